What follows belongs to an exercise in optimizing a design on an open flow for a short achievable clock period and few clock cycles; a production flow would make more cautious choices.
The RTL was checked by simulation tests, not by an equivalence proof against the original design.
The runs stand in the order in which they began. Some may have run side by side, so a run need not build on the results above it, and the first need not be the original design.
Not every run is shown, and edits may drop behaviour that the tests do not exercise.

===== run.sh =====
#!/bin/bash
# synth_recipe.tcl (not shown) runs the flow's synth.tcl, then flattens the netlist and writes it again
# the make line also repeats each setting of config.mk as NAME=value (left out here)
make -C /OpenROAD-flow-scripts/flow DESIGN_CONFIG=/design/flow/config.mk WORK_HOME=/design/flow/orfs CLKGATE_MAP_FILE= SYNTH_SCRIPT=/design/flow/synth_recipe.tcl finish

===== config.mk =====
export PLATFORM = sky130hd
export DESIGN_NAME = gnp_bitio
export DESIGN_NICKNAME = gnp_bitio
export VERILOG_FILES = /design/flow/design.v
export SDC_FILE = /design/flow/constraint.sdc
export NUM_CORES = 4
export LEC_CHECK = 0
export CAP_MARGIN = 20
export CORE_MARGIN = 2
export CORE_UTILIZATION = 30
export SLEW_MARGIN = 20

===== design.v =====
module gnp_bitmath (
    input  wire [31:0] x,         
    input  wire [31:0] mn,        
    input  wire [31:0] mx,        
    output reg  [5:0]  popcnt,    
    output reg  [5:0]  bitsreq,   
    output wire        gt,        
    output wire        eq         
);
    integer i;
    reg [31:0] d;
    reg [31:0] s;
    reg [5:0]  cnt;
    assign gt = $signed(mn) > $signed(mx);
    assign eq = (mn == mx);
    always @* begin
        popcnt = 6'd0;
        for (i = 0; i < 32; i = i + 1)
            popcnt = popcnt + {5'd0, x[i]};
    end
    always @* begin
        d = mx - mn;
        s = d | (d >> 1);
        s = s | (s >> 2);
        s = s | (s >> 4);
        s = s | (s >> 8);
        s = s | (s >> 16);
        s = s >> 1;
        cnt = 6'd0;
        for (i = 0; i < 32; i = i + 1)
            cnt = cnt + {5'd0, s[i]};
        bitsreq = eq ? 6'd0 : cnt + 6'd1;
    end
endmodule
module gnp_bitio (
    input  wire        clk,
    input  wire        rst,           
    input  wire        cmd_valid,
    output reg         cmd_ready,
    input  wire [31:0] cmd_data,
    output reg         rsp_valid,
    input  wire        rsp_ready,
    output reg  [31:0] rsp_data,
    output reg         rsp_last,
    output reg         mem_req,
    output reg         mem_we,
    output reg  [11:0] mem_addr,
    output reg  [31:0] mem_wdata,
    input  wire        mem_gnt,
    input  wire        mem_rvalid,
    input  wire [31:0] mem_rdata
);
    localparam [32:0] MEM_WORDS = 33'd4096;
    localparam [7:0] C_POPCNT  = 8'h01, C_BITSREQ = 8'h02,
                     W_NEW     = 8'h10, W_BITS    = 8'h11, W_FLUSH = 8'h12,
                     W_ALIGN   = 8'h13, W_BYTES   = 8'h14, W_INT   = 8'h15,
                     R_NEW     = 8'h20, R_BITS    = 8'h21, R_ALIGN = 8'h23,
                     R_BYTES   = 8'h24, R_INT     = 8'h25;
    localparam [3:0] ST_OK = 4'd0, ST_INVCAP = 4'd1, ST_CAPEXC = 4'd2,
                     ST_OVF = 4'd3, ST_PADNZ = 4'd4, ST_MISAL = 4'd5,
                     ST_BITSR = 4'd6, ST_RANGE = 4'd7, ST_BUFB = 4'd8,
                     ST_NOTB = 4'd9, ST_FAULTED = 4'd10, ST_ILLEGAL = 4'd11,
                     ST_DESYNC = 4'd12;
    localparam [3:0] S_HDR = 4'd0, S_OPS = 4'd1, S_EXEC = 4'd2, S_WMEM = 4'd3,
                     S_RREQ = 4'd4, S_RWAIT = 4'd5, S_EXTRACT = 4'd6,
                     S_RSP = 4'd7, S_RSPDATA = 4'd8, S_WBPAY = 4'd9,
                     S_DRAIN = 4'd10, S_RBW = 4'd11;
    reg [3:0]  state;
    reg [3:0]  wret;           
    reg [31:0] hdr;
    reg [31:0] op1, op2, op3;
    reg [1:0]  opidx;          
    reg [1:0]  opneed;         
    reg [23:0] bytes_left;     
    reg [5:0]  rlen;           
    reg [3:0]  status;
    reg        has_data;
    reg [31:0] data_r;
    reg        w_bound;
    reg [3:0]  w_fault;
    reg [31:0] w_base;
    reg [31:0] w_nw;
    reg [63:0] w_scratch;
    reg [5:0]  w_sbits;
    reg [31:0] w_widx;
    reg [31:0] w_bw;
    reg        r_bound;
    reg [31:0] r_base;
    reg [31:0] r_nw;
    reg [63:0] r_scratch;
    reg [6:0]  r_sbits;
    reg [31:0] r_widx;
    reg [31:0] r_br;
    wire [7:0]  opc = hdr[7:0];
    wire [5:0]  len = hdr[13:8];
    wire [23:0] nbytes = hdr[31:8];
    reg       dec_legal;
    reg [1:0] dec_ops;
    always @* begin
        dec_legal = 1'b0;
        dec_ops   = 2'd0;
        case (cmd_data[7:0])
            C_POPCNT:  begin dec_legal = cmd_data[31:8] == 24'd0;  dec_ops = 2'd1; end
            C_BITSREQ: begin dec_legal = cmd_data[31:8] == 24'd0;  dec_ops = 2'd2; end
            W_NEW:     begin dec_legal = cmd_data[31:8] == 24'd0;  dec_ops = 2'd2; end
            W_BITS:    begin dec_legal = cmd_data[31:14] == 18'd0; dec_ops = 2'd1; end
            W_FLUSH:   begin dec_legal = cmd_data[31:8] == 24'd0;  dec_ops = 2'd0; end
            W_ALIGN:   begin dec_legal = cmd_data[31:8] == 24'd0;  dec_ops = 2'd0; end
            W_BYTES:   begin dec_legal = 1'b1;                     dec_ops = 2'd0; end
            W_INT:     begin dec_legal = cmd_data[31:8] == 24'd0;  dec_ops = 2'd3; end
            R_NEW:     begin dec_legal = cmd_data[31:8] == 24'd0;  dec_ops = 2'd2; end
            R_BITS:    begin dec_legal = cmd_data[31:14] == 18'd0; dec_ops = 2'd0; end
            R_ALIGN:   begin dec_legal = cmd_data[31:8] == 24'd0;  dec_ops = 2'd0; end
            R_BYTES:   begin dec_legal = 1'b1;                     dec_ops = 2'd0; end
            R_INT:     begin dec_legal = cmd_data[31:8] == 24'd0;  dec_ops = 2'd2; end
            default:   begin dec_legal = 1'b0;                     dec_ops = 2'd0; end
        endcase
    end
    wire [31:0] bm_min = (opc == W_INT) ? op2 : op1;
    wire [31:0] bm_max = (opc == W_INT) ? op3 : op2;
    wire [5:0]  bm_pop, bm_bits;
    wire        bm_gt, bm_eq;
    gnp_bitmath u_math (
        .x(op1), .mn(bm_min), .mx(bm_max),
        .popcnt(bm_pop), .bitsreq(bm_bits), .gt(bm_gt), .eq(bm_eq)
    );
    wire wint_ok = !bm_gt && !bm_eq &&
                   ($signed(op2) <= $signed(op1)) && ($signed(op1) <= $signed(op3));
    wire [32:0] w_nbits = {1'b0, w_nw[26:0], 5'd0};
    wire        w_sync  = ({w_widx[26:0], 5'd0} + {26'd0, w_sbits}) == w_bw;
    wire [2:0]  w_pad   = 3'd0 - w_bw[2:0];
    wire        w_full  = w_widx >= w_nw;
    reg  [31:0] wb_v;
    reg  [5:0]  wb_len;
    always @* begin
        wb_v   = 32'd0;
        wb_len = 6'd0;
        if (state == S_WBPAY) begin
            wb_v   = cmd_data;
            wb_len = (bytes_left >= 24'd4) ? 6'd32 : {1'b0, bytes_left[1:0], 3'd0};
        end else begin
            case (opc)
                W_BITS:  begin wb_v = op1;       wb_len = len;   end
                W_INT:   begin wb_v = op1 - op2; wb_len = bm_bits; end
                W_ALIGN: begin wb_v = 32'd0;     wb_len = {3'd0, w_pad}; end
                default: begin wb_v = 32'd0;     wb_len = 6'd0;  end
            endcase
        end
    end
    wire [31:0] wb_mask   = (wb_len >= 6'd32) ? 32'hFFFF_FFFF : ((32'd1 << wb_len) - 32'd1);
    wire [63:0] wb_new    = w_scratch | ({32'd0, wb_v & wb_mask} << w_sbits);
    wire [6:0]  wb_nsb    = {1'b0, w_sbits} + {1'b0, wb_len};
    wire        wb_flush  = wb_nsb >= 7'd32;
    wire [32:0] wb_bwsum  = {1'b0, w_bw} + {27'd0, wb_len};
    wire        wb_capexc = wb_bwsum > w_nbits;
    wire        wb_bufb   = wb_flush && w_full;
    wire [32:0] wy_bwsum  = {1'b0, w_bw} + {6'd0, nbytes, 3'd0};
    wire [27:0] wy_words  = ({1'b0, nbytes, 3'd0} + {22'd0, w_sbits}) >> 5;
    wire [32:0] wy_wsum   = {1'b0, w_widx} + {5'd0, wy_words};
    wire [32:0] r_nbits = {1'b0, r_nw[26:0], 5'd0};
    wire [2:0]  r_pad   = 3'd0 - r_br[2:0];
    wire        r_full  = r_widx >= r_nw;
    reg  [5:0]  rc_len;
    always @* begin
        case (opc)
            R_BITS:  rc_len = len;
            R_INT:   rc_len = bm_bits;
            R_ALIGN: rc_len = {3'd0, r_pad};
            default: rc_len = 6'd0;
        endcase
    end
    wire [32:0] rc_brsum = {1'b0, r_br} + {27'd0, rc_len};
    wire        rc_ovf   = rc_brsum > r_nbits;
    wire        rc_bufb  = ({1'b0, r_sbits} < {2'b0, rc_len}) && r_full;
    wire [32:0] ry_brsum = {1'b0, r_br} + {6'd0, nbytes, 3'd0};
    wire [27:0] ry_bits  = {1'b0, nbytes, 3'd0};
    wire [27:0] ry_loads = (ry_bits <= {21'd0, r_sbits}) ? 28'd0 :
                           ((ry_bits - {21'd0, r_sbits}) + 28'd31) >> 5;
    wire [32:0] ry_wsum  = {1'b0, r_widx} + {5'd0, ry_loads};
    wire [31:0] rx_mask = (rlen >= 6'd32) ? 32'hFFFF_FFFF : ((32'd1 << rlen) - 32'd1);
    wire [31:0] rx_out  = r_scratch[31:0] & rx_mask;
    wire [32:0] new_end = {1'b0, op1} + {3'd0, op2[31:2]};
    wire        new_inv = op2[1:0] != 2'd0;
    wire        new_bb  = new_end > MEM_WORDS;
    wire [5:0]  byte_len = (bytes_left >= 24'd4) ? 6'd32 : {1'b0, bytes_left[1:0], 3'd0};
    wire [23:0] byte_dec = (bytes_left >= 24'd4) ? 24'd4 : {22'd0, bytes_left[1:0]};
    always @* begin
        cmd_ready = (state == S_HDR) || (state == S_OPS) ||
                    (state == S_WBPAY) || (state == S_DRAIN);
        rsp_valid = (state == S_RSP) || (state == S_RSPDATA);
        rsp_data  = (state == S_RSPDATA) ? data_r : {28'd0, status};
        rsp_last  = (state == S_RSP) ? !has_data :
                    !((opc == R_BYTES) && (bytes_left != 24'd0));
        mem_req   = (state == S_WMEM) || (state == S_RREQ);
        mem_we    = (state == S_WMEM);
    end
    always @(posedge clk) begin
        if (rst) begin
            state     <= S_HDR;
            wret      <= S_HDR;
            w_bound   <= 1'b0;
            w_fault   <= 4'd0;
            w_base    <= 32'd0;
            w_nw      <= 32'd0;
            w_scratch <= 64'd0;
            w_sbits   <= 6'd0;
            w_widx    <= 32'd0;
            w_bw      <= 32'd0;
            r_bound   <= 1'b0;
            r_base    <= 32'd0;
            r_nw      <= 32'd0;
            r_scratch <= 64'd0;
            r_sbits   <= 7'd0;
            r_widx    <= 32'd0;
            r_br      <= 32'd0;
            status    <= ST_OK;
            has_data  <= 1'b0;
        end else begin
            case (state)
            S_HDR: if (cmd_valid) begin
                hdr      <= cmd_data;
                opidx    <= 2'd0;
                opneed   <= dec_ops;
                has_data <= 1'b0;
                status   <= ST_OK;
                if (!dec_legal) begin
                    status <= ST_ILLEGAL;
                    state  <= S_RSP;
                end else if (dec_ops != 2'd0) begin
                    state <= S_OPS;
                end else begin
                    state <= S_EXEC;
                end
            end
            S_OPS: if (cmd_valid) begin
                case (opidx)
                    2'd0:    op1 <= cmd_data;
                    2'd1:    op2 <= cmd_data;
                    default: op3 <= cmd_data;
                endcase
                opidx <= opidx + 2'd1;
                if (opidx + 2'd1 == opneed)
                    state <= S_EXEC;
            end
            S_EXEC: begin
                state <= S_RSP;
                case (opc)
                C_POPCNT: begin
                    data_r   <= {26'd0, bm_pop};
                    has_data <= 1'b1;
                end
                C_BITSREQ: begin
                    if (bm_gt) status <= ST_RANGE;
                    else begin
                        data_r   <= {26'd0, bm_bits};
                        has_data <= 1'b1;
                    end
                end
                W_NEW: begin
                    if (new_inv)     status <= ST_INVCAP;
                    else if (new_bb) status <= ST_BUFB;
                    else begin
                        w_base    <= op1;
                        w_nw      <= {2'd0, op2[31:2]};
                        w_scratch <= 64'd0;
                        w_sbits   <= 6'd0;
                        w_widx    <= 32'd0;
                        w_bw      <= 32'd0;
                        w_fault   <= 4'd0;
                        w_bound   <= 1'b1;
                    end
                end
                R_NEW: begin
                    if (new_inv)     status <= ST_INVCAP;
                    else if (new_bb) status <= ST_BUFB;
                    else begin
                        r_base    <= op1;
                        r_nw      <= {2'd0, op2[31:2]};
                        r_scratch <= 64'd0;
                        r_sbits   <= 7'd0;
                        r_widx    <= 32'd0;
                        r_br      <= 32'd0;
                        r_bound   <= 1'b1;
                    end
                end
                W_BITS, W_INT, W_ALIGN: begin
                    if (!w_bound)                              status <= ST_NOTB;
                    else if (w_fault != 4'd0)                  status <= ST_FAULTED;
                    else if (!w_sync) begin
                        status <= ST_DESYNC;   w_fault <= ST_DESYNC;
                    end else if (opc == W_BITS && len > 6'd32) begin
                        status <= ST_BITSR;    w_fault <= ST_BITSR;
                    end else if (opc == W_INT && !wint_ok) begin
                        status <= ST_RANGE;    w_fault <= ST_RANGE;
                    end else if (opc == W_ALIGN && w_pad == 3'd0) begin
                        status <= ST_OK;
                    end else if (wb_capexc) begin
                        status <= ST_CAPEXC;   w_fault <= ST_CAPEXC;
                    end else if (wb_bufb) begin
                        status <= ST_BUFB;     w_fault <= ST_BUFB;
                    end else begin
                        w_bw <= wb_bwsum[31:0];
                        if (wb_flush) begin
                            mem_addr  <= w_base[11:0] + w_widx[11:0];
                            mem_wdata <= wb_new[31:0];
                            w_scratch <= wb_new >> 32;
                            w_sbits   <= wb_nsb[5:0] - 6'd32;
                            w_widx    <= w_widx + 32'd1;
                            wret      <= S_RSP;
                            state     <= S_WMEM;
                        end else begin
                            w_scratch <= wb_new;
                            w_sbits   <= wb_nsb[5:0];
                        end
                    end
                end
                W_FLUSH: begin
                    if (!w_bound)                 status <= ST_NOTB;
                    else if (w_fault != 4'd0)     status <= ST_FAULTED;
                    else if (w_sbits == 6'd0)     status <= ST_OK;
                    else if (w_full) begin
                        status <= ST_BUFB;        w_fault <= ST_BUFB;
                    end else begin
                        mem_addr  <= w_base[11:0] + w_widx[11:0];
                        mem_wdata <= w_scratch[31:0];
                        w_scratch <= w_scratch >> 32;
                        w_sbits   <= 6'd0;
                        w_widx    <= w_widx + 32'd1;
                        wret      <= S_RSP;
                        state     <= S_WMEM;
                    end
                end
                W_BYTES: begin
                    bytes_left <= nbytes;
                    if (!w_bound)                    status <= ST_NOTB;
                    else if (w_fault != 4'd0)        status <= ST_FAULTED;
                    else if (!w_sync) begin
                        status <= ST_DESYNC;  w_fault <= ST_DESYNC;
                    end else if (w_bw[2:0] != 3'd0) begin
                        status <= ST_MISAL;   w_fault <= ST_MISAL;
                    end else if (wy_bwsum > w_nbits) begin
                        status <= ST_CAPEXC;  w_fault <= ST_CAPEXC;
                    end else if (wy_wsum > {1'b0, w_nw}) begin
                        status <= ST_BUFB;    w_fault <= ST_BUFB;
                    end
                    if (nbytes != 24'd0) begin
                        if (!w_bound || w_fault != 4'd0 || !w_sync || w_bw[2:0] != 3'd0 ||
                            wy_bwsum > w_nbits || wy_wsum > {1'b0, w_nw})
                            state <= S_DRAIN;
                        else
                            state <= S_WBPAY;
                    end
                end
                R_BITS, R_INT, R_ALIGN: begin
                    rlen <= rc_len;
                    if (!r_bound)                                  status <= ST_NOTB;
                    else if (opc == R_BITS && len > 6'd32)         status <= ST_BITSR;
                    else if (opc == R_INT && (bm_gt || bm_eq))     status <= ST_RANGE;
                    else if (opc == R_ALIGN && r_pad == 3'd0)      status <= ST_OK;
                    else if (rc_ovf)                               status <= ST_OVF;
                    else if (rc_bufb)                              status <= ST_BUFB;
                    else begin
                        if (opc != R_ALIGN) has_data <= 1'b1;
                        if ({1'b0, r_sbits} < {2'b0, rc_len}) begin
                            mem_addr <= r_base[11:0] + r_widx[11:0];
                            state    <= S_RREQ;
                        end else begin
                            state    <= S_EXTRACT;
                        end
                    end
                end
                R_BYTES: begin
                    bytes_left <= nbytes;
                    if (!r_bound)                         status <= ST_NOTB;
                    else if (r_br[2:0] != 3'd0)           status <= ST_MISAL;
                    else if (ry_brsum > r_nbits)          status <= ST_OVF;
                    else if (ry_wsum > {1'b0, r_nw})      status <= ST_BUFB;
                    else if (nbytes != 24'd0)             has_data <= 1'b1;
                end
                default: status <= ST_ILLEGAL;
                endcase
            end
            S_WBPAY: if (cmd_valid) begin
                bytes_left <= bytes_left - byte_dec;
                w_bw       <= wb_bwsum[31:0];
                if (wb_flush) begin
                    mem_addr  <= w_base[11:0] + w_widx[11:0];
                    mem_wdata <= wb_new[31:0];
                    w_scratch <= wb_new >> 32;
                    w_sbits   <= wb_nsb[5:0] - 6'd32;
                    w_widx    <= w_widx + 32'd1;
                    wret      <= (bytes_left == byte_dec) ? S_RSP : S_WBPAY;
                    state     <= S_WMEM;
                end else begin
                    w_scratch <= wb_new;
                    w_sbits   <= wb_nsb[5:0];
                    if (bytes_left == byte_dec) state <= S_RSP;
                end
            end
            S_DRAIN: if (cmd_valid) begin
                bytes_left <= bytes_left - byte_dec;
                if (bytes_left == byte_dec) state <= S_RSP;
            end
            S_WMEM: if (mem_gnt) state <= wret;
            S_RREQ: if (mem_gnt) state <= S_RWAIT;
            S_RWAIT: if (mem_rvalid) begin
                r_scratch <= r_scratch | ({32'd0, mem_rdata} << r_sbits);
                r_sbits   <= r_sbits + 7'd32;
                r_widx    <= r_widx + 32'd1;
                state     <= S_EXTRACT;
            end
            S_EXTRACT: begin
                r_scratch <= r_scratch >> rlen;
                r_sbits   <= r_sbits - {1'b0, rlen};
                r_br      <= r_br + {26'd0, rlen};
                case (opc)
                    R_INT:   begin data_r <= rx_out + op1; state <= S_RSP; end
                    R_ALIGN: begin
                        if (rx_out != 32'd0) status <= ST_PADNZ;
                        state <= S_RSP;
                    end
                    R_BYTES: begin
                        data_r     <= rx_out;
                        bytes_left <= bytes_left - byte_dec;
                        state      <= S_RSPDATA;
                    end
                    default: begin data_r <= rx_out; state <= S_RSP; end
                endcase
            end
            S_RSP: if (rsp_ready) begin
                if (!has_data)             state <= S_HDR;
                else if (opc == R_BYTES)   state <= S_RBW;
                else                       state <= S_RSPDATA;
            end
            S_RBW: begin
                rlen <= byte_len;
                if ({1'b0, r_sbits} < {2'b0, byte_len}) begin
                    mem_addr <= r_base[11:0] + r_widx[11:0];
                    state    <= S_RREQ;
                end else begin
                    state    <= S_EXTRACT;
                end
            end
            S_RSPDATA: if (rsp_ready) begin
                if (opc == R_BYTES && bytes_left != 24'd0) state <= S_RBW;
                else                                       state <= S_HDR;
            end
            default: state <= S_HDR;
            endcase
        end
    end
endmodule

===== constraint.sdc =====
create_clock -name core_clock -period 18.0 [get_ports {clk}]
set_input_delay 3.6000 -clock core_clock [delete_from_list [all_inputs] [get_ports {clk}]]
set_output_delay 3.6000 -clock core_clock [all_outputs]
set_load 0.01 [all_outputs]

==> results of run 1 <==
[area by class of cell]
cell class	count	area, um2
fillers	22900	145000
repair buffers	387	3320
well taps	2871	3590
multi-input cells	7010	48200
flip-flops and latches	609	14600
diodes	14	35.0
inverters	487	1830
clock buffers	106	2210
clock inverters	45	444
[sequential cells by signal, indices dropped and copies added, names as in the netlist, 12 cells and up]
name / count
r_scratch: 64
bytes_left: 24
r_widx: 32
r_br: 32
w_base: 12
w_bw: 32
op2: 32
w_scratch: 64
r_nw: 30
mem_wdata: 32
r_base: 12
w_widx: 32
hdr: 32
w_nw: 30
data_r: 32
mem_addr: 12
op3: 32
op1: 32
[metal layers]
layer	part of all wire [%]	track usage, %	up-vias	wire length (um)
met2	43	42.4	3702	139000
met3	8.7	5.18	824	28300
met4	7.7	18.6	20	24900
li1	-	-	31400	-
met5	0.044	0	-	142
met1	41	36.1	33500	132000
[path summary, 6_finish.rpt]
path                  from            end  slack [ps]  cells past startpoint
min          w_scratch[32]  w_scratch[32]         450                      2
max                 hdr[5]      status[1]         560                     56
max reg2reg         hdr[5]      status[1]         560                     56
min reg2reg  w_scratch[32]  w_scratch[32]         450                      2
[timing repair]
| item | in CTS | in global routing |
|---|---|---|
| setup endpoints to repair | 3 | 193 |
| gates resized for setup | 1 | 23 |
| pin swaps | 0 | 2 |
| setup buffers | 0 | 6 |
[kinds of logic (layout without fill, tap and decap cells)]
group                      count (synthesis)  after routing
buffers and inverters                    947           1025
and+or+nand+nor                         3054           3054
DFF                                      609            609
adders and majority gates                763            763
AOI/OAI and AO/OA                       2534           2534
other                                      1             15
xor gates and xnor gates                 421            421
muxes                                    237            237
[critical path, delay by kind of cell (launching register included)]
kind / cells / cell delay [ps]
compound gates: 24 / 7230
xor+xnor: 2 / 330
fa+ha+maj: 11 / 4710
buf+inv: 7 / 730
flops: 1 / 440
simple gates: 12 / 3860
[through the flow]
stage	utilization (%)	hold WS, ps	cells	instance area, um2	setup WS [ps]
after CTS	33.8	453	11500	74000	73.6
after floorplan	-	420	8566	66100	1050
after global placement	32.5	438	11400	71400	161
after detailed placement	32.6	444	11400	71400	8.40
final	33.9	451	11500	74300	559
after global routing	33.8	471	11500	74200	19.9
[cells in the final DEF (no fill, tap or decap), drive strengths merged, types with 149 or more instances in the layout]
cell type      instances
nor2                1071
nand2                777
a21oi                741
ha                   700
inv                  490
o21ai                481
dfxtp                371
xnor2                289
edfxtp               238
buf                  237
a21o                 224
nor3                 220
nand3                217
clkdlybuf4s50        149
==> flow_summary.toml, run 1 <==
[outcome]
status = "timing/DRC/antenna clean"

[detailed_routing]
wirelength_mm = 325
drtIter0Drc = 8180
wl_per_cell_um = 28.2
first_pass_iters = 9
vias_per_cell = 6.02
num_vias = 69400
route.detailed.drc = 0
antenna_left = 0

[sta]
rsz0062_at_grt = "no"
period_minus_slack_ps = 17440
setup_violations = 0
max_freq_mhz = 57.3
tightestPinTransition_ps = 1220
report.final.hold_viol_count = 0
drv_slew = 0
fin_setup_tns_ps = 0
final.period_utilization_pct = 96.9
relSlewSlack_pct = 16.2
fin_skew_ps = 59.9

[clock_network]
holdBufCountCts = 0
tritoncts = "done"
cts_buffer_depth = 3
cts-buffers-inserted = 81
clk_latency_ps = 760
clkTransAtPathRegs_ps = 60
cts-root-buf = "clkbuf_16"
clock_sinks = 609
htree_num_levels = 3

[synthesis]
avgSynthCellArea_um2 = 7.71
synth-simple-area-share_pct = 21.5
yosysTopAreaCell = "ha_1"
netlist_area_um2 = 66100
synthArstFlopShare_pct = 0
synth-edff-count = 238
synthMuxAreaShare_pct = 5.10
synth_warnings = 2
yosys.area_share.adder_pct = 15.2
synth_xor_area_share_pct = 5.58
synthTopCellsByArea = "ha_1, dfxtp_1, edfxtp_1, nor2_1, a21oi_1"
seq_area_frac_synth_pct = 22.1
syn_nets = 9399
yosysTopAreaCellShare_pct = 13.3
ys_seq_elements = 609
ys_types = 115
ys.flop_type = "dfxtp_1"
synth_comb_area_leader = "compound AO/OA/AOI/OAI gates"
syn_inst = 8566
synth_most_common_cell = "nor2_1"
synth_compound_area_share_pct = 25.2
netlist_top_cells_count = "nor2_1, nand2_1, a21oi_1"

[setup_path]
slowest_delay_ps = 1010
cp.arrival_ps = 18080
critPathMaxFanout = 24
worst_path_most_repeated_cell = "fa_1"
cp_data_required_time_ps = 18640
crit_path_top_delay_cell = "a311oi_1"
cp-start-kind = "register"
endpoint_kind = "register"
path_class = "reg2reg"

[global_route]
grt_max_degree = 159
antenna_found_initial = 26
grt_pass1_wl_mm = 463
track_usage_pct = 28.0
grt_pass1_vias = 64900
grt_overflow = 0

[die]
io-pin-count = 151
die_y_um = 473
row_count = 172
core_um2 = 219000
dieArea_um2 = 224000
die_w_um = 473
start_util_pct = 30.1

[layout]
nets = 9409
area_growth_pct = 12.4
drive_gt1_share_pct = 7.16

[worst_hold_path]
hp-class = "reg2reg"

[placement]
port_buffers = 150
dp_hpwl_mm = 254
gp_congestion = 1.00

[job]
drv_cap = 0
Testbench counts, summed over its fixed seeds: cycles 100,185.
Power of run 1 is not shown: the default activity estimate is doubtful for this run.
==> run 2, diff against run 1 <==
==> design.v (replaced) <==
module gnp_bitmath (
    input  wire [31:0] x,         
    input  wire [31:0] d,         
    output wire [5:0]  popcnt,    
    output wire [5:0]  blen,      
    output wire [31:0] smear      
);
    wire [1:0] p1 [0:15];
    wire [2:0] p2 [0:7];
    wire [3:0] p3 [0:3];
    wire [4:0] p4 [0:1];
    genvar g;
    generate
        for (g = 0; g < 16; g = g + 1) begin : l1
            assign p1[g] = {1'b0, x[2*g]} + {1'b0, x[2*g+1]};
        end
        for (g = 0; g < 8; g = g + 1) begin : l2
            assign p2[g] = {1'b0, p1[2*g]} + {1'b0, p1[2*g+1]};
        end
        for (g = 0; g < 4; g = g + 1) begin : l3
            assign p3[g] = {1'b0, p2[2*g]} + {1'b0, p2[2*g+1]};
        end
        for (g = 0; g < 2; g = g + 1) begin : l4
            assign p4[g] = {1'b0, p3[2*g]} + {1'b0, p3[2*g+1]};
        end
    endgenerate
    assign popcnt = {1'b0, p4[0]} + {1'b0, p4[1]};
    wire [31:0] s1 = d  | {1'b0,  d[31:1]};
    wire [31:0] s2 = s1 | {2'b0,  s1[31:2]};
    wire [31:0] s3 = s2 | {4'b0,  s2[31:4]};
    wire [31:0] s4 = s3 | {8'b0,  s3[31:8]};
    assign smear   = s4 | {16'b0, s4[31:16]};
    wire        h16 = |d[31:16];
    wire [15:0] t1  = h16 ? d[31:16] : d[15:0];
    wire        h8  = |t1[15:8];
    wire [7:0]  t2  = h8 ? t1[15:8] : t1[7:0];
    wire        h4  = |t2[7:4];
    wire [3:0]  t3  = h4 ? t2[7:4] : t2[3:0];
    wire        h2  = |t3[3:2];
    wire [1:0]  t4  = h2 ? t3[3:2] : t3[1:0];
    wire        h1  = t4[1];
    wire        nz  = |t4;
    assign blen = nz ? ({1'b0, h16, h8, h4, h2, h1} + 6'd1) : 6'd0;
endmodule
module gnp_bitio (
    input  wire        clk,
    input  wire        rst,           
    input  wire        cmd_valid,
    output reg         cmd_ready,
    input  wire [31:0] cmd_data,
    output reg         rsp_valid,
    input  wire        rsp_ready,
    output reg  [31:0] rsp_data,
    output reg         rsp_last,
    output reg         mem_req,
    output reg         mem_we,
    output reg  [11:0] mem_addr,
    output reg  [31:0] mem_wdata,
    input  wire        mem_gnt,
    input  wire        mem_rvalid,
    input  wire [31:0] mem_rdata
);
    localparam RQ_AW = 5, RQ_D = 32;    
    localparam MQ_AW = 4, MQ_D = 16;    
    localparam LQ_AW = 5, LQ_D = 32;    
    localparam XQ_AW = 3, XQ_D = 8;     
    localparam CR_K  = 5;               
    localparam [7:0] C_POPCNT  = 8'h01, C_BITSREQ = 8'h02,
                     W_NEW     = 8'h10, W_BITS    = 8'h11, W_FLUSH = 8'h12,
                     W_ALIGN   = 8'h13, W_BYTES   = 8'h14, W_INT   = 8'h15,
                     R_NEW     = 8'h20, R_BITS    = 8'h21, R_ALIGN = 8'h23,
                     R_BYTES   = 8'h24, R_INT     = 8'h25;
    localparam [3:0] K_ILL = 4'd0, K_POP = 4'd1, K_BREQ = 4'd2, K_WNEW = 4'd3,
                     K_WBITS = 4'd4, K_WFLUSH = 4'd5, K_WALIGN = 4'd6,
                     K_WYH = 4'd7, K_WINT = 4'd8, K_RNEW = 4'd9,
                     K_RBITS = 4'd10, K_RALIGN = 4'd11, K_RBYTES = 4'd12,
                     K_RINT = 4'd13, K_WYP = 4'd14;
    localparam [3:0] ST_OK = 4'd0, ST_INVCAP = 4'd1, ST_CAPEXC = 4'd2,
                     ST_OVF = 4'd3, ST_PADNZ = 4'd4, ST_MISAL = 4'd5,
                     ST_BITSR = 4'd6, ST_RANGE = 4'd7, ST_BUFB = 4'd8,
                     ST_NOTB = 4'd9, ST_FAULTED = 4'd10, ST_ILLEGAL = 4'd11,
                     ST_DESYNC = 4'd12;
    localparam [1:0] T_ST = 2'd0,     
                     T_IMM = 2'd1,    
                     T_RD = 2'd2,     
                     T_PAD = 2'd3;    
    reg rst_r;
    always @(posedge clk) rst_r <= rst;
    reg        in_v;
    reg [31:0] in_d;
    always @(posedge clk) begin
        in_v <= cmd_valid & cmd_ready & ~rst_r;
        in_d <= cmd_data;
    end
    wire [7:0] h_op  = in_d[7:0];
    wire       h_a0  = (in_d[31:8] == 24'd0);
    wire       h_a14 = (in_d[31:14] == 18'd0);
    reg        h_legal;
    reg [1:0]  h_nops;
    reg [3:0]  h_kind;
    always @* begin
        h_legal = 1'b0; h_nops = 2'd0; h_kind = K_ILL;
        case (h_op)
            C_POPCNT:  begin h_legal = h_a0;  h_nops = 2'd1; h_kind = K_POP;    end
            C_BITSREQ: begin h_legal = h_a0;  h_nops = 2'd2; h_kind = K_BREQ;   end
            W_NEW:     begin h_legal = h_a0;  h_nops = 2'd2; h_kind = K_WNEW;   end
            W_BITS:    begin h_legal = h_a14; h_nops = 2'd1; h_kind = K_WBITS;  end
            W_FLUSH:   begin h_legal = h_a0;  h_nops = 2'd0; h_kind = K_WFLUSH; end
            W_ALIGN:   begin h_legal = h_a0;  h_nops = 2'd0; h_kind = K_WALIGN; end
            W_BYTES:   begin h_legal = 1'b1;  h_nops = 2'd0; h_kind = K_WYH;    end
            W_INT:     begin h_legal = h_a0;  h_nops = 2'd3; h_kind = K_WINT;   end
            R_NEW:     begin h_legal = h_a0;  h_nops = 2'd2; h_kind = K_RNEW;   end
            R_BITS:    begin h_legal = h_a14; h_nops = 2'd0; h_kind = K_RBITS;  end
            R_ALIGN:   begin h_legal = h_a0;  h_nops = 2'd0; h_kind = K_RALIGN; end
            R_BYTES:   begin h_legal = 1'b1;  h_nops = 2'd0; h_kind = K_RBYTES; end
            R_INT:     begin h_legal = h_a0;  h_nops = 2'd2; h_kind = K_RINT;   end
            default:   begin h_legal = 1'b0;  h_nops = 2'd0; h_kind = K_ILL;    end
        endcase
    end
    reg [1:0]  d_st;           
    reg [3:0]  d_kind;
    reg [5:0]  d_len;
    reg [1:0]  d_need, d_got;
    reg [31:0] d_a, d_b;
    reg [22:0] d_pw;           
    reg [1:0]  d_nm;           
    wire [31:0] d_sub  = (d_kind == K_WINT) ? d_b : d_a;      
    wire [31:0] d_diff = in_d - d_sub;                         
    wire        d_gt   = $signed(d_sub) > $signed(in_d);
    wire        d_eq   = d_sub == in_d;
    wire        d_vge  = $signed(d_a) >= $signed(d_b);         
    wire        d_vle  = $signed(d_a) <= $signed(in_d);        
    wire [31:0] d_vmn  = d_a - d_b;
    wire [32:0] d_end  = {1'b0, d_a} + {3'b0, in_d[31:2]};
    wire        d_bb   = d_end > 33'd4096;
    wire        p_last = (d_pw == 23'd1);
    wire [1:0]  p_nb   = p_last ? d_nm : 2'd0;                 
    wire [31:0] p_mask = (p_nb == 2'd1) ? 32'h0000_00FF :
                         (p_nb == 2'd2) ? 32'h0000_FFFF :
                         (p_nb == 2'd3) ? 32'h00FF_FFFF : 32'hFFFF_FFFF;
    wire [5:0]  p_len  = (p_nb == 2'd0) ? 6'd32 : {1'b0, p_nb, 3'b0};
    wire        p_big  = (d_pw >= 23'd3) || (d_pw == 23'd2 && d_nm == 2'd0);
    wire [1:0]  p_ra   = (d_pw == 23'd2) ? d_nm : 2'd0;
    reg        r1_v;
    reg [3:0]  r1_k;
    reg [5:0]  r1_len;
    reg [31:0] r1_a, r1_c, r1_d;
    reg        r1_gt, r1_eq, r1_vge, r1_vle, r1_bb, r1_inv;
    reg [23:0] r1_n;
    reg        r1_plast, r1_big;
    reg [1:0]  r1_ra;
    always @(posedge clk) begin
        r1_v <= 1'b0;
        if (rst_r) begin
            d_st <= 2'd0;
        end else if (in_v) begin
            case (d_st)
            2'd0: begin
                r1_k   <= h_legal ? h_kind : K_ILL;
                r1_len <= in_d[13:8];
                r1_n   <= in_d[31:8];
                d_kind <= h_kind;
                d_len  <= in_d[13:8];
                d_need <= h_nops;
                d_got  <= 2'd0;
                d_pw   <= {1'b0, in_d[31:10]} + {22'd0, (in_d[9:8] != 2'd0)};
                d_nm   <= in_d[9:8];
                if (!h_legal || h_nops == 2'd0) begin
                    r1_v <= 1'b1;
                    if (h_legal && h_kind == K_WYH && in_d[31:8] != 24'd0)
                        d_st <= 2'd2;
                end else begin
                    d_st <= 2'd1;
                end
            end
            2'd1: begin
                if (d_got + 2'd1 == d_need) begin
                    r1_v   <= 1'b1;
                    r1_k   <= d_kind;
                    r1_len <= d_len;
                    r1_c   <= in_d;
                    r1_a   <= (d_kind == K_WINT) ? d_vmn : d_a;
                    r1_d   <= d_diff;
                    r1_gt  <= d_gt;
                    r1_eq  <= d_eq;
                    r1_vge <= d_vge;
                    r1_vle <= d_vle;
                    r1_bb  <= d_bb;
                    r1_inv <= in_d[1:0] != 2'd0;
                    d_st   <= 2'd0;
                end
                if (d_got == 2'd0) d_a <= in_d;
                if (d_got == 2'd1) d_b <= in_d;
                d_got <= d_got + 2'd1;
            end
            default: begin
                r1_v     <= 1'b1;
                r1_k     <= K_WYP;
                r1_len   <= p_len;
                r1_c     <= in_d & p_mask;
                r1_plast <= p_last;
                r1_big   <= p_big;
                r1_ra    <= p_ra;
                d_pw     <= d_pw - 23'd1;
                if (p_last) d_st <= 2'd0;
            end
            endcase
        end
    end
    wire [5:0]  bm_pop, bm_blen;
    wire [31:0] bm_smear;
    gnp_bitmath u_math (.x(r1_c), .d(r1_d), .popcnt(bm_pop), .blen(bm_blen), .smear(bm_smear));
    wire [31:0] len_mask = (r1_len >= 6'd32) ? 32'hFFFF_FFFF : ((32'd1 << r1_len[4:0]) - 32'd1);
    wire [15:0] n16 = {1'b0, r1_n[14:0]};
    reg        r2_v;
    reg [3:0]  r2_k;
    reg [5:0]  r2_L;
    reg [31:0] r2_val;
    reg        r2_bad, r2_bb;
    reg [11:0] r2_base;
    reg [17:0] r2_rem;
    reg        r2_nhi, r2_nz;
    reg [14:0] r2_n15;
    reg [12:0] r2_cnt;
    reg [13:0] r2_ld0, r2_ld1, r2_ld2, r2_ld3;
    reg        r2_plast, r2_big;
    reg [1:0]  r2_ra;
    always @(posedge clk) begin
        r2_v     <= r1_v & ~rst_r;
        r2_k     <= r1_k;
        r2_L     <= (r1_k == K_WINT || r1_k == K_RINT) ? bm_blen : r1_len;
        case (r1_k)
            K_POP:   r2_val <= {26'd0, bm_pop};
            K_BREQ:  r2_val <= {26'd0, bm_blen};
            K_WINT:  r2_val <= r1_a & bm_smear;
            K_RINT:  r2_val <= r1_a;
            K_WBITS: r2_val <= r1_c & len_mask;
            K_WYP:   r2_val <= r1_c;
            default: r2_val <= 32'd0;
        endcase
        case (r1_k)
            K_WBITS, K_RBITS: r2_bad <= r1_len > 6'd32;
            K_WINT:  r2_bad <= !(!r1_gt && !r1_eq && r1_vge && r1_vle);
            K_RINT:  r2_bad <= r1_gt | r1_eq;
            K_BREQ:  r2_bad <= r1_gt;
            default: r2_bad <= r1_inv;
        endcase
        r2_bb    <= r1_bb;
        r2_base  <= r1_a[11:0];
        r2_rem   <= {r1_c[14:0], 3'b0};
        r2_nhi   <= r1_n[23:15] != 9'd0;
        r2_nz    <= r1_n != 24'd0;
        r2_n15   <= r1_n[14:0];
        r2_cnt   <= n16[14:2] + {12'd0, (n16[1:0] != 2'd0)};
        r2_ld0   <= (n16 + 16'd3) >> 2;
        r2_ld1   <= (n16 + 16'd2) >> 2;
        r2_ld2   <= (n16 + 16'd1) >> 2;
        r2_ld3   <= n16 >> 2;
        r2_plast <= r1_plast;
        r2_big   <= r1_big;
        r2_ra    <= r1_ra;
    end
    reg [49:0]    rq_mem [0:RQ_D-1];
    reg [RQ_AW:0] rq_wr, rq_x, rq_rd;
    reg [45:0]    mq_mem [0:MQ_D-1];
    reg [MQ_AW:0] mq_wr, mq_rd;
    reg [31:0]    lq_mem [0:LQ_D-1];
    reg [LQ_AW:0] lq_wr, lq_rd;
    reg [31:0]    xq_mem [0:XQ_D-1];
    reg [XQ_AW:0] xq_wr, xq_rd;
    reg        w_bound, w_fault, w_desync;
    reg [4:0]  w_sb;
    reg [31:0] w_scr;
    reg [11:0] w_addr;
    reg [17:0] w_rem;
    reg        wy_ok, wy_g;
    reg [3:0]  wy_st;
    reg        r_bound;
    reg [4:0]  r_sb;
    reg [11:0] r_addr;
    reg [17:0] r_rem;
    wire [2:0]  w_pad  = 3'd0 - w_sb[2:0];
    wire [5:0]  wL     = (r2_k == K_WALIGN) ? {3'd0, w_pad} : r2_L;
    wire [63:0] w_comb = {32'd0, w_scr} | ({32'd0, r2_val} << w_sb);
    wire [5:0]  w_nsb  = {1'b0, w_sb} + wL;
    wire        w_fl   = w_nsb[5];
    wire        w_cap  = {12'd0, wL} > w_rem;
    wire [5:0]  w_after = {1'b0, w_nsb[4:0]} + {1'b0, r2_ra, 3'b0};
    wire        w_laststore = w_fl && !r2_big && !w_after[5];
    wire        wy_capx = r2_nhi || (r2_n15 > w_rem[17:3]);
    wire [2:0]  r_pad  = r_sb[2:0];
    wire [5:0]  rL     = (r2_k == K_RALIGN) ? {3'd0, r_pad} : r2_L;
    wire        r_ovf  = {12'd0, rL} > r_rem;
    wire        r_refill = {1'b0, r_sb} < rL;
    wire        ry_ovf = r2_nhi || (r2_n15 > r_rem[17:3]);
    reg  [13:0] ry_loads;
    always @* begin
        case (r_sb[4:3])
            2'd0: ry_loads = r2_ld0;
            2'd1: ry_loads = r2_ld1;
            2'd2: ry_loads = r2_ld2;
            default: ry_loads = r2_ld3;
        endcase
    end
    reg        rq_push;
    reg [49:0] rq_din;
    reg        mq_push;
    reg [45:0] mq_din;
    function [49:0] ent;
        input [1:0] typ; input [3:0] st; input gate; input rnew; input isint;
        input isbytes; input [5:0] len; input [1:0] nm; input [31:0] imm;
        ent = {imm, nm, len, isbytes, isint, rnew, gate, st, typ};
    endfunction
    reg        e_wbits;        
    reg        e_wflush;       
    reg        e_wlatch;
    reg [3:0]  e_wst;
    always @* begin
        rq_push = 1'b0; rq_din = 50'd0;
        mq_push = 1'b0; mq_din = 46'd0;
        e_wbits = 1'b0; e_wflush = 1'b0; e_wlatch = 1'b0; e_wst = ST_OK;
        if (r2_v) begin
            case (r2_k)
            K_ILL: begin rq_push = 1'b1; rq_din = ent(T_ST, ST_ILLEGAL, 0,0,0,0, 6'd0, 2'd0, 32'd0); end
            K_POP: begin rq_push = 1'b1; rq_din = ent(T_IMM, ST_OK, 0,0,0,0, 6'd0, 2'd0, r2_val); end
            K_BREQ: begin
                rq_push = 1'b1;
                rq_din  = r2_bad ? ent(T_ST, ST_RANGE, 0,0,0,0, 6'd0, 2'd0, 32'd0)
                                 : ent(T_IMM, ST_OK, 0,0,0,0, 6'd0, 2'd0, r2_val);
            end
            K_WNEW: begin
                rq_push = 1'b1;
                rq_din  = ent(T_ST, r2_bad ? ST_INVCAP : r2_bb ? ST_BUFB : ST_OK,
                              0,0,0,0, 6'd0, 2'd0, 32'd0);
            end
            K_RNEW: begin
                rq_push = 1'b1;
                rq_din  = ent(T_ST, r2_bad ? ST_INVCAP : r2_bb ? ST_BUFB : ST_OK,
                              0, !r2_bad && !r2_bb, 0,0, 6'd0, 2'd0, 32'd0);
            end
            K_WBITS, K_WINT, K_WALIGN: begin
                rq_push = 1'b1;
                if (!w_bound)                        e_wst = ST_NOTB;
                else if (w_fault)                    e_wst = ST_FAULTED;
                else if (w_desync)                   begin e_wst = ST_DESYNC; e_wlatch = 1'b1; end
                else if (r2_k == K_WBITS && r2_bad)  begin e_wst = ST_BITSR;  e_wlatch = 1'b1; end
                else if (r2_k == K_WINT && r2_bad)   begin e_wst = ST_RANGE;  e_wlatch = 1'b1; end
                else if (r2_k == K_WALIGN && w_pad == 3'd0) e_wst = ST_OK;
                else if (w_cap)                      begin e_wst = ST_CAPEXC; e_wlatch = 1'b1; end
                else                                 e_wbits = 1'b1;
                rq_din  = ent(T_ST, e_wst, e_wbits & w_fl, 0,0,0, 6'd0, 2'd0, 32'd0);
                if (e_wbits && w_fl) begin
                    mq_push = 1'b1;
                    mq_din  = {1'b1, w_comb[31:0], w_addr, 1'b1};
                end
            end
            K_WFLUSH: begin
                rq_push = 1'b1;
                if (!w_bound)            e_wst = ST_NOTB;
                else if (w_fault)        e_wst = ST_FAULTED;
                else if (w_sb != 5'd0)   e_wflush = 1'b1;
                rq_din  = ent(T_ST, e_wst, e_wflush, 0,0,0, 6'd0, 2'd0, 32'd0);
                if (e_wflush) begin
                    mq_push = 1'b1;
                    mq_din  = {1'b1, w_scr, w_addr, 1'b1};
                end
            end
            K_WYH: begin
                if (!w_bound)                 e_wst = ST_NOTB;
                else if (w_fault)             e_wst = ST_FAULTED;
                else if (w_desync)            begin e_wst = ST_DESYNC; e_wlatch = 1'b1; end
                else if (w_sb[2:0] != 3'd0)   begin e_wst = ST_MISAL;  e_wlatch = 1'b1; end
                else if (wy_capx)             begin e_wst = ST_CAPEXC; e_wlatch = 1'b1; end
                rq_push = !r2_nz;
                rq_din  = ent(T_ST, e_wst, 0,0,0,0, 6'd0, 2'd0, 32'd0);
            end
            K_WYP: begin
                e_wbits = wy_ok;
                rq_push = r2_plast;
                rq_din  = ent(T_ST, wy_st, wy_g | (wy_ok & w_laststore), 0,0,0, 6'd0, 2'd0, 32'd0);
                if (wy_ok && w_fl) begin
                    mq_push = 1'b1;
                    mq_din  = {w_laststore, w_comb[31:0], w_addr, 1'b1};
                end
            end
            K_RBITS, K_RINT, K_RALIGN: begin
                rq_push = 1'b1;
                if (!r_bound)
                    rq_din = ent(T_ST, ST_NOTB, 0,0,0,0, 6'd0, 2'd0, 32'd0);
                else if (r2_k == K_RBITS && r2_bad)
                    rq_din = ent(T_ST, ST_BITSR, 0,0,0,0, 6'd0, 2'd0, 32'd0);
                else if (r2_k == K_RINT && r2_bad)
                    rq_din = ent(T_ST, ST_RANGE, 0,0,0,0, 6'd0, 2'd0, 32'd0);
                else if (r2_k == K_RALIGN && r_pad == 3'd0)
                    rq_din = ent(T_ST, ST_OK, 0,0,0,0, 6'd0, 2'd0, 32'd0);
                else if (r_ovf)
                    rq_din = ent(T_ST, ST_OVF, 0,0,0,0, 6'd0, 2'd0, 32'd0);
                else begin
                    rq_din = ent((r2_k == K_RALIGN) ? T_PAD : T_RD, ST_OK, 0, 0,
                                 r2_k == K_RINT, 0, rL, 2'd0, r2_val);
                    if (r_refill) begin
                        mq_push = 1'b1;
                        mq_din  = {1'b0, 32'd1, r_addr, 1'b0};
                    end
                end
            end
            K_RBYTES: begin
                rq_push = 1'b1;
                if (!r_bound)
                    rq_din = ent(T_ST, ST_NOTB, 0,0,0,0, 6'd0, 2'd0, 32'd0);
                else if (r_sb[2:0] != 3'd0)
                    rq_din = ent(T_ST, ST_MISAL, 0,0,0,0, 6'd0, 2'd0, 32'd0);
                else if (ry_ovf)
                    rq_din = ent(T_ST, ST_OVF, 0,0,0,0, 6'd0, 2'd0, 32'd0);
                else begin
                    rq_din = ent(T_RD, ST_OK, 0, 0, 0, 1, 6'd0, r2_n15[1:0], {19'd0, r2_cnt});
                    if (ry_loads != 14'd0) begin
                        mq_push = 1'b1;
                        mq_din  = {1'b0, 18'd0, ry_loads, r_addr, 1'b0};
                    end
                end
            end
            default: ;
            endcase
        end
    end
    always @(posedge clk) begin
        if (rst_r) begin
            w_bound <= 1'b0; w_fault <= 1'b0; w_desync <= 1'b0;
            w_sb <= 5'd0; w_scr <= 32'd0; w_addr <= 12'd0; w_rem <= 18'd0;
            wy_ok <= 1'b0; wy_g <= 1'b0; wy_st <= ST_OK;
            r_bound <= 1'b0; r_sb <= 5'd0; r_addr <= 12'd0; r_rem <= 18'd0;
        end else if (r2_v) begin
            if (e_wlatch) w_fault <= 1'b1;
            if (e_wbits) begin
                w_sb  <= w_nsb[4:0];
                w_scr <= w_fl ? w_comb[63:32] : w_comb[31:0];
                w_rem <= w_rem - {12'd0, wL};
                if (w_fl) w_addr <= w_addr + 12'd1;
            end
            if (e_wflush) begin
                w_sb     <= 5'd0;
                w_scr    <= 32'd0;
                w_addr   <= w_addr + 12'd1;
                w_desync <= 1'b1;
            end
            case (r2_k)
            K_WNEW: if (!r2_bad && !r2_bb) begin
                w_bound <= 1'b1; w_fault <= 1'b0; w_desync <= 1'b0;
                w_sb <= 5'd0; w_scr <= 32'd0; w_addr <= r2_base; w_rem <= r2_rem;
            end
            K_RNEW: if (!r2_bad && !r2_bb) begin
                r_bound <= 1'b1; r_sb <= 5'd0; r_addr <= r2_base; r_rem <= r2_rem;
            end
            K_WYH: begin
                wy_ok <= (e_wst == ST_OK);
                wy_st <= e_wst;
                wy_g  <= 1'b0;
            end
            K_WYP: if (wy_ok && w_laststore) wy_g <= 1'b1;
            K_RBITS, K_RINT, K_RALIGN:
                if (r_bound && !(r2_k == K_RBITS && r2_bad) && !(r2_k == K_RINT && r2_bad) &&
                    !(r2_k == K_RALIGN && r_pad == 3'd0) && !r_ovf) begin
                    r_sb  <= r_sb - rL[4:0];
                    r_rem <= r_rem - {12'd0, rL};
                    if (r_refill) r_addr <= r_addr + 12'd1;
                end
            K_RBYTES:
                if (r_bound && r_sb[2:0] == 3'd0 && !ry_ovf) begin
                    r_sb   <= {r_sb[4:3] - r2_n15[1:0], 3'b0};
                    r_rem  <= r_rem - {r2_n15, 3'b0};
                    r_addr <= r_addr + ry_loads[11:0];
                end
            default: ;
            endcase
        end
    end
    always @(posedge clk) begin
        if (rq_push) rq_mem[rq_wr[RQ_AW-1:0]] <= rq_din;
        if (mq_push) mq_mem[mq_wr[MQ_AW-1:0]] <= mq_din;
    end
    wire [45:0] mq_h    = mq_mem[mq_rd[MQ_AW-1:0]];
    wire        mq_ne   = mq_wr != mq_rd;
    reg  [12:0] b_off;                  
    reg  [LQ_AW:0] ld_cred;             
    reg         mk_v;                   
    reg         mk_we, mk_g;
    reg  [11:0] mk_a;
    reg  [31:0] mk_d;
    reg         mem_g;                  
    wire        bu_rdy  = !mk_v;
    wire        bu_st   = mq_h[0];
    wire        bu_v    = mq_ne && bu_rdy && (bu_st || ld_cred != 0);
    wire [11:0] bu_a    = mq_h[12:1] + (bu_st ? 12'd0 : b_off[11:0]);
    wire        bu_last = bu_st || (b_off + 13'd1 == mq_h[25:13]);
    wire        bu_ld   = bu_v && !bu_st;
    wire        m_load  = !mem_req || mem_gnt;
    reg         tg_r;                   
    reg         rv_r;
    reg  [31:0] rd_r;
    wire        lq_pop;
    always @(posedge clk) begin
        if (rst_r) begin
            mq_rd <= 0; b_off <= 13'd0; ld_cred <= LQ_D[LQ_AW:0];
            mk_v <= 1'b0; mem_req <= 1'b0; tg_r <= 1'b0; rv_r <= 1'b0;
        end else begin
            if (bu_v) begin
                if (bu_last) begin mq_rd <= mq_rd + 1'b1; b_off <= 13'd0; end
                else b_off <= b_off + 13'd1;
            end
            ld_cred <= ld_cred - {{LQ_AW{1'b0}}, bu_ld} + {{LQ_AW{1'b0}}, lq_pop};
            if (m_load) begin
                if (mk_v) begin
                    mem_req <= 1'b1; mem_we <= mk_we; mem_addr <= mk_a; mem_wdata <= mk_d; mem_g <= mk_g;
                    mk_v <= 1'b0;
                end else begin
                    mem_req <= bu_v; mem_we <= bu_st; mem_addr <= bu_a; mem_wdata <= mq_h[44:13];
                    mem_g <= mq_h[45] & bu_st;
                end
            end else if (bu_v) begin
                mk_v <= 1'b1; mk_we <= bu_st; mk_a <= bu_a; mk_d <= mq_h[44:13]; mk_g <= mq_h[45] & bu_st;
            end
            tg_r <= mem_req & mem_gnt & mem_g;
            rv_r <= mem_rvalid;
        end
        rd_r <= mem_rdata;
    end
    always @(posedge clk) begin
        if (rst_r) lq_wr <= 0;
        else if (rv_r) begin
            lq_mem[lq_wr[LQ_AW-1:0]] <= rd_r;
            lq_wr <= lq_wr + 1'b1;
        end
    end
    wire        lq_ne = lq_wr != lq_rd;
    wire [31:0] lq_h  = lq_mem[lq_rd[LQ_AW-1:0]];
    wire [49:0] xe      = rq_mem[rq_x[RQ_AW-1:0]];
    wire        x_has   = rq_x != rq_wr;
    wire [1:0]  xe_typ  = xe[1:0];
    wire        xe_rnew = xe[7];
    wire        xe_int  = xe[8];
    wire        xe_byt  = xe[9];
    wire [5:0]  xe_len  = xe[15:10];
    wire [1:0]  xe_nm   = xe[17:16];
    wire [12:0] xe_cnt  = xe[30:18];
    reg  [5:0]  x_p;                    
    reg  [31:0] x_w0;
    reg  [12:0] x_sub;                  
    wire        x_lastw = !xe_byt || (x_sub + 13'd1 == xe_cnt);
    wire        x_data  = (xe_typ == T_PAD) || (xe_typ == T_RD && (!xe_byt || xe_cnt != 13'd0));
    wire [5:0]  x_L     = !xe_byt ? xe_len :
                          (x_lastw && xe_nm != 2'd0) ? {1'b0, xe_nm, 3'b0} : 6'd32;
    wire [6:0]  x_end   = {1'b0, x_p} + {1'b0, x_L};
    wire        x_refill = x_end > 7'd32;
    reg  [XQ_AW:0] xq_cnt;              
    reg         x2_v;
    wire        x_room  = xq_cnt < XQ_D[XQ_AW:0];
    wire        x_go    = x_has && (!x_data || ((!x_refill || lq_ne) && x_room));
    wire [63:0] x_fun   = {lq_h, x_w0} >> x_p;
    wire [31:0] x_mask  = (x_L >= 6'd32) ? 32'hFFFF_FFFF : ((32'd1 << x_L[4:0]) - 32'd1);
    wire [31:0] x_out   = x_fun[31:0] & x_mask;
    assign lq_pop = x_go && x_data && x_refill;
    reg  [31:0] x2_out, x2_min;
    reg         x2_int, x2_pad;
    wire        xq_pop;
    always @(posedge clk) begin
        if (rst_r) begin
            rq_x <= 0; x_p <= 6'd32; x_sub <= 13'd0; lq_rd <= 0; x2_v <= 1'b0;
            xq_wr <= 0; xq_cnt <= 0;
        end else begin
            x2_v <= x_go && x_data;
            if (x_go) begin
                if (xe_rnew) x_p <= 6'd32;
                if (x_data) begin
                    if (x_refill) begin
                        x_w0  <= lq_h;
                        x_p   <= x_end[5:0] - 6'd32;
                        lq_rd <= lq_rd + 1'b1;
                    end else begin
                        x_p   <= x_end[5:0];
                    end
                end
                if (!x_data || x_lastw) begin
                    rq_x  <= rq_x + 1'b1;
                    x_sub <= 13'd0;
                end else begin
                    x_sub <= x_sub + 13'd1;
                end
            end
            if (x2_v) begin
                xq_mem[xq_wr[XQ_AW-1:0]] <= x2_pad ? {28'd0, (x2_out != 32'd0) ? ST_PADNZ : ST_OK} :
                                           x2_int ? x2_out + x2_min : x2_out;
                xq_wr <= xq_wr + 1'b1;
            end
            xq_cnt <= xq_cnt + {{XQ_AW{1'b0}}, x_go && x_data} - {{XQ_AW{1'b0}}, xq_pop};
        end
        x2_out <= x_out;
        x2_min <= xe[49:18];
        x2_int <= xe_int;
        x2_pad <= xe_typ == T_PAD;
    end
    wire [49:0] oe      = rq_mem[rq_rd[RQ_AW-1:0]];
    wire [1:0]  oe_typ  = oe[1:0];
    wire [3:0]  oe_st   = oe[5:2];
    wire        oe_gate = oe[6];
    wire        oe_byt  = oe[9];
    wire [12:0] oe_cnt  = oe_byt ? oe[30:18] : 13'd1;
    wire        xq_ne   = xq_wr != xq_rd;
    wire        o_has   = (rq_rd != rq_wr) &&
                          ((rq_rd != rq_x) || oe_typ == T_PAD || (oe_typ == T_RD && oe_cnt != 13'd0));
    wire [31:0] xq_h    = xq_mem[xq_rd[XQ_AW-1:0]];
    reg         o_sub;
    reg  [12:0] o_cnt;
    reg  [5:0]  gpend;
    reg         sk_v, sk_l;
    reg  [31:0] sk_d;
    wire        ou_rdy  = !sk_v;
    reg         ou_v, ou_l, ou_pop, ou_xpop, ou_gdec;
    reg  [31:0] ou_d;
    always @* begin
        ou_v = 1'b0; ou_l = 1'b0; ou_d = 32'd0; ou_pop = 1'b0; ou_xpop = 1'b0; ou_gdec = 1'b0;
        if (o_has && ou_rdy) begin
            case (oe_typ)
            T_ST: if (!oe_gate || gpend != 6'd0) begin
                ou_v = 1'b1; ou_l = 1'b1; ou_d = {28'd0, oe_st}; ou_pop = 1'b1; ou_gdec = oe_gate;
            end
            T_IMM: begin
                ou_v = 1'b1;
                if (!o_sub) begin ou_l = 1'b0; ou_d = 32'd0; end
                else begin ou_l = 1'b1; ou_d = oe[49:18]; ou_pop = 1'b1; end
            end
            T_RD: begin
                if (!o_sub) begin
                    ou_v = 1'b1; ou_l = (oe_cnt == 13'd0); ou_d = 32'd0; ou_pop = ou_l;
                end else if (xq_ne) begin
                    ou_v = 1'b1; ou_l = (o_cnt == 13'd1); ou_d = xq_h; ou_xpop = 1'b1; ou_pop = ou_l;
                end
            end
            default: if (xq_ne) begin
                ou_v = 1'b1; ou_l = 1'b1; ou_d = xq_h; ou_xpop = 1'b1; ou_pop = 1'b1;
            end
            endcase
        end
    end
    assign xq_pop = ou_xpop;
    wire o_load = !rsp_valid || rsp_ready;
    always @(posedge clk) begin
        if (rst_r) begin
            rq_rd <= 0; o_sub <= 1'b0; gpend <= 6'd0; sk_v <= 1'b0; rsp_valid <= 1'b0; xq_rd <= 0;
        end else begin
            if (ou_v) begin
                if (ou_pop) begin rq_rd <= rq_rd + 1'b1; o_sub <= 1'b0; end
                else if (!o_sub) begin o_sub <= 1'b1; o_cnt <= oe_cnt; end
                else o_cnt <= o_cnt - 13'd1;
            end
            if (ou_xpop) xq_rd <= xq_rd + 1'b1;
            gpend <= gpend + {5'd0, tg_r} - {5'd0, ou_gdec};
            if (o_load) begin
                if (sk_v) begin
                    rsp_valid <= 1'b1; rsp_data <= sk_d; rsp_last <= sk_l; sk_v <= 1'b0;
                end else begin
                    rsp_valid <= ou_v; rsp_data <= ou_d; rsp_last <= ou_l;
                end
            end else if (ou_v) begin
                sk_v <= 1'b1; sk_d <= ou_d; sk_l <= ou_l;
            end
        end
    end
    wire [RQ_AW:0] rq_used = rq_wr - rq_rd;
    wire [MQ_AW:0] mq_used = mq_wr - mq_rd;
    always @(posedge clk) begin
        if (rst_r) begin
            rq_wr <= 0; mq_wr <= 0;
        end else begin
            if (rq_push) rq_wr <= rq_wr + 1'b1;
            if (mq_push) mq_wr <= mq_wr + 1'b1;
        end
        cmd_ready <= !rst && !rst_r &&
                     (rq_used <= RQ_D[RQ_AW:0] - CR_K[RQ_AW:0]) &&
                     (mq_used <= MQ_D[MQ_AW:0] - CR_K[MQ_AW:0]);
    end
endmodule
==> run 2 against run 1 <==
Still clean on timing, DRC and antenna. Worst hold slack worse by 85 ps. Register-to-register slack gained 7400 ps. Clock-buffer cell count rose by 482. First-iteration DRC count increased by 77%. Fmax is 74% higher. Non-clock buffer count is 67 higher. Worst setup slack better by 7400 ps. Via count is 69% higher.
==> flow_summary.toml, run 2 <==
[outcome]
status = "timing/DRC/antenna clean"

[clock_network]
holdBufCountCts = 0
cts_resized = 0
cts-buffers-inserted = 452
clock_sinks = 4575
clkTransAtPathRegs_ps = 70
tritoncts = "done"
post-cts-setup-buffer-count = 0
clk_latency_ps = 1090
cts-root-buf = "clkbuf_16"
htree_num_levels = 5
cts_buffer_depth = 4

[detailed_routing]
num_vias = 117000
wl_per_cell_um = 26.6
drtIter0Drc = 14500
route.detailed.drc = 0
vias_per_cell = 5.33
first_pass_iters = 8
wirelength_mm = 587
antenna_left = 0

[synthesis]
netlist_top_cells_count = "edfxtp_1, mux4_2, nor2_1"
seq_area_frac_synth_pct = 64.6
synth_warnings = 2
ys_types = 104
avgSynthCellArea_um2 = 16.5
yosysTopAreaCellShare_pct = 59.5
yosysTopAreaCell = "edfxtp_1"
syn_inst = 12400
synthArstFlopShare_pct = 0
syn_nets = 12900
synth_most_common_cell = "edfxtp_1"
synthTopCellsByArea = "edfxtp_1, mux4_2, dfxtp_1, ha_1, nor2_1"
synth-edff-count = 4054
netlist_area_um2 = 204000
ys_seq_elements = 4575
ys.flop_type = "edfxtp_1"

[setup_path]
crit_path_top_delay_cell = "buf_4"
path_class = "reg2reg"
cp-start-kind = "register"
cp.arrival_ps = 10890
critPathMaxFanout = 151
cp_data_required_time_ps = 18860
ff2ff_setup_slack_ps = 7970
reg2reg_depth = 30
slowest_delay_ps = 920
endpoint_kind = "register"
timing.rr.end = "ld_cred[4]"

[die]
core_um2 = 680000
start_util_pct = 30.1
row_count = 303
dieArea_um2 = 688000
die_w_um = 830
die_y_um = 830
io-pin-count = 151

[sta]
setup_violations = 0
rsz0062_at_grt = "no"
period_minus_slack_ps = 10030
relSlewSlack_pct = 21.2
fin_skew_ps = 113
drv_slew = 0
max_freq_mhz = 99.7
report.final.hold_viol_count = 0
final.period_utilization_pct = 55.7
tightestPinTransition_ps = 1150
fin_setup_tns_ps = 0

[layout]
final_cell_mix = "edfxtp_1, mux4_2, nor2_1, nand2_1, dfxtp_1"
largest_reg_flops = 1600
area_growth_pct = 13.9
layout_commonest_cell = "edfxtp_1"
nets = 13100
drive_gt1_share_pct = 21.8

[placement]
port_buffers = 150
dp_hpwl_mm = 354
gp_congestion = 0.914

[job]
drv_cap = 0

[global_route]
grt_pass1_vias = 116000
grt_overflow = 0
grt_pass1_wl_mm = 838
track_usage_pct = 16.4
grt_max_degree = 152
antenna_found_initial = 32

[worst_hold_path]
hp-start = "r1_bb"
min_path_cells = 0
hp-class = "reg2reg"
hold_end = "r2_bb"
-- run 2: cell count changes in the layout (fill, tap and decap cells not counted), moves of 267 or more --
cell / delta
edfxtp_1: +3816
nor2_1: -359
clkbuf_16: +373
ha_1: -337
mux4_2: +1364
a21oi_1: -267
-- run 2: worst max path at each step --
stage | slack (ps) | start | endpoint
after floorplan | 11490 | rsp_ready | sk_d[0]
after global placement | 7940 | register | ld_cred[4]
after detailed placement | 8140 | register | ld_cred[4]
after CTS | 8110 | register | ld_cred[4]
after global routing | 7560 | register | ld_cred[4]
final | 7970 | register | ld_cred[4]
-- run 2: layout make-up --
| type | instances | area, um2 |
|---|---|---|
| fill | 64400 | 447000 |
| sequential | 4575 | 132000 |
| multi-input combinational | 6747 | 68800 |
| clock buffer | 588 | 12200 |
| tap | 8997 | 11300 |
| timing repair buffer | 454 | 3900 |
| clock inverter | 261 | 2890 |
| inverter | 390 | 1470 |
| antenna | 15 | 37.5 |
-- run 2: kinds of logic after synthesis --
family | after synthesis | synth area share (%)
flops | 4575 | 64.6
simple gates | 2388 | 5.51
mux | 1899 | 18.2
compound gates | 1705 | 5.37
buf+inv | 1076 | 2.13
fa+ha+maj | 404 | 2.62
xor+xnor | 351 | 1.50
-- run 2: worst max-delay path: cells and delay by family (launching register included) --
family,cells,cell delay [ps]
and+or+nand+nor,10,2950
AOI/OAI and AO/OA,7,1260
muxes,1,610
buffers and inverters,6,2380
adders and majority gates,4,1350
DFF,1,690
xor gates and xnor gates,2,320
-- run 2: metal layers --
metal  share of wire [%]  vias to the layer above  global-route usage [%]
met5               0.017                        -                       0
met1                  42                    61500                    22.7
met3                 7.2                      994                    2.32
li1                    -                    49900                       -
met2                  47                     4971                    26.7
met4                 3.8                       18                    5.46
-- run 2: metrics by stage --
stage	setup WS, ps	instance area (um2)	hold WS [ps]	std cells	utilization (%)
final	7970	233000	365	22000	34.2
after floorplan	11490	204000	323	12400	-
after global routing	7560	233000	364	22000	34.2
after detailed placement	8140	218000	346	21200	32.0
after global placement	7940	218000	329	21200	32.0
after CTS	8110	233000	363	22000	34.2
Testbench counts for the RTL of run 2, summed over its fixed seeds: cycles 33,362.
Power of run 2 is not shown: the default activity estimate is doubtful for this run.
==> run 3, diff against run 2 <==
==> design.v (replaced) <==
module gnp_bitmath (
    input  wire [15:0] pcb,       
    input  wire [31:0] d,         
    output wire [5:0]  popcnt,    
    output wire [5:0]  blen,      
    output wire [31:0] smear      
);
    assign popcnt = ({2'b0, pcb[3:0]} + {2'b0, pcb[7:4]}) +
                    ({2'b0, pcb[11:8]} + {2'b0, pcb[15:12]});
    wire [31:0] s1 = d  | {1'b0,  d[31:1]};
    wire [31:0] s2 = s1 | {2'b0,  s1[31:2]};
    wire [31:0] s3 = s2 | {4'b0,  s2[31:4]};
    wire [31:0] s4 = s3 | {8'b0,  s3[31:8]};
    assign smear   = s4 | {16'b0, s4[31:16]};
    wire        h16 = |d[31:16];
    wire [15:0] t1  = h16 ? d[31:16] : d[15:0];
    wire        h8  = |t1[15:8];
    wire [7:0]  t2  = h8 ? t1[15:8] : t1[7:0];
    wire        h4  = |t2[7:4];
    wire [3:0]  t3  = h4 ? t2[7:4] : t2[3:0];
    wire        h2  = |t3[3:2];
    wire [1:0]  t4  = h2 ? t3[3:2] : t3[1:0];
    wire        h1  = t4[1];
    wire        nz  = |t4;
    assign blen = nz ? ({1'b0, h16, h8, h4, h2, h1} + 6'd1) : 6'd0;
endmodule
module gnp_fifo #(
    parameter W  = 8,
    parameter AW = 4
) (
    input  wire          clk,
    input  wire          rst,
    input  wire          push,
    input  wire [W-1:0]  din,
    input  wire          pop,
    output reg           hv,
    output reg  [W-1:0]  hd,
    output wire [AW:0]   used       
);
    localparam D = 1 << AW;
    reg [W-1:0] mem [0:D-1];
    reg [AW:0]  wr, rd;
    wire        mne = wr != rd;
    wire        ld  = !hv || pop;
    wire        full = (wr[AW] != rd[AW]) && (wr[AW-1:0] == rd[AW-1:0]);
    assign used = wr - rd;
    always @(posedge clk) begin
        if (!full) mem[wr[AW-1:0]] <= din;
        if (ld) hd <= mne ? mem[rd[AW-1:0]] : din;
        if (rst) begin
            wr <= 0; rd <= 0; hv <= 1'b0;
        end else begin
            if (push) wr <= wr + 1'b1;
            if (ld) begin
                hv <= mne || push;
                if (mne || push) rd <= rd + 1'b1;
            end
        end
    end
endmodule
module gnp_bitio (
    input  wire        clk,
    input  wire        rst,           
    input  wire        cmd_valid,
    output reg         cmd_ready,
    input  wire [31:0] cmd_data,
    output reg         rsp_valid,
    input  wire        rsp_ready,
    output reg  [31:0] rsp_data,
    output reg         rsp_last,
    output reg         mem_req,
    output reg         mem_we,
    output reg  [11:0] mem_addr,
    output reg  [31:0] mem_wdata,
    input  wire        mem_gnt,
    input  wire        mem_rvalid,
    input  wire [31:0] mem_rdata
);
    localparam RQ_AW = 5, RQ_D = 32;    
    localparam MQ_AW = 3, MQ_D = 8;     
    localparam OQ_AW = 5, OQ_D = 32;    
    localparam LQ_AW = 4, LQ_D = 16;    
    localparam XQ_AW = 2, XQ_D = 4;     
    localparam CR_K  = 6;               
    localparam [7:0] C_POPCNT  = 8'h01, C_BITSREQ = 8'h02,
                     W_NEW     = 8'h10, W_BITS    = 8'h11, W_FLUSH = 8'h12,
                     W_ALIGN   = 8'h13, W_BYTES   = 8'h14, W_INT   = 8'h15,
                     R_NEW     = 8'h20, R_BITS    = 8'h21, R_ALIGN = 8'h23,
                     R_BYTES   = 8'h24, R_INT     = 8'h25;
    localparam [3:0] K_ILL = 4'd0, K_POP = 4'd1, K_BREQ = 4'd2, K_WNEW = 4'd3,
                     K_WBITS = 4'd4, K_WFLUSH = 4'd5, K_WALIGN = 4'd6,
                     K_WYH = 4'd7, K_WINT = 4'd8, K_RNEW = 4'd9,
                     K_RBITS = 4'd10, K_RALIGN = 4'd11, K_RBYTES = 4'd12,
                     K_RINT = 4'd13, K_WYP = 4'd14;
    localparam [3:0] ST_OK = 4'd0, ST_INVCAP = 4'd1, ST_CAPEXC = 4'd2,
                     ST_OVF = 4'd3, ST_PADNZ = 4'd4, ST_MISAL = 4'd5,
                     ST_BITSR = 4'd6, ST_RANGE = 4'd7, ST_BUFB = 4'd8,
                     ST_NOTB = 4'd9, ST_FAULTED = 4'd10, ST_ILLEGAL = 4'd11,
                     ST_DESYNC = 4'd12;
    localparam [1:0] T_ST = 2'd0,     
                     T_IMM = 2'd1,    
                     T_RD = 2'd2,     
                     T_PAD = 2'd3;    
    reg rst_r;
    always @(posedge clk) rst_r <= rst;
    reg        in_v;
    reg [31:0] in_d;
    always @(posedge clk) begin
        in_v <= cmd_valid & cmd_ready & ~rst_r;
        in_d <= cmd_data;
    end
    wire [7:0] h_op  = in_d[7:0];
    wire       h_a0  = (in_d[31:8] == 24'd0);
    wire       h_a14 = (in_d[31:14] == 18'd0);
    reg        h_legal;
    reg [1:0]  h_nops;
    reg [3:0]  h_kind;
    always @* begin
        h_legal = 1'b0; h_nops = 2'd0; h_kind = K_ILL;
        case (h_op)
            C_POPCNT:  begin h_legal = h_a0;  h_nops = 2'd1; h_kind = K_POP;    end
            C_BITSREQ: begin h_legal = h_a0;  h_nops = 2'd2; h_kind = K_BREQ;   end
            W_NEW:     begin h_legal = h_a0;  h_nops = 2'd2; h_kind = K_WNEW;   end
            W_BITS:    begin h_legal = h_a14; h_nops = 2'd1; h_kind = K_WBITS;  end
            W_FLUSH:   begin h_legal = h_a0;  h_nops = 2'd0; h_kind = K_WFLUSH; end
            W_ALIGN:   begin h_legal = h_a0;  h_nops = 2'd0; h_kind = K_WALIGN; end
            W_BYTES:   begin h_legal = 1'b1;  h_nops = 2'd0; h_kind = K_WYH;    end
            W_INT:     begin h_legal = h_a0;  h_nops = 2'd3; h_kind = K_WINT;   end
            R_NEW:     begin h_legal = h_a0;  h_nops = 2'd2; h_kind = K_RNEW;   end
            R_BITS:    begin h_legal = h_a14; h_nops = 2'd0; h_kind = K_RBITS;  end
            R_ALIGN:   begin h_legal = h_a0;  h_nops = 2'd0; h_kind = K_RALIGN; end
            R_BYTES:   begin h_legal = 1'b1;  h_nops = 2'd0; h_kind = K_RBYTES; end
            R_INT:     begin h_legal = h_a0;  h_nops = 2'd2; h_kind = K_RINT;   end
            default:   begin h_legal = 1'b0;  h_nops = 2'd0; h_kind = K_ILL;    end
        endcase
    end
    reg [1:0]  d_st;           
    reg [3:0]  d_kind;
    reg [5:0]  d_len;
    reg [1:0]  d_need, d_got;
    reg [31:0] d_a, d_b;
    reg [31:0] d_mn;           
    reg [22:0] d_pw;           
    reg [1:0]  d_nm;           
    wire [31:0] d_diff = in_d - d_mn;                          
    wire        d_gt   = $signed(d_mn) > $signed(in_d);
    wire        d_eq   = d_mn == in_d;
    wire        d_vge  = $signed(d_a) >= $signed(d_b);         
    wire        d_vle  = $signed(d_a) <= $signed(in_d);        
    wire [31:0] d_vmn  = d_a - d_b;
    wire [32:0] d_end  = {1'b0, d_a} + {3'b0, in_d[31:2]};
    wire        d_bb   = d_end > 33'd4096;
    wire        p_last = (d_pw == 23'd1);
    wire [1:0]  p_nb   = p_last ? d_nm : 2'd0;                 
    wire [31:0] p_mask = (p_nb == 2'd1) ? 32'h0000_00FF :
                         (p_nb == 2'd2) ? 32'h0000_FFFF :
                         (p_nb == 2'd3) ? 32'h00FF_FFFF : 32'hFFFF_FFFF;
    wire [5:0]  p_len  = (p_nb == 2'd0) ? 6'd32 : {1'b0, p_nb, 3'b0};
    wire        p_big  = (d_pw >= 23'd3) || (d_pw == 23'd2 && d_nm == 2'd0);
    wire [1:0]  p_ra   = (d_pw == 23'd2) ? d_nm : 2'd0;
    function [3:0] pop8;
        input [7:0] b;
        reg [1:0] q0, q1, q2, q3;
        begin
            q0 = {1'b0, b[0]} + {1'b0, b[1]};
            q1 = {1'b0, b[2]} + {1'b0, b[3]};
            q2 = {1'b0, b[4]} + {1'b0, b[5]};
            q3 = {1'b0, b[6]} + {1'b0, b[7]};
            pop8 = ({2'b0, q0} + {2'b0, q1}) + ({2'b0, q2} + {2'b0, q3});
        end
    endfunction
    reg        r1_v;
    reg [3:0]  r1_k;
    reg [5:0]  r1_len;
    reg [31:0] r1_a, r1_c, r1_d;
    reg [15:0] r1_pc;          
    reg        r1_gt, r1_eq, r1_vge, r1_vle, r1_bb, r1_inv;
    reg [23:0] r1_n;
    reg        r1_plast, r1_big;
    reg [1:0]  r1_ra;
    always @(posedge clk) begin
        r1_v <= 1'b0;
        if (rst_r) begin
            d_st <= 2'd0;
        end else if (in_v) begin
            case (d_st)
            2'd0: begin
                r1_k   <= h_legal ? h_kind : K_ILL;
                r1_len <= in_d[13:8];
                r1_n   <= in_d[31:8];
                d_kind <= h_kind;
                d_len  <= in_d[13:8];
                d_need <= h_nops;
                d_got  <= 2'd0;
                d_pw   <= {1'b0, in_d[31:10]} + {22'd0, (in_d[9:8] != 2'd0)};
                d_nm   <= in_d[9:8];
                if (!h_legal || h_nops == 2'd0) begin
                    r1_v <= 1'b1;
                    if (h_legal && h_kind == K_WYH && in_d[31:8] != 24'd0)
                        d_st <= 2'd2;
                end else begin
                    d_st <= 2'd1;
                end
            end
            2'd1: begin
                if (d_got + 2'd1 == d_need) begin
                    r1_v   <= 1'b1;
                    r1_k   <= d_kind;
                    r1_len <= d_len;
                    r1_c   <= in_d;
                    r1_pc  <= {pop8(in_d[31:24]), pop8(in_d[23:16]), pop8(in_d[15:8]), pop8(in_d[7:0])};
                    r1_a   <= (d_kind == K_WINT) ? d_vmn : d_a;
                    r1_d   <= d_diff;
                    r1_gt  <= d_gt;
                    r1_eq  <= d_eq;
                    r1_vge <= d_vge;
                    r1_vle <= d_vle;
                    r1_bb  <= d_bb;
                    r1_inv <= in_d[1:0] != 2'd0;
                    d_st   <= 2'd0;
                end
                if (d_got == 2'd0) d_a <= in_d;
                if (d_got == 2'd1) d_b <= in_d;
                if (d_got == ((d_kind == K_WINT) ? 2'd1 : 2'd0)) d_mn <= in_d;
                d_got <= d_got + 2'd1;
            end
            default: begin
                r1_v     <= 1'b1;
                r1_k     <= K_WYP;
                r1_len   <= p_len;
                r1_c     <= in_d & p_mask;
                r1_plast <= p_last;
                r1_big   <= p_big;
                r1_ra    <= p_ra;
                d_pw     <= d_pw - 23'd1;
                if (p_last) d_st <= 2'd0;
            end
            endcase
        end
    end
    wire [5:0]  bm_pop, bm_blen;
    wire [31:0] bm_smear;
    gnp_bitmath u_math (.pcb(r1_pc), .d(r1_d), .popcnt(bm_pop), .blen(bm_blen), .smear(bm_smear));
    wire [31:0] len_mask = (r1_len >= 6'd32) ? 32'hFFFF_FFFF : ((32'd1 << r1_len[4:0]) - 32'd1);
    wire [15:0] n16 = {1'b0, r1_n[14:0]};
    reg        r2_v;
    reg [3:0]  r2_k;
    reg [5:0]  r2_L;
    reg [31:0] r2_val;
    reg        r2_bad, r2_bb;
    reg [11:0] r2_base;
    reg [17:0] r2_rem;
    reg        r2_nhi, r2_nz;
    reg [14:0] r2_n15;
    reg [12:0] r2_cnt, r2_cntm1;
    reg [13:0] r2_ld0, r2_ld1, r2_ld2, r2_ld3;
    reg        r2_plast, r2_big;
    reg        r2_kwa, r2_kra, r2_kri, r2_wbad, r2_rbad;
    reg [3:0]  r2_wbst, r2_rbst;    
    reg [1:0]  r2_ra;
    always @(posedge clk) begin
        r2_v     <= r1_v & ~rst_r;
        r2_k     <= r1_k;
        r2_L     <= (r1_k == K_WINT || r1_k == K_RINT) ? bm_blen : r1_len;
        case (r1_k)
            K_POP:   r2_val <= {26'd0, bm_pop};
            K_BREQ:  r2_val <= {26'd0, bm_blen};
            K_WINT:  r2_val <= r1_a & bm_smear;
            K_RINT:  r2_val <= r1_a;
            K_WBITS: r2_val <= r1_c & len_mask;
            K_WYP:   r2_val <= r1_c;
            default: r2_val <= 32'd0;
        endcase
        case (r1_k)
            K_WBITS, K_RBITS: r2_bad <= r1_len > 6'd32;
            K_WINT:  r2_bad <= !(!r1_gt && !r1_eq && r1_vge && r1_vle);
            K_RINT:  r2_bad <= r1_gt | r1_eq;
            K_BREQ:  r2_bad <= r1_gt;
            default: r2_bad <= r1_inv;
        endcase
        r2_bb    <= r1_bb;
        r2_base  <= r1_a[11:0];
        r2_rem   <= {r1_c[14:0], 3'b0};
        r2_nhi   <= r1_n[23:15] != 9'd0;
        r2_nz    <= r1_n != 24'd0;
        r2_n15   <= r1_n[14:0];
        r2_cnt   <= n16[14:2] + {12'd0, (n16[1:0] != 2'd0)};
        r2_cntm1 <= n16[14:2] + {12'd0, (n16[1:0] != 2'd0)} - 13'd1;
        r2_ld0   <= (n16 + 16'd3) >> 2;
        r2_ld1   <= (n16 + 16'd2) >> 2;
        r2_ld2   <= (n16 + 16'd1) >> 2;
        r2_ld3   <= n16 >> 2;
        r2_plast <= r1_plast;
        r2_kwa   <= r1_k == K_WALIGN;
        r2_kra   <= r1_k == K_RALIGN;
        r2_kri   <= r1_k == K_RINT;
        r2_wbad  <= (r1_k == K_WBITS && r1_len > 6'd32) ||
                    (r1_k == K_WINT && !(!r1_gt && !r1_eq && r1_vge && r1_vle));
        r2_wbst  <= (r1_k == K_WBITS) ? ST_BITSR : ST_RANGE;
        r2_rbad  <= (r1_k == K_RBITS && r1_len > 6'd32) || (r1_k == K_RINT && (r1_gt || r1_eq));
        r2_rbst  <= (r1_k == K_RBITS) ? ST_BITSR : ST_RANGE;
        r2_big   <= r1_big;
        r2_ra    <= r1_ra;
    end
    reg        w_bound, w_fault, w_desync;
    reg [4:0]  w_sb;
    reg [31:0] w_scr;
    reg [11:0] w_addr;
    reg [17:0] w_rem;
    reg        wy_ok, wy_g;
    reg [3:0]  wy_st;
    reg        r_bound;
    reg [4:0]  r_sb;
    reg [11:0] r_addr;
    reg [17:0] r_rem;
    wire [2:0]  w_pad  = 3'd0 - w_sb[2:0];
    wire [5:0]  wL     = r2_kwa ? {3'd0, w_pad} : r2_L;
    wire [63:0] w_comb = {32'd0, w_scr} | ({32'd0, r2_val} << w_sb);
    wire [5:0]  w_nsb  = {1'b0, w_sb} + wL;
    wire        w_fl   = w_nsb[5];
    wire        w_cap  = {12'd0, wL} > w_rem;
    wire [5:0]  w_after = {1'b0, w_nsb[4:0]} + {1'b0, r2_ra, 3'b0};
    wire        w_laststore = w_fl && !r2_big && !w_after[5];
    wire        wy_capx = r2_nhi || (r2_n15 > w_rem[17:3]);
    wire [2:0]  r_pad  = r_sb[2:0];
    wire [5:0]  rL     = r2_kra ? {3'd0, r_pad} : r2_L;
    wire        r_ovf  = {12'd0, rL} > r_rem;
    wire        r_refill = {1'b0, r_sb} < rL;
    wire        ry_ovf = r2_nhi || (r2_n15 > r_rem[17:3]);
    wire [5:0]  r_p    = 6'd32 - {1'b0, r_sb};    
    wire        ry_lrefill = (r2_n15[1:0] == 2'd0) || (r_sb < {r2_n15[1:0], 3'b0});
    reg  [13:0] ry_loads;
    always @* begin
        case (r_sb[4:3])
            2'd0: ry_loads = r2_ld0;
            2'd1: ry_loads = r2_ld1;
            2'd2: ry_loads = r2_ld2;
            default: ry_loads = r2_ld3;
        endcase
    end
    reg        rq_push, mq_push, oq_push;
    reg [39:0] rq_din;
    reg [45:0] mq_din;
    reg [28:0] oq_din;
    reg        e2_rq_push, e2_mq_push, e2_oq_push;
    reg [39:0] e2_rq_din;
    reg [45:0] e2_mq_din;
    reg [28:0] e2_oq_din;
    always @(posedge clk) begin
        e2_rq_push <= rq_push & ~rst_r;
        e2_mq_push <= mq_push & ~rst_r;
        e2_oq_push <= oq_push & ~rst_r;
        e2_rq_din  <= rq_din;
        e2_mq_din  <= mq_din;
        e2_oq_din  <= oq_din;
    end
    function [39:0] ent;
        input [1:0] typ; input [3:0] st; input gate; input addi; input [31:0] imm;
        ent = {imm, addi, gate, st, typ};
    endfunction
    reg        e_wbits;        
    reg        e_wflush;       
    reg        e_wlatch;
    reg [3:0]  e_wst;
    reg        e_rok;          
    always @* begin
        rq_push = 1'b0; rq_din = 40'd0;
        mq_push = 1'b0; mq_din = 46'd0;
        oq_push = 1'b0; oq_din = 29'd0;
        e_wbits = 1'b0; e_wflush = 1'b0; e_wlatch = 1'b0; e_wst = ST_OK; e_rok = 1'b0;
        if (r2_v) begin
            case (r2_k)
            K_ILL: begin rq_push = 1'b1; rq_din = ent(T_ST, ST_ILLEGAL, 0, 0, 32'd0); end
            K_POP: begin rq_push = 1'b1; rq_din = ent(T_IMM, ST_OK, 0, 0, r2_val); end
            K_BREQ: begin
                rq_push = 1'b1;
                rq_din  = r2_bad ? ent(T_ST, ST_RANGE, 0, 0, 32'd0) : ent(T_IMM, ST_OK, 0, 0, r2_val);
            end
            K_WNEW, K_RNEW: begin
                rq_push = 1'b1;
                rq_din  = ent(T_ST, r2_bad ? ST_INVCAP : r2_bb ? ST_BUFB : ST_OK, 0, 0, 32'd0);
            end
            K_WBITS, K_WINT, K_WALIGN: begin
                rq_push = 1'b1;
                if (!w_bound)                        e_wst = ST_NOTB;
                else if (w_fault)                    e_wst = ST_FAULTED;
                else if (w_desync)                   begin e_wst = ST_DESYNC; e_wlatch = 1'b1; end
                else if (r2_wbad)                    begin e_wst = r2_wbst;   e_wlatch = 1'b1; end
                else if (r2_kwa && w_pad == 3'd0)    e_wst = ST_OK;
                else if (w_cap)                      begin e_wst = ST_CAPEXC; e_wlatch = 1'b1; end
                else                                 e_wbits = 1'b1;
                rq_din  = ent(T_ST, e_wst, e_wbits & w_fl, 0, 32'd0);
                if (e_wbits && w_fl) begin
                    mq_push = 1'b1;
                    mq_din  = {1'b1, w_comb[31:0], w_addr, 1'b1};
                end
            end
            K_WFLUSH: begin
                rq_push = 1'b1;
                if (!w_bound)            e_wst = ST_NOTB;
                else if (w_fault)        e_wst = ST_FAULTED;
                else if (w_sb != 5'd0)   e_wflush = 1'b1;
                rq_din  = ent(T_ST, e_wst, e_wflush, 0, 32'd0);
                if (e_wflush) begin
                    mq_push = 1'b1;
                    mq_din  = {1'b1, w_scr, w_addr, 1'b1};
                end
            end
            K_WYH: begin
                if (!w_bound)                 e_wst = ST_NOTB;
                else if (w_fault)             e_wst = ST_FAULTED;
                else if (w_desync)            begin e_wst = ST_DESYNC; e_wlatch = 1'b1; end
                else if (w_sb[2:0] != 3'd0)   begin e_wst = ST_MISAL;  e_wlatch = 1'b1; end
                else if (wy_capx)             begin e_wst = ST_CAPEXC; e_wlatch = 1'b1; end
                rq_push = !r2_nz;
                rq_din  = ent(T_ST, e_wst, 0, 0, 32'd0);
            end
            K_WYP: begin
                e_wbits = wy_ok;
                rq_push = r2_plast;
                rq_din  = ent(T_ST, wy_st, wy_g | (wy_ok & w_laststore), 0, 32'd0);
                if (wy_ok && w_fl) begin
                    mq_push = 1'b1;
                    mq_din  = {w_laststore, w_comb[31:0], w_addr, 1'b1};
                end
            end
            K_RBITS, K_RINT, K_RALIGN: begin
                rq_push = 1'b1;
                if (!r_bound)
                    rq_din = ent(T_ST, ST_NOTB, 0, 0, 32'd0);
                else if (r2_rbad)
                    rq_din = ent(T_ST, r2_rbst, 0, 0, 32'd0);
                else if (r2_kra && r_pad == 3'd0)
                    rq_din = ent(T_ST, ST_OK, 0, 0, 32'd0);
                else if (r_ovf)
                    rq_din = ent(T_ST, ST_OVF, 0, 0, 32'd0);
                else begin
                    e_rok   = 1'b1;
                    rq_din  = ent(r2_kra ? T_PAD : T_RD, ST_OK, 0, r2_kri, r2_kri ? r2_val : 32'd1);
                    oq_push = 1'b1;
                    oq_din  = {2'd0, 13'd0, 1'b0, r_refill, rL, r_p};
                    if (r_refill) begin
                        mq_push = 1'b1;
                        mq_din  = {1'b0, 32'd0, r_addr, 1'b0};
                    end
                end
            end
            K_RBYTES: begin
                rq_push = 1'b1;
                if (!r_bound)
                    rq_din = ent(T_ST, ST_NOTB, 0, 0, 32'd0);
                else if (r_sb[2:0] != 3'd0)
                    rq_din = ent(T_ST, ST_MISAL, 0, 0, 32'd0);
                else if (ry_ovf)
                    rq_din = ent(T_ST, ST_OVF, 0, 0, 32'd0);
                else begin
                    rq_din  = ent(T_RD, ST_OK, 0, 0, {19'd0, r2_cnt});
                    oq_push = r2_nz;
                    oq_din  = {r2_n15[1:0], r2_cntm1, 1'b1, ry_lrefill, 6'd0, r_p};
                    if (ry_loads != 14'd0) begin
                        mq_push = 1'b1;
                        mq_din  = {1'b0, 18'd0, ry_loads - 14'd1, r_addr, 1'b0};
                    end
                end
            end
            default: ;
            endcase
        end
    end
    always @(posedge clk) begin
        if (rst_r) begin
            w_bound <= 1'b0; w_fault <= 1'b0; w_desync <= 1'b0;
            w_sb <= 5'd0; w_scr <= 32'd0; w_addr <= 12'd0; w_rem <= 18'd0;
            wy_ok <= 1'b0; wy_g <= 1'b0; wy_st <= ST_OK;
            r_bound <= 1'b0; r_sb <= 5'd0; r_addr <= 12'd0; r_rem <= 18'd0;
        end else if (r2_v) begin
            if (e_wlatch) w_fault <= 1'b1;
            if (e_wbits) begin
                w_sb  <= w_nsb[4:0];
                w_scr <= w_fl ? w_comb[63:32] : w_comb[31:0];
                w_rem <= w_rem - {12'd0, wL};
                if (w_fl) w_addr <= w_addr + 12'd1;
            end
            if (e_wflush) begin
                w_sb     <= 5'd0;
                w_scr    <= 32'd0;
                w_addr   <= w_addr + 12'd1;
                w_desync <= 1'b1;
            end
            if (e_rok) begin
                r_sb  <= r_sb - rL[4:0];
                r_rem <= r_rem - {12'd0, rL};
                if (r_refill) r_addr <= r_addr + 12'd1;
            end
            case (r2_k)
            K_WNEW: if (!r2_bad && !r2_bb) begin
                w_bound <= 1'b1; w_fault <= 1'b0; w_desync <= 1'b0;
                w_sb <= 5'd0; w_scr <= 32'd0; w_addr <= r2_base; w_rem <= r2_rem;
            end
            K_RNEW: if (!r2_bad && !r2_bb) begin
                r_bound <= 1'b1; r_sb <= 5'd0; r_addr <= r2_base; r_rem <= r2_rem;
            end
            K_WYH: begin
                wy_ok <= (e_wst == ST_OK);
                wy_st <= e_wst;
                wy_g  <= 1'b0;
            end
            K_WYP: if (wy_ok && w_laststore) wy_g <= 1'b1;
            K_RBYTES:
                if (r_bound && r_sb[2:0] == 3'd0 && !ry_ovf) begin
                    r_sb   <= {r_sb[4:3] - r2_n15[1:0], 3'b0};
                    r_rem  <= r_rem - {r2_n15, 3'b0};
                    r_addr <= r_addr + ry_loads[11:0];
                end
            default: ;
            endcase
        end
    end
    wire        rq_hv, mq_hv, oq_hv, lq_hv, xq_hv;
    wire [39:0] rq_hd;
    wire [45:0] mq_hd;
    wire [28:0] oq_hd;
    wire [31:0] lq_hd, xq_hd;
    wire [RQ_AW:0] rq_used;
    wire [MQ_AW:0] mq_used;
    wire [OQ_AW:0] oq_used;
    wire [LQ_AW:0] lq_used;
    wire [XQ_AW:0] xq_used;
    wire        rq_pop, mq_pop, oq_pop, lq_pop, xq_pop;
    reg         rv_r;
    reg  [31:0] rd_r;
    wire        xq_push;
    wire [31:0] xq_din;
    gnp_fifo #(.W(40), .AW(RQ_AW)) u_rq (.clk(clk), .rst(rst_r), .push(e2_rq_push), .din(e2_rq_din),
        .pop(rq_pop), .hv(rq_hv), .hd(rq_hd), .used(rq_used));
    gnp_fifo #(.W(46), .AW(MQ_AW)) u_mq (.clk(clk), .rst(rst_r), .push(e2_mq_push), .din(e2_mq_din),
        .pop(mq_pop), .hv(mq_hv), .hd(mq_hd), .used(mq_used));
    gnp_fifo #(.W(29), .AW(OQ_AW)) u_oq (.clk(clk), .rst(rst_r), .push(e2_oq_push), .din(e2_oq_din),
        .pop(oq_pop), .hv(oq_hv), .hd(oq_hd), .used(oq_used));
    gnp_fifo #(.W(32), .AW(LQ_AW)) u_lq (.clk(clk), .rst(rst_r), .push(rv_r), .din(rd_r),
        .pop(lq_pop), .hv(lq_hv), .hd(lq_hd), .used(lq_used));
    gnp_fifo #(.W(32), .AW(XQ_AW)) u_xq (.clk(clk), .rst(rst_r), .push(xq_push), .din(xq_din),
        .pop(xq_pop), .hv(xq_hv), .hd(xq_hd), .used(xq_used));
    reg  [12:0] b_off;                  
    reg  [LQ_AW+1:0] ld_cred;           
    reg         mk_v;                   
    reg         mk_we, mk_g;
    reg  [11:0] mk_a;
    reg  [31:0] mk_d;
    reg         mem_g;                  
    wire        bu_st   = mq_hd[0];
    wire        bu_v    = mq_hv && !mk_v && (bu_st || ld_cred != 0);
    wire [11:0] bu_a    = mq_hd[12:1] + (bu_st ? 12'd0 : b_off[11:0]);
    wire        bu_last = bu_st || (b_off == mq_hd[25:13]);
    wire        bu_ld   = bu_v && !bu_st;
    wire        bu_g    = mq_hd[45] & bu_st;
    wire        m_load  = !mem_req || mem_gnt;
    reg         tg_r;                   
    assign mq_pop = bu_v && bu_last;
    always @(posedge clk) begin
        if (rst_r) begin
            b_off <= 13'd0; ld_cred <= (LQ_D + 1);
            mk_v <= 1'b0; mem_req <= 1'b0; tg_r <= 1'b0; rv_r <= 1'b0;
        end else begin
            if (bu_v) b_off <= bu_last ? 13'd0 : b_off + 13'd1;
            ld_cred <= ld_cred - {{(LQ_AW+1){1'b0}}, bu_ld} + {{(LQ_AW+1){1'b0}}, lq_pop};
            if (m_load) begin
                if (mk_v) begin
                    mem_req <= 1'b1; mem_we <= mk_we; mem_addr <= mk_a; mem_wdata <= mk_d; mem_g <= mk_g;
                    mk_v <= 1'b0;
                end else begin
                    mem_req <= bu_v; mem_we <= bu_st; mem_addr <= bu_a; mem_wdata <= mq_hd[44:13];
                    mem_g <= bu_g;
                end
            end else if (bu_v) begin
                mk_v <= 1'b1; mk_we <= bu_st; mk_a <= bu_a; mk_d <= mq_hd[44:13]; mk_g <= bu_g;
            end
            tg_r <= mem_req & mem_gnt & mem_g;
            rv_r <= mem_rvalid;
        end
        rd_r <= mem_rdata;
    end
    wire [5:0]  xo_p    = oq_hd[5:0];
    wire [5:0]  xo_len  = oq_hd[11:6];
    wire        xo_rf   = oq_hd[12];
    wire        xo_byt  = oq_hd[13];
    wire [12:0] xo_cm1  = oq_hd[26:14];
    wire [1:0]  xo_nm   = oq_hd[28:27];
    reg  [31:0] x_w0;                   
    reg  [12:0] x_k;                    
    wire        x_klast = x_k == xo_cm1;
    wire        x_lastw = !xo_byt || x_klast;
    wire        x_refill = xo_rf || (xo_byt && !x_klast);
    wire        x_room  = xq_used < XQ_D[XQ_AW:0];
    wire        x_go    = oq_hv && (!x_refill || lq_hv) && x_room;
    wire [63:0] x_fun   = {lq_hd, x_w0} >> xo_p;
    wire [31:0] x_mlen  = (xo_len >= 6'd32) ? 32'hFFFF_FFFF : ((32'd1 << xo_len[4:0]) - 32'd1);
    wire [31:0] x_mnm   = (xo_nm == 2'd1) ? 32'h0000_00FF :
                          (xo_nm == 2'd2) ? 32'h0000_FFFF :
                          (xo_nm == 2'd3) ? 32'h00FF_FFFF : 32'hFFFF_FFFF;
    wire [31:0] x_mask  = !xo_byt ? x_mlen : x_klast ? x_mnm : 32'hFFFF_FFFF;
    assign xq_din  = x_fun[31:0] & x_mask;
    assign xq_push = x_go;
    assign lq_pop  = x_go && x_refill;
    assign oq_pop  = x_go && x_lastw;
    always @(posedge clk) begin
        if (rst_r) begin
            x_k <= 13'd0;
        end else if (x_go) begin
            x_k <= x_lastw ? 13'd0 : x_k + 13'd1;
        end
        if (lq_pop) x_w0 <= lq_hd;
    end
    wire [1:0]  oe_typ  = rq_hd[1:0];
    wire [3:0]  oe_st   = rq_hd[5:2];
    wire        oe_gate = rq_hd[6];
    wire        oe_add  = rq_hd[7];
    wire [31:0] oe_imm  = rq_hd[39:8];
    wire [12:0] oe_cnt  = oe_add ? 13'd1 : oe_imm[12:0];
    reg         o_sub;
    reg  [12:0] o_cnt;
    reg  [5:0]  gpend;
    reg         sk_v, sk_l;
    reg  [31:0] sk_d;
    wire [31:0] o_sum   = xq_hd + oe_imm;
    reg         ou_v, ou_l, ou_pop, ou_xpop, ou_gdec;
    reg  [31:0] ou_d;
    always @* begin
        ou_v = 1'b0; ou_l = 1'b0; ou_d = 32'd0; ou_pop = 1'b0; ou_xpop = 1'b0; ou_gdec = 1'b0;
        if (rq_hv && !sk_v) begin
            case (oe_typ)
            T_ST: if (!oe_gate || gpend != 6'd0) begin
                ou_v = 1'b1; ou_l = 1'b1; ou_d = {28'd0, oe_st}; ou_pop = 1'b1; ou_gdec = oe_gate;
            end
            T_IMM: begin
                ou_v = 1'b1;
                if (!o_sub) begin ou_l = 1'b0; ou_d = 32'd0; end
                else begin ou_l = 1'b1; ou_d = oe_imm; ou_pop = 1'b1; end
            end
            T_RD: begin
                if (!o_sub) begin
                    ou_v = 1'b1; ou_l = (oe_cnt == 13'd0); ou_d = 32'd0; ou_pop = ou_l;
                end else if (xq_hv) begin
                    ou_v = 1'b1; ou_l = (o_cnt == 13'd1); ou_d = oe_add ? o_sum : xq_hd;
                    ou_xpop = 1'b1; ou_pop = ou_l;
                end
            end
            default: if (xq_hv) begin
                ou_v = 1'b1; ou_l = 1'b1; ou_d = {28'd0, (xq_hd != 32'd0) ? ST_PADNZ : ST_OK};
                ou_xpop = 1'b1; ou_pop = 1'b1;
            end
            endcase
        end
    end
    assign rq_pop = ou_pop;
    assign xq_pop = ou_xpop;
    wire o_load = !rsp_valid || rsp_ready;
    always @(posedge clk) begin
        if (rst_r) begin
            o_sub <= 1'b0; gpend <= 6'd0; sk_v <= 1'b0; rsp_valid <= 1'b0;
        end else begin
            if (ou_v) begin
                if (ou_pop) o_sub <= 1'b0;
                else if (!o_sub) begin o_sub <= 1'b1; o_cnt <= oe_cnt; end
                else o_cnt <= o_cnt - 13'd1;
            end
            gpend <= gpend + {5'd0, tg_r} - {5'd0, ou_gdec};
            if (o_load) begin
                if (sk_v) begin
                    rsp_valid <= 1'b1; rsp_data <= sk_d; rsp_last <= sk_l; sk_v <= 1'b0;
                end else begin
                    rsp_valid <= ou_v; rsp_data <= ou_d; rsp_last <= ou_l;
                end
            end else if (ou_v) begin
                sk_v <= 1'b1; sk_d <= ou_d; sk_l <= ou_l;
            end
        end
    end
    always @(posedge clk) begin
        cmd_ready <= !rst && !rst_r &&
                     (rq_used <= RQ_D[RQ_AW:0] - CR_K[RQ_AW:0]) &&
                     (mq_used <= MQ_D[MQ_AW:0] - CR_K[MQ_AW:0]) &&
                     (oq_used <= OQ_D[OQ_AW:0] - CR_K[OQ_AW:0]);
    end
endmodule
==> flow/run.sh (new file) <==
#!/bin/bash
# Layout: the standard flow (standard.sh) on the standard synthesis, with
# two changes to how the layout is made:
#  - the port buffers are buf_4 cells instead of the smallest buffer, which
#    repair cannot resize afterwards;
#  - timing repair aims at a setup slack of 13 ns at the design's 18 ns
#    clock, i.e. at a shorter achieved period.
# The make output goes to standard.log here; each step's own log is under
# orfs/logs/.
set -euo pipefail
bash standard.sh \
  "BUFFER_PORTS_ARGS=-buffer_cell sky130_fd_sc_hd__buf_4" \
  SETUP_SLACK_MARGIN=13 TNS_END_PERCENT=20 \
  finish > standard.log 2>&1
==> standard.sh (new file) <==
#!/bin/bash
# synth_recipe.tcl (not shown) runs the flow's synth.tcl, then flattens the netlist and writes it again
# the make line also repeats each setting of config.mk as NAME=value (left out here)
make -C /OpenROAD-flow-scripts/flow DESIGN_CONFIG=/design/flow/config.mk WORK_HOME=/design/flow/orfs CLKGATE_MAP_FILE= SYNTH_SCRIPT=/design/flow/synth_recipe.tcl "${@:-finish}"
--- a/config.mk
+++ b/config.mk
@@ -5,7 +5,8 @@
 export SDC_FILE = /design/flow/constraint.sdc
 export NUM_CORES = 4
 export LEC_CHECK = 0
+export ABC_CLOCK_PERIOD_IN_PS = 4500
 export CAP_MARGIN = 20
 export CORE_MARGIN = 2
-export CORE_UTILIZATION = 30
+export CORE_UTILIZATION = 50
 export SLEW_MARGIN = 20
removed: run.sh
==> run 3 against run 2 <==
Routed wire length shrank 10%. Synthesized cell count down 6.6%. Flip-flop and latch count down 129. Utilization is 22 points higher. Die area is 44% lower. Still clean on timing, DRC and antenna. Clock skew decreased by 24 ps. Global-route usage up 11 points. Clock-buffer cell count fell by 4. Design area down 8.5%.
==> flow_summary.toml, run 3 <==
[outcome]
status = "timing/DRC/antenna clean"

[sta]
fin_setup_tns_ps = 0
setup_violations = 0
fin_skew_ps = 89.2
report.final.hold_viol_count = 0
drv_slew = 0
final.period_utilization_pct = 28.8
period_minus_slack_ps = 5190
rsz0062_at_grt = "yes"
relSlewSlack_pct = 20.0
max_freq_mhz = 193
tightestPinTransition_ps = 1190

[layout]
final_cell_mix = "edfxtp_1, mux4_2, nor2_1, nand2_1, dfxtp_1"
area_growth_pct = 12.4
fillers = 28900
layout_commonest_cell = "edfxtp_1"
multi_input_area_um2 = 58900
seq_area_um2 = 128000
postLayoutCellArea_um2 = 213000
largest_reg_flops = 1280
drive_gt1_share_pct = 20.8
finalNonFillerCells = 17300
nets = 12400

[setup_path]
endpoint_kind = "output port"
r2r_start = "u_oq.hd[23]"
cp-start-kind = "register"
cp_data_required_time_ps = 14400
path_class = "reg2out"
path_buf_inv = 1
critical_path.top_delay_family = "flip-flops"
cp_cell_sequence = "buf_6"
crit_path_top_delay_cell = "dfxtp_4"
cp.arrival_ps = 1590
slowest_delay_ps = 500
critPathMaxFanout = 2
critPathLaunch = "cmd_ready"

[die]
io-pin-count = 151
die_y_um = 620
dieArea_um2 = 384000
core_um2 = 378000
start_util_pct = 50.1
die_w_um = 620
row_count = 226

[synthesis]
yosysTopAreaCellShare_pct = 61.5
synthArstFlopShare_pct = 0
synth_compound_area_share_pct = 5.52
synth-simple-area-share_pct = 5.52
avgSynthCellArea_um2 = 16.4
synth_most_common_cell = "edfxtp_1"
ys.flop_type = "edfxtp_1"
synthMuxAreaShare_pct = 14.8
ys_seq_elements = 4446
yosysTopAreaCell = "edfxtp_1"
synth_xor_area_share_pct = 1.80
syn_nets = 12100
yosys.area_share.adder_pct = 3.01
synth_warnings = 6
seq_area_frac_synth_pct = 67.5
synthTopCellsByArea = "edfxtp_1, mux4_2, dfxtp_1, ha_1, nor2_1"
synth_comb_area_leader = "multiplexers"
synth-edff-count = 3881
syn_inst = 11600
netlist_top_cells_count = "edfxtp_1, mux4_2, nor2_1"
ys_types = 97
netlist_area_um2 = 189000

[clock_network]
clock_sinks = 4446
cts-root-buf = "clkbuf_16"
holdBufCountCts = 0
cts_buffer_depth = 4
cts-buffers-inserted = 452
clkTransAtPathRegs_ps = 60
clk_latency_ps = 1020
tritoncts = "done"
htree_num_levels = 5

[detailed_routing]
antenna_left = 0
wirelength_mm = 528
vias_per_cell = 6.21
num_vias = 107000
first_pass_iters = 6
wl_per_cell_um = 30.5
route.detailed.drc = 0
drtIter0Drc = 11800

[global_route]
grt_pass1_wl_mm = 755
grt_max_degree = 140
grt_overflow = 0
grt_pass1_vias = 106000
antenna_found_initial = 30
track_usage_pct = 27.2

[placement]
dp_hpwl_mm = 324
gp_congestion = 0.934
place_inst = 16400
port_buffers = 150
dpl-instance-area_um2 = 198000

[worst_hold_path]
hp-class = "reg2reg"
hp-start = "r1_plast"

[job]
drv_cap = 0
## run 3: changes by cell type after synthesis, moves of 24 or more
cell / previous run / this run
a22oi_1: 77 / 53
ha_1: 363 / 398
and2_1: 85 / 52
o21ai_0: 375 / 419
edfxtp_1: 4054 / 3881
clkbuf_1: 417 / 442
mux2i_1: 292 / 247
a211oi_1: 104 / 74
nor3_1: 148 / 184
buf_2: 123 / 13
nand3_1: 163 / 123
inv_1: 377 / 352
mux4_2: 1440 / 1051
dfxtp_1: 521 / 565
## run 3: metal layers
| layer | wire [um] | GRT usage [%] |
|---|---|---|
| met3 | 37800 | 3.67 |
| met1 | 228000 | 39.8 |
| met5 | 40 | 0 |
| met4 | 15100 | 7.16 |
| met2 | 247000 | 43.0 |
## run 3: cells by family (layout without fill, tap and decap cells)
logic type / count (synthesis) / after routing
AND/OR/NAND/NOR: 2261 / 2262
adder cells (fa/ha/maj): 434 / 434
other: 0 / 10
XOR/XNOR: 390 / 390
multiplexers: 1461 / 1461
flip-flops: 4446 / 4446
AO/OA/AOI/OAI: 1656 / 1656
buffers and inverters: 933 / 1636
## run 3: repair_timing
action | in CTS | in global routing
endpoints found under the setup margin | 139 | 139
gates cloned | 0 | 2
resized for setup | 12 | 11
setup buffers | 1 | 1
## run 3: final timing paths
| path | slack (ps) | endpoint | cells past startpoint |
|---|---|---|---|
| setup reg to reg | 13060 | ld_cred[4] | 16 |
| hold reg to reg | 340 | r2_plast | 0 |
| setup / recovery | 12810 | cmd_ready | 1 |
| hold / removal | 340 | r2_plast | 0 |
## run 3: cell type report
cell class	count	area share, %
Timing Repair inverter	1	0.00235
Multi-Input combinational cell	6203	27.6
Inverter	360	0.640
Clock buffer	584	5.82
Sequential cell	4446	60.1
Timing Repair Buffer	425	1.57
Clock inverter	266	1.29
Antenna cell	10	0.0117
Tap cell	5016	2.95
## run 3: per-stage QoR
stage               utilization, %  setup WS [ps]  hold slack, ps
global placement              52.3          12400             330
detailed placement            52.3          12340             327
finish                        56.3          12810             337
global route                  56.3          12730             356
floorplan                        -          12530             323
CTS                           56.3          12720             337
Testbench counts for the RTL of run 3, summed over its fixed seeds: cycles 33,366.
Power of run 3 is not shown: the default activity estimate is doubtful for this run.
==> run 4, diff against run 3 <==
--- a/design.v
+++ b/design.v
@@ -557,6 +557,28 @@
     wire        m_load  = !mem_req || mem_gnt;
     reg         tg_r;                   
     assign mq_pop = bu_v && bu_last;
+    reg         mh_we;
+    reg  [11:0] mh_a;
+    reg  [31:0] mh_d;
+    wire        m_nwe = mk_v ? mk_we : bu_st;
+    wire [11:0] m_na  = mk_v ? mk_a  : bu_a;
+    wire [31:0] m_nd  = mk_v ? mk_d  : mq_hd[44:13];
+    always @(posedge clk) begin
+        if (m_load) begin
+            mh_we <= m_nwe;
+            mh_a  <= m_na;
+            mh_d  <= m_nd;
+        end
+        if (rst_r) begin
+            mem_we    <= 1'b0;
+            mem_addr  <= 12'd0;
+            mem_wdata <= 32'd0;
+        end else begin
+            mem_we    <= m_load ? m_nwe : mh_we;
+            mem_addr  <= m_load ? m_na  : mh_a;
+            mem_wdata <= m_load ? m_nd  : mh_d;
+        end
+    end
     always @(posedge clk) begin
         if (rst_r) begin
             b_off <= 13'd0; ld_cred <= (LQ_D + 1);
@@ -565,13 +587,9 @@
             if (bu_v) b_off <= bu_last ? 13'd0 : b_off + 13'd1;
             ld_cred <= ld_cred - {{(LQ_AW+1){1'b0}}, bu_ld} + {{(LQ_AW+1){1'b0}}, lq_pop};
             if (m_load) begin
-                if (mk_v) begin
-                    mem_req <= 1'b1; mem_we <= mk_we; mem_addr <= mk_a; mem_wdata <= mk_d; mem_g <= mk_g;
-                    mk_v <= 1'b0;
-                end else begin
-                    mem_req <= bu_v; mem_we <= bu_st; mem_addr <= bu_a; mem_wdata <= mq_hd[44:13];
-                    mem_g <= bu_g;
-                end
+                mem_req <= mk_v || bu_v;
+                mem_g   <= mk_v ? mk_g : bu_g;
+                mk_v    <= 1'b0;
             end else if (bu_v) begin
                 mk_v <= 1'b1; mk_we <= bu_st; mk_a <= bu_a; mk_d <= mq_hd[44:13]; mk_g <= bu_g;
             end
@@ -655,6 +673,23 @@
     assign rq_pop = ou_pop;
     assign xq_pop = ou_xpop;
     wire o_load = !rsp_valid || rsp_ready;
+    reg  [31:0] rh_d;
+    reg         rh_l;
+    wire [31:0] o_nd = sk_v ? sk_d : ou_d;
+    wire        o_nl = sk_v ? sk_l : ou_l;
+    always @(posedge clk) begin
+        if (o_load) begin
+            rh_d <= o_nd;
+            rh_l <= o_nl;
+        end
+        if (rst_r) begin
+            rsp_data <= 32'd0;
+            rsp_last <= 1'b0;
+        end else begin
+            rsp_data <= o_load ? o_nd : rh_d;
+            rsp_last <= o_load ? o_nl : rh_l;
+        end
+    end
     always @(posedge clk) begin
         if (rst_r) begin
             o_sub <= 1'b0; gpend <= 6'd0; sk_v <= 1'b0; rsp_valid <= 1'b0;
@@ -666,11 +701,8 @@
             end
             gpend <= gpend + {5'd0, tg_r} - {5'd0, ou_gdec};
             if (o_load) begin
-                if (sk_v) begin
-                    rsp_valid <= 1'b1; rsp_data <= sk_d; rsp_last <= sk_l; sk_v <= 1'b0;
-                end else begin
-                    rsp_valid <= ou_v; rsp_data <= ou_d; rsp_last <= ou_l;
-                end
+                rsp_valid <= sk_v || ou_v;
+                sk_v      <= 1'b0;
             end else if (ou_v) begin
                 sk_v <= 1'b1; sk_d <= ou_d; sk_l <= ou_l;
             end
==> flow/run.sh (replaced) <==
#!/bin/bash
# Layout: the standard flow (standard.sh) on the standard synthesis, with
# three changes to how the layout is made:
#  - the port buffers are buf_4 cells instead of the smallest buffer, which
#    repair cannot resize afterwards;
#  - timing repair aims at a setup slack of 13 ns at the design's 18 ns
#    clock, i.e. at a shorter achieved period;
#  - after placement, each register that drives an output port's buffer is
#    moved onto that buffer's spot and the placement legalized again
#    (flow/move_out_ffs.tcl), so the register-to-buffer wire stays short.
# Each tool's output goes to a log here (standard_place.log, move.log,
# standard.log); each ORFS step's own log is under orfs/logs/.
set -euo pipefail
ARGS=("BUFFER_PORTS_ARGS=-buffer_cell sky130_fd_sc_hd__buf_4"
      SETUP_SLACK_MARGIN=13 TNS_END_PERCENT=20)
bash standard.sh "${ARGS[@]}" place > standard_place.log 2>&1
MV_ODB="$PWD/orfs/results/$FLOW_PLATFORM/gnp_bitio/base/3_place.odb" \
  openroad -no_init -exit flow/move_out_ffs.tcl > move.log 2>&1
grep -q "^moved [1-9]" move.log
bash standard.sh "${ARGS[@]}" finish > standard.log 2>&1
==> flow/move_out_ffs.tcl (new file) <==
# Place each register that drives an output port's buffer on that buffer's
# spot, then legalize: it keeps the wire from the register to the port
# buffer short. Reads and rewrites the odb named by MV_ODB.
read_db $::env(MV_ODB)
set block [ord::get_db_block]
set moved 0
foreach bterm [$block getBTerms] {
  if {[$bterm getIoType] != "OUTPUT"} { continue }
  set net [$bterm getNet]
  if {$net == "NULL"} { continue }
  set buf ""
  foreach it [$net getITerms] {
    if {[$it isOutputSignal]} { set buf [$it getInst] }
  }
  if {$buf == ""} { continue }
  set bin ""
  foreach it [$buf getITerms] {
    if {[$it isInputSignal]} { set bin [$it getNet] }
  }
  if {$bin == "" || $bin == "NULL"} { continue }
  set ff ""
  foreach it [$bin getITerms] {
    if {[$it isOutputSignal]} {
      set inst [$it getInst]
      if {[[$inst getMaster] isSequential]} { set ff $inst }
    }
  }
  if {$ff == ""} { continue }
  set loc [$buf getLocation]
  $ff setLocation [lindex $loc 0] [lindex $loc 1]
  incr moved
}
puts "moved $moved registers next to their output buffers"
detailed_placement
check_placement
write_db $::env(MV_ODB)
==> run 4 against run 3 <==
Worst setup slack better by 140 ps. Via count up 2.3%. Clock skew is 23 ps lower. Critical endpoint is now mem_req. The layout now fails its checks (antenna rules). Die area is 1.1% higher. Register-to-register slack improved by 160 ps. Flip-flop and latch count grew 78. Non-clock buffer count is 21 lower. Synthesized cell count increased by 3.1%. Fmax is 2.7% higher. Global-route usage is 0.33 points higher.
==> flow_summary.toml, run 4 <==
[sta]
relSlewSlack_pct = 17.4
tightestPinTransition_ps = 1240
max_freq_mhz = 198
report.final.hold_viol_count = 0
fin_setup_tns_ps = 0
drv_slew = 0
period_minus_slack_ps = 5050
setup_violations = 0
fin_skew_ps = 66.1
rsz0062_at_grt = "yes"
final.period_utilization_pct = 28.1

[detailed_routing]
wirelength_mm = 541
first_pass_iters = 6
vias_per_cell = 6.22
wl_per_cell_um = 30.6
route.detailed.drc = 0
num_vias = 110000
antenna_left = 1
drtIter0Drc = 12500

[outcome]
status = "finished with violations"
check-failures = "antenna rules"

[synthesis]
synth-edff-count = 3803
syn_nets = 12400
syn_inst = 11900
avgSynthCellArea_um2 = 16.0
synthTopCellsByArea = "edfxtp_1, mux4_2, dfxtp_1, ha_1, mux2i_1"
synth_warnings = 6
synth_most_common_cell = "edfxtp_1"
yosysTopAreaCell = "edfxtp_1"
seq_area_frac_synth_pct = 67.2
yosysTopAreaCellShare_pct = 59.6
ys_seq_elements = 4524
ys_types = 91
ys.flop_type = "edfxtp_1"
synthArstFlopShare_pct = 0
netlist_top_cells_count = "edfxtp_1, mux4_2, nor2_1"
netlist_area_um2 = 192000

[placement]
port_buffers = 150
dp_hpwl_mm = 343
gp_congestion = 0.925

[clock_network]
clock_sinks = 4524
cts_buffer_depth = 4
clk_latency_ps = 1020
htree_num_levels = 5
cts-root-buf = "clkbuf_16"
holdBufCountCts = 0
tritoncts = "done"
clkTransAtPathRegs_ps = 60
cts-buffers-inserted = 461

[global_route]
grt_max_degree = 108
grt_overflow = 0
grt_pass1_vias = 108000
track_usage_pct = 27.5
antenna_found_initial = 60
grt_pass1_wl_mm = 775

[worst_hold_path]
hp-start = "r1_ra[1]"
hp-class = "reg2reg"
min_path_cells = 0

[setup_path]
critPathMaxFanout = 2
path_class = "reg2out"
critPathLaunch = "mem_req"
cp-start-kind = "register"
cp.depth = 1
cp_data_required_time_ps = 14400
r2r_start = "u_rq.rd[1]"
critical_path.top_delay_family = "flip-flops"
path_buf_inv = 1
cp_cell_sequence = "buf_6"
crit_path_top_delay_cell = "dfxtp_4"
endpoint_kind = "output port"
slowest_delay_ps = 340
cp.arrival_ps = 1450
reg2reg_depth = 7

[layout]
final_cell_mix = "edfxtp_1, mux4_2, nand2_1, nor2_1, dfxtp_1"
nets = 12700
drive_gt1_share_pct = 19.8
utilization_pct = 56.3
largest_reg_flops = 1280
area_growth_pct = 12.1
layout_commonest_cell = "edfxtp_1"

[die]
dieArea_um2 = 388000
die_y_um = 623
die_w_um = 623
core_um2 = 382000
start_util_pct = 50.2
io-pin-count = 151
row_count = 227

[job]
drv_cap = 0
-- run 4: changes by cell type after synthesis, moves of 23 or more --
cell / change
clkbuf_1: +43
a211oi_1: +34
mux2_2: -57
dfxtp_1: +156
edfxtp_1: -78
and3_1: +27
mux2i_1: +63
nand2_1: +73
o21ai_0: +44
and2_1: +59
nor3_1: -23
-- run 4: cell families after synthesis --
family                   share of synthesized area [%]
XOR/XNOR                                          1.76
adder cells (fa/ha/maj)                           2.98
flip-flops                                        67.2
multiplexers                                      14.5
AO/OA/AOI/OAI                                     5.90
AND/OR/NAND/NOR                                   5.78
buffers and inverters                             1.92
-- run 4: metal layers --
| metal | routed length (um) | GRT usage (%) | vias up |
|---|---|---|---|
| met2 | 253000 | 43.4 | 4307 |
| met1 | 233000 | 40.2 | 57600 |
| li1 | - | - | 47300 |
| met3 | 37700 | 3.57 | 746 |
| met4 | 17000 | 8.34 | 8 |
| met5 | 62 | 0 | - |
-- run 4: final timing paths --
check	to	slack (ps)
worst min-delay path	r2_ra[1]	380
worst max-delay path	mem_req	12950
worst min register to register	r2_ra[1]	380
worst max register to register	u_rq.hd[19]	13220
-- run 4: timing repair --
item                                    CTS  global route
resized for setup                         9            27
endpoints found under the setup margin  137            91
setup buffers                             2             1
-- run 4: per-stage QoR --
stage | hold slack (ps) | worst slack, ps | cell area (um2) | instances
after floorplan | 323 | 12530 | 192000 | 11900
after global placement | 365 | 12680 | 199000 | 16800
after detailed placement | 364 | 12630 | 199000 | 16800
after CTS | 378 | 12830 | 214000 | 17600
after global routing | 384 | 12890 | 215000 | 17600
final | 375 | 12950 | 215000 | 17700
-- run 4: final cells by class --
class	instances	area [um2]
Antenna cell	44	110
Timing Repair Buffer	404	3180
Clock inverter	214	2130
Inverter	362	1370
Fill cell	29600	167000
Clock buffer	640	12800
Tap cell	5038	6300
Sequential cell	4524	129000
Multi-Input combinational cell	6442	60100
Testbench counts for the RTL of run 4, summed over its fixed seeds: cycles 33,366.
Power of run 4 is not shown: the default activity estimate is doubtful for this run.
==> run 5, diff against run 4 <==
--- a/flow/run.sh
+++ b/flow/run.sh
@@ -7,7 +7,8 @@
 #    clock, i.e. at a shorter achieved period;
 #  - after placement, each register that drives an output port's buffer is
 #    moved onto that buffer's spot and the placement legalized again
-#    (flow/move_out_ffs.tcl), so the register-to-buffer wire stays short.
+#    (flow/move_out_ffs.tcl), as a dfxtp_4 where it is a dfxtp, so the
+#    register-to-buffer wire stays short and is driven hard.
 # Each tool's output goes to a log here (standard_place.log, move.log,
 # standard.log); each ORFS step's own log is under orfs/logs/.
 set -euo pipefail
--- a/flow/move_out_ffs.tcl
+++ b/flow/move_out_ffs.tcl
@@ -1,7 +1,9 @@
 # Place each register that drives an output port's buffer on that buffer's
-# spot, then legalize: it keeps the wire from the register to the port
-# buffer short. Reads and rewrites the odb named by MV_ODB.
+# spot, in its strongest drive of the same cell type, then legalize: it keeps
+# the wire from the register to the port buffer short. Reads and rewrites the
+# odb named by MV_ODB.
 read_db $::env(MV_ODB)
+set db [ord::get_db]
 set block [ord::get_db_block]
 set moved 0
 foreach bterm [$block getBTerms] {
@@ -26,6 +28,11 @@
     }
   }
   if {$ff == ""} { continue }
+  set mname [[$ff getMaster] getName]
+  if {[regexp {^(sky130_fd_sc_hd__dfxtp)_[0-9]+$} $mname -> base]} {
+    set big [$db findMaster "${base}_4"]
+    if {$big != "NULL"} { $ff swapMaster $big }
+  }
   set loc [$buf getLocation]
   $ff setLocation [lindex $loc 0] [lindex $loc 1]
   incr moved
--- a/config.mk
+++ b/config.mk
@@ -9,4 +9,6 @@
 export CAP_MARGIN = 20
 export CORE_MARGIN = 2
 export CORE_UTILIZATION = 50
+export CTS_CLUSTER_DIAMETER = 100
+export CTS_CLUSTER_SIZE = 20
 export SLEW_MARGIN = 20
==> run 5 against run 4 <==
Now clean on timing, DRC and antenna. Global-route usage down 0.19 points. Via count is 1.2% lower. Worst setup slack better by 24 ps. Synthesized cell count unchanged. Critical path depth unchanged. Sequential share of layout area increased by 2.0 points. Register-to-register slack about the same. Die area is the same. Non-clock buffer count rose by 2. Design area shrank 3.1%. Routed wire length shrank 0.62%. Flip-flop and latch count unchanged. Critical path type unchanged.
==> flow_summary.toml, run 5 <==
[setup_path]
path_class = "reg2out"
cp_data_required_time_ps = 14400
critPathCapture = "rsp_data[25]"
critical_path.top_delay_family = "flip-flops"
critPathLaunch = "rsp_data[25]"
cp.arrival_ps = 1430
ff2ff_setup_slack_ps = 13210
crit_path_top_delay_cell = "dfxtp_4"
reg2reg_depth = 7
path_buf_inv = 1
timing.rr.end = "u_rq.hd[24]"
cp.depth = 1
slowest_delay_ps = 340
endpoint_kind = "output port"
critPathMaxFanout = 1
cp-start-kind = "register"
cp_cell_sequence = "buf_6"
r2r_start = "u_rq.rd[1]"

[clock_network]
clkTransAtPathRegs_ps = 90
clk_latency_ps = 970
cts-buffers-inserted = 270
htree_num_levels = 5
tritoncts = "done"
clock_sinks = 4524
holdBufCountCts = 0
cts-root-buf = "clkbuf_16"
cts_buffer_depth = 4

[die]
io-pin-count = 151
row_count = 227
core_um2 = 382000
start_util_pct = 50.2
dieArea_um2 = 388000
die_w_um = 623
die_y_um = 623

[sta]
fin_setup_tns_ps = 0
setup_ws_ps = 12970
period_minus_slack_ps = 5030
rsz0062_at_grt = "yes"
setup_violations = 0
fin_skew_ps = 63.4
max_freq_mhz = 199
final.period_utilization_pct = 27.9
drv_slew = 0
tightestPinTransition_ps = 1220
relSlewSlack_pct = 18.3
report.final.hold_viol_count = 0

[job]
drv_cap = 0

[detailed_routing]
num_vias = 109000
drtIter0Drc = 13300
first_pass_iters = 8
wirelength_mm = 538
vias_per_cell = 6.29
wl_per_cell_um = 31.1
route.detailed.drc = 0
antenna_left = 0

[global_route]
track_usage_pct = 27.3
grt_pass1_wl_mm = 768
antenna_found_initial = 58
grt_pass1_vias = 106000
grt_overflow = 0
grt_max_degree = 108

[synthesis]
avgSynthCellArea_um2 = 16.0
yosysTopAreaCell = "edfxtp_1"
synthTopCellsByArea = "edfxtp_1, mux4_2, dfxtp_1, ha_1, mux2i_1"
syn_inst = 11900
netlist_area_um2 = 192000
synth_most_common_cell = "edfxtp_1"
synth_warnings = 6
yosysTopAreaCellShare_pct = 59.6
synth-edff-count = 3803
netlist_top_cells_count = "edfxtp_1, mux4_2, nor2_1"
seq_area_frac_synth_pct = 67.2
syn_nets = 12400
ys_seq_elements = 4524
synthArstFlopShare_pct = 0
ys_types = 91
ys.flop_type = "edfxtp_1"

[layout]
utilization_pct = 54.5
finalNonFillerCells = 17300
final_cell_mix = "edfxtp_1, mux4_2, nand2_1, nor2_1, dfxtp_1"
fillers = 30100
nets = 12500
area_growth_pct = 8.69
layout_commonest_cell = "edfxtp_1"
largest_reg_flops = 1280
drive_gt1_share_pct = 17.9

[worst_hold_path]
min_path_cells = 0
hp-class = "reg2reg"

[placement]
gp_congestion = 0.925
pre_cts_ws_ps = 12630
dp_hpwl_mm = 343
place_inst = 16800
port_buffers = 150

[outcome]
status = "timing/DRC/antenna clean"
[run 5: per-layer routing]
metal / vias up / GRT usage (%) / part of all wire, %
li1: 46700 / - / -
met1: 57000 / 40.1 / 43
met2: 4310 / 43.2 / 47
met3: 626 / 3.51 / 7.0
met4: 12 / 7.63 / 3.0
met5: - / 0 / 0.014
[run 5: repair_timing]
action | CTS | global route
gates resized for setup | 4 | 20
setup endpoints to repair | 134 | 92
endpoints found under the hold margin | 0 | 0
setup buffers | 0 | 2
[run 5: logic make-up after synthesis]
logic type	synth area share, %
flip-flops	67.2
AND/OR/NAND/NOR	5.78
AO/OA/AOI/OAI	5.90
buffers and inverters	1.92
XOR/XNOR	1.76
adder cells (fa/ha/maj)	2.98
multiplexers	14.5
[run 5: metrics by stage]
step / hold WS (ps) / instance area [um2]
final: 373 / 208000
after global placement: 365 / 199000
after CTS: 377 / 208000
after detailed placement: 364 / 199000
after global routing: 380 / 208000
after floorplan: 323 / 192000
[run 5: worst min path at each step]
stage | to | start | slack, ps
CTS | r2_big | r1_big | 380
global placement | r2_ra[1] | r1_ra[1] | 360
global route | r2_ra[0] | r1_ra[0] | 380
finish | r2_big | r1_big | 370
floorplan | r2_bb | r1_bb | 320
detailed placement | r2_ra[1] | r1_ra[1] | 360
[run 5: layout make-up]
type	instances	area (um2)	share of cell area, %
Clock buffer	446	7590	3.64
Tap cell	5038	6300	3.03
Multi-Input combinational cell	6442	60100	28.9
Antenna cell	34	85.1	0.0409
Sequential cell	4524	129000	62.0
Timing Repair Buffer	406	3230	1.55
Clock inverter	35	448	0.215
Inverter	362	1370	0.659
Power of run 5 is not shown: the default activity estimate is doubtful for this run.
==> run 6, diff against run 5 <==
==> flow/run.sh (replaced) <==
#!/bin/bash
# Layout: the standard flow (standard.sh) on the standard synthesis, with
# three changes to how the layout is made:
#  - the port buffers are buf_4 cells instead of the smallest buffer, which
#    repair cannot resize afterwards;
#  - timing repair aims at a setup slack of 13 ns at the design's 18 ns
#    clock, i.e. at a shorter achieved period, and antenna repair after
#    detailed routing may take up to 10 rounds;
#  - after placement, each register that drives an output port's buffer is
#    moved onto that buffer's spot and the placement legalized again
#    (flow/move_out_ffs.tcl), so the register-to-buffer wire stays short.
# Each tool's output goes to a log here (standard_place.log, move.log,
# standard.log); each ORFS step's own log is under orfs/logs/.
set -euo pipefail
ARGS=("BUFFER_PORTS_ARGS=-buffer_cell sky130_fd_sc_hd__buf_4"
      SETUP_SLACK_MARGIN=13 TNS_END_PERCENT=20 MAX_REPAIR_ANTENNAS_ITER_DRT=10)
bash standard.sh "${ARGS[@]}" place > standard_place.log 2>&1
MV_ODB="$PWD/orfs/results/$FLOW_PLATFORM/gnp_bitio/base/3_place.odb" \
  openroad -no_init -exit flow/move_out_ffs.tcl > move.log 2>&1
grep -q "^moved [1-9]" move.log
bash standard.sh "${ARGS[@]}" finish > standard.log 2>&1
--- a/flow/move_out_ffs.tcl
+++ b/flow/move_out_ffs.tcl
@@ -1,9 +1,7 @@
 # Place each register that drives an output port's buffer on that buffer's
-# spot, in its strongest drive of the same cell type, then legalize: it keeps
-# the wire from the register to the port buffer short. Reads and rewrites the
-# odb named by MV_ODB.
+# spot, then legalize: it keeps the wire from the register to the port
+# buffer short. Reads and rewrites the odb named by MV_ODB.
 read_db $::env(MV_ODB)
-set db [ord::get_db]
 set block [ord::get_db_block]
 set moved 0
 foreach bterm [$block getBTerms] {
@@ -28,11 +26,6 @@
     }
   }
   if {$ff == ""} { continue }
-  set mname [[$ff getMaster] getName]
-  if {[regexp {^(sky130_fd_sc_hd__dfxtp)_[0-9]+$} $mname -> base]} {
-    set big [$db findMaster "${base}_4"]
-    if {$big != "NULL"} { $ff swapMaster $big }
-  }
   set loc [$buf getLocation]
   $ff setLocation [lindex $loc 0] [lindex $loc 1]
   incr moved
--- a/config.mk
+++ b/config.mk
@@ -8,7 +8,5 @@
 export ABC_CLOCK_PERIOD_IN_PS = 4500
 export CAP_MARGIN = 20
 export CORE_MARGIN = 2
-export CORE_UTILIZATION = 50
-export CTS_CLUSTER_DIAMETER = 100
-export CTS_CLUSTER_SIZE = 20
+export CORE_UTILIZATION = 48
 export SLEW_MARGIN = 20
==> run 6 against run 5 <==
Die area rose by 4.1%. Clock-buffer cell count grew 155. Non-clock buffer count decreased by 1. Utilization is 0.32 points lower. Sequential share of layout area shrank 2.1 points. First-iteration DRC count down 6.5%. Cell count is 3.3% higher. Largest cell class unchanged. Global-route usage decreased by 1.1 points.
==> flow_summary.toml, run 6 <==
[layout]
final_cell_mix = "edfxtp_1, mux4_2, nor2_1, nand2_1, dfxtp_1"
multi_input_area_um2 = 60100
utilization_pct = 54.2
drive_gt1_share_pct = 19.7
seq_area_um2 = 129000
nets = 12700
area_growth_pct = 12.2
largest_reg_flops = 1280
fillers = 31300
finalNonFillerCells = 17900
layout_commonest_cell = "edfxtp_1"

[global_route]
track_usage_pct = 26.2
grt_overflow = 0
grt_pass1_vias = 108000
antenna_found_initial = 39
grt_pass1_wl_mm = 774
grt_max_degree = 113

[clock_network]
cts_buffer_depth = 4
tritoncts = "done"
clkTransAtPathRegs_ps = 60
htree_num_levels = 5
cts-root-buf = "clkbuf_16"
cts-buffers-inserted = 460
clk_latency_ps = 1020
clock_sinks = 4524

[synthesis]
syn_nets = 12400
synthTopCellsByArea = "edfxtp_1, mux4_2, dfxtp_1, ha_1, mux2i_1"
ys_types = 91
synthArstFlopShare_pct = 0
netlist_top_cells_count = "edfxtp_1, mux4_2, nor2_1"
syn_inst = 11900
netlist_area_um2 = 192000
synth_most_common_cell = "edfxtp_1"
yosysTopAreaCell = "edfxtp_1"
seq_area_frac_synth_pct = 67.2
avgSynthCellArea_um2 = 16.0
synth-edff-count = 3803
synth_warnings = 6
yosysTopAreaCellShare_pct = 59.6
ys_seq_elements = 4524
ys.flop_type = "edfxtp_1"

[die]
core_um2 = 397000
io-pin-count = 151
start_util_pct = 48.3
die_y_um = 636
row_count = 231
die_w_um = 636
dieArea_um2 = 404000

[sta]
rsz0062_at_grt = "yes"
fin_skew_ps = 71.4
setup_ws_ps = 12960
final.period_utilization_pct = 28.0
report.final.hold_viol_count = 0
setup_violations = 0
relSlewSlack_pct = 19.3
drv_slew = 0
max_freq_mhz = 199
fin_setup_tns_ps = 0
tightestPinTransition_ps = 1200
period_minus_slack_ps = 5040

[setup_path]
critical_path.top_delay_family = "flip-flops"
timing.rr.end = "rsp_data[24]"
path_buf_inv = 1
slowest_delay_ps = 330
endpoint_kind = "output port"
critPathMaxFanout = 2
cp_cell_sequence = "buf_6"
crit_path_top_delay_cell = "dfxtp_2"
cp.arrival_ps = 1440
cp-start-kind = "register"
path_class = "reg2out"
reg2reg_depth = 11
r2r_start = "u_rq.hd[16]"
cp_data_required_time_ps = 14400
ff2ff_setup_slack_ps = 13310

[placement]
dp_hpwl_mm = 335
gp_congestion = 0.931
port_buffers = 150
pre_cts_ws_ps = 12280
place_inst = 17000

[detailed_routing]
drtIter0Drc = 12500
vias_per_cell = 6.17
wl_per_cell_um = 30.1
first_pass_iters = 6
route.detailed.drc = 0
antenna_left = 0
wirelength_mm = 538
num_vias = 110000

[worst_hold_path]
hp-class = "reg2reg"
hp-start = "r1_c[11]"
min_path_cells = 0
hold_end = "r2_rem[14]"

[job]
drv_cap = 0

[outcome]
status = "timing/DRC/antenna clean"
-- run 6: cell type report --
| cell class | count | share of cell area [%] |
|---|---|---|
| clock buffer | 601 | 5.84 |
| tap | 5242 | 3.05 |
| timing repair buffer | 405 | 1.47 |
| multi-input combinational | 6442 | 28.0 |
| inverter | 362 | 0.640 |
| antenna | 16 | 0.0186 |
| sequential | 4524 | 59.9 |
| clock inverter | 261 | 1.12 |
-- run 6: cells by family after synthesis --
| kind of cell | Yosys count | share of synthesized area, % |
|---|---|---|
| DFF | 4524 | 67.2 |
| xor gates and xnor gates | 384 | 1.76 |
| muxes | 1458 | 14.5 |
| AOI/OAI and AO/OA | 1780 | 5.90 |
| adders and majority gates | 434 | 2.98 |
| buffers and inverters | 973 | 1.92 |
| and+or+nand+nor | 2386 | 5.78 |
-- run 6: layer usage --
layer / routed length, um / global-route usage (%)
met1: 234000 / 38.6
met2: 246000 / 40.7
met3: 38900 / 3.43
met4: 18600 / 8.14
met5: 93 / 0
-- run 6: worst max path at each step --
stage                            start        endpoint  slack, ps  depth (start not counted)
after floorplan             u_mq.rd[1]  u_mq.mem[0][0]      12530                          8
after global placement         w_sb[2]       w_rem[10]      12380                         16
after detailed placement       w_sb[2]       w_rem[10]      12280                         16
after CTS                    cmd_ready       cmd_ready      12850                          1
after global routing      rsp_data[10]    rsp_data[10]      12900                          1
final                        cmd_ready       cmd_ready      12960                          1
-- run 6: repair_timing --
| item | 4_1_cts | 5_1_grt |
|---|---|---|
| setup endpoints to repair | 151 | 104 |
| hold buffers | 0 | 0 |
| setup buffers | 2 | 1 |
| cloned | 0 | 0 |
| resized for setup | 16 | 26 |
-- run 6: per-stage QoR --
stage	area (um2)	hold slack, ps
floorplan	192000	323
global placement	200000	367
detailed placement	200000	387
CTS	215000	388
global route	215000	396
finish	215000	420
Power of run 6 is not shown: the default activity estimate is doubtful for this run.

-- afterwards: timing with drivers on the ports --
No port has a modelled driver above. Below, the same layouts with a new extraction and two added sets of constraints. Step 1: set_driving_cell puts a clkbuf_16 on clk and a buf_2 on each other input, an assumption about the parent block. Step 2 times the ports against the registers' clock, not the clock port: input delays grow and output delays shrink by t, the midpoint of the rising clock arrivals with the driver on. Three values: ideal ports, drivers, drivers and shift; two values: the first two.
run | t (ns) | slack for setup (ns) | worst setup path at the end | latest minus earliest clock arrival (ns) | worst data-port slew with drivers (ns)
run 1 | 0.826 | 0.559 / 0.559 / 0.559 | register to register | 0.062 / 0.062 | 0.10
run 2 | 1.177 | 7.970 / 7.970 / 7.970 | register to register | 0.133 / 0.133 | 0.14
run 3 | 1.075 | 12.809 / 12.701 / 12.859 | input to register | 0.111 / 0.111 | 0.08
run 4 | 1.107 | 12.945 / 12.828 / 12.134 | input to register | 0.067 / 0.067 | 0.22
run 5 | 1.063 | 12.970 / 12.846 / 12.191 | input to register | 0.065 / 0.066 | 0.21
run 6 | 1.104 | 12.964 / 12.845 / 12.166 | input to register | 0.071 / 0.072 | 0.19
The setup slack of run 4, which loses most, moves by -0.117 ns with the drivers and by -0.811 ns with both steps.
